This is an optimization exercise on Yosys and OpenROAD, whose aim is small area, a short achievable clock period and few clock cycles, not a production implementation.
RTL that was checked went through simulation tests only; none was proved equivalent to the original.
The runs stand in the order in which they began. Some may have run side by side, so a run need not build on the results above it, and the first need not be the original design.
Not every run is shown, and edits may drop behaviour that the tests do not exercise.
Only the layout flow was run in runs 3, 7 and 10; the RTL was not checked for function there.
Power is estimated from default activity; no workload was simulated.

==> flow/design.v <==
module msfrx (
    input  wire        clk,
    input  wire        rst,           
    input  wire [1:0]  cmd,           
    input  wire        cancel,
    input  wire        rx_valid,
    input  wire [7:0]  rx_data,
    input  wire        rx_fault,
    output wire        rx_ready,
    output wire        busy,
    output wire        done,
    output wire        ok,
    output wire        err,
    output reg  [3:0]  outcome,
    output reg  [8:0]  frame_len,
    input  wire [7:0]  rd_addr,
    output wire [7:0]  rd_data,
    output reg         trk1_present,
    output reg  [8:0]  trk1_lo,
    output reg  [8:0]  trk1_hi,
    output reg  [8:0]  trk1_nf,
    output reg         trk2_present,
    output reg  [8:0]  trk2_lo,
    output reg  [8:0]  trk2_hi,
    output reg  [8:0]  trk2_nf,
    output reg         trk3_present,
    output reg  [8:0]  trk3_lo,
    output reg  [8:0]  trk3_hi,
    output reg  [8:0]  trk3_nf
);
    localparam [8:0] PAYLOAD_MAX = 9'd256;
    localparam [7:0] STX = 8'h02;
    localparam [7:0] ETX = 8'h03;
    localparam [7:0] CR  = 8'h15;
    localparam [7:0] TEND = 8'h3F;    
    localparam [3:0] OC_NONE       = 4'd0;
    localparam [3:0] OC_FRAME      = 4'd1;
    localparam [3:0] OC_DECODE     = 4'd2;
    localparam [3:0] OC_TRANSPORT  = 4'd3;
    localparam [3:0] OC_STOPPED    = 4'd4;
    localparam [3:0] OC_OVERFLOW   = 4'd5;
    localparam [2:0] S_IDLE  = 3'd0;
    localparam [2:0] S_HUNT  = 3'd1;
    localparam [2:0] S_DATA  = 3'd2;
    localparam [2:0] S_START = 3'd3;    
    localparam [2:0] S_SCAN  = 3'd4;    
    reg [2:0] state;
    reg [7:0] buf_mem [0:PAYLOAD_MAX-1];
    reg [1:0] trk;         
    reg [8:0] cur;         
    reg [8:0] idx;         
    reg [8:0] nsep;        
    reg       nonascii;    
    reg [7:0] t_start;
    reg [7:0] t_sep;
    always @(*) begin
        case (trk)
            2'd1:    begin t_start = 8'h25; t_sep = 8'h5E; end   
            2'd2:    begin t_start = 8'h3B; t_sep = 8'h3D; end   
            default: begin t_start = 8'h2B; t_sep = 8'h24; end   
        endcase
    end
    wire [8:0] dec_addr = (state == S_START) ? cur : idx;
    wire [7:0] dec_byte = buf_mem[dec_addr[7:0]];
    wire receiving = (state == S_HUNT) || (state == S_DATA);
    assign rx_ready = receiving && !cancel && !rst;
    assign busy     = (state != S_IDLE);
    assign done     = (state == S_IDLE) && (outcome != OC_NONE);
    assign ok       = (outcome == OC_FRAME);
    assign err      = (outcome == OC_DECODE) || (outcome == OC_TRANSPORT) ||
                      (outcome == OC_OVERFLOW);
    assign rd_data  = buf_mem[rd_addr];
    wire take_byte = rx_ready && rx_valid && !rx_fault;
    always @(posedge clk) begin
        if (state == S_DATA && take_byte && rx_data != ETX && rx_data != CR &&
            frame_len != PAYLOAD_MAX)
            buf_mem[frame_len[7:0]] <= rx_data;
    end
    task clear_tracks;
        begin
            trk1_present <= 1'b0; trk1_lo <= 9'd0; trk1_hi <= 9'd0; trk1_nf <= 9'd0;
            trk2_present <= 1'b0; trk2_lo <= 9'd0; trk2_hi <= 9'd0; trk2_nf <= 9'd0;
            trk3_present <= 1'b0; trk3_lo <= 9'd0; trk3_hi <= 9'd0; trk3_nf <= 9'd0;
        end
    endtask
    task next_track;
        begin
            if (trk == 2'd3) begin
                outcome <= OC_FRAME;
                state   <= S_IDLE;
            end else begin
                trk   <= trk + 2'd1;
                state <= S_START;
            end
        end
    endtask
    always @(posedge clk) begin
        if (rst) begin
            state     <= S_IDLE;
            outcome   <= OC_NONE;
            frame_len <= 9'd0;
            trk       <= 2'd1;
            cur       <= 9'd0;
            idx       <= 9'd0;
            nsep      <= 9'd0;
            nonascii  <= 1'b0;
            clear_tracks;
        end else begin
            case (state)
                S_IDLE: begin
                    if (!cancel && cmd == 2'd1) begin
                        outcome   <= OC_NONE;
                        frame_len <= 9'd0;
                        clear_tracks;
                        state     <= S_HUNT;
                    end
                end
                S_HUNT, S_DATA: begin
                    if (cancel) begin
                        outcome   <= OC_STOPPED;
                        frame_len <= 9'd0;
                        state     <= S_IDLE;
                    end else if (rx_fault) begin
                        outcome   <= OC_TRANSPORT;
                        frame_len <= 9'd0;
                        state     <= S_IDLE;
                    end else if (rx_valid) begin
                        if (state == S_HUNT) begin
                            if (rx_data == STX) begin
                                frame_len <= 9'd0;
                                state     <= S_DATA;
                            end
                        end else if (rx_data == ETX) begin
                            trk   <= 2'd1;
                            cur   <= 9'd0;
                            state <= S_START;
                        end else if (rx_data == CR) begin
                        end else if (frame_len == PAYLOAD_MAX) begin
                            outcome   <= OC_OVERFLOW;
                            frame_len <= 9'd0;
                            state     <= S_IDLE;
                        end else begin
                            frame_len <= frame_len + 9'd1;
                        end
                    end
                end
                S_START: begin
                    if (cur >= frame_len || dec_byte != t_start) begin
                        next_track;                       
                    end else begin
                        idx      <= cur + 9'd1;
                        nsep     <= 9'd0;
                        nonascii <= 1'b0;
                        state    <= S_SCAN;
                    end
                end
                S_SCAN: begin
                    if (idx >= frame_len) begin
                        next_track;                       
                    end else if (dec_byte == TEND) begin
                        if (nonascii) begin
                            outcome <= OC_DECODE;
                            clear_tracks;
                            state   <= S_IDLE;
                        end else begin
                            case (trk)
                                2'd1: begin
                                    trk1_present <= 1'b1; trk1_lo <= cur + 9'd1;
                                    trk1_hi <= idx; trk1_nf <= nsep + 9'd1;
                                end
                                2'd2: begin
                                    trk2_present <= 1'b1; trk2_lo <= cur + 9'd1;
                                    trk2_hi <= idx; trk2_nf <= nsep + 9'd1;
                                end
                                default: begin
                                    trk3_present <= 1'b1; trk3_lo <= cur + 9'd1;
                                    trk3_hi <= idx; trk3_nf <= nsep + 9'd1;
                                end
                            endcase
                            cur <= idx + 9'd1;
                            next_track;
                        end
                    end else begin
                        if (dec_byte[7])
                            nonascii <= 1'b1;
                        if (dec_byte == t_sep)
                            nsep <= nsep + 9'd1;
                        idx <= idx + 9'd1;
                    end
                end
                default: state <= S_IDLE;
            endcase
        end
    end
endmodule
==> flow/run.sh <==
#!/bin/bash
# synth_recipe.tcl (not shown) runs the flow's synth.tcl, then flattens the netlist and writes it again
# the make line also repeats each setting of config.mk as NAME=value (left out here)
make -C /OpenROAD-flow-scripts/flow DESIGN_CONFIG=/design/flow/config.mk WORK_HOME=/design/flow/orfs CLKGATE_MAP_FILE= SYNTH_SCRIPT=/design/flow/synth_recipe.tcl finish
==> flow/config.mk <==
export PLATFORM = sky130hd
export DESIGN_NAME = msfrx
export DESIGN_NICKNAME = msfrx
export VERILOG_FILES = /design/flow/design.v
export SDC_FILE = /design/flow/constraint.sdc
export NUM_CORES = 4
export LEC_CHECK = 0
export CAP_MARGIN = 20
export CORE_MARGIN = 2
export CORE_UTILIZATION = 30
export PLACE_DENSITY = 0.5
export SLEW_MARGIN = 20
==> flow/constraint.sdc <==
create_clock -name core_clock -period 7.0 [get_ports {clk}]
set_input_delay 1.4000 -clock core_clock [delete_from_list [all_inputs] [get_ports {clk}]]
set_output_delay 1.4000 -clock core_clock [all_outputs]
set_load 0.01 [all_outputs]
==> results of run 1 <==
[critical path, cell delays in order]
cell             delay, ns
buf_8                 0.29
buf_4                 0.52
mux4_2                0.58
mux4_2                0.60
mux4_2                0.64
mux4_2                0.63
clkdlybuf4s50_1       0.52
[worst max path at each step]
stage | startpoint | to | slack [ns] | depth (start not counted)
4_1_cts | rd_addr[0] | rd_data[4] | 0.30 | 8
2_1_floorplan | rd_addr[0] | rd_data[3] | 0.95 | 7
3_5_place_dp | rd_addr[0] | rd_data[6] | 0.29 | 7
3_3_place_gp | rx_data[7] | buf_mem[157][5]$_DFFE_PP_ | -0.32 | 8
5_1_grt | rd_addr[0] | rd_data[6] | 0.28 | 7
6_report | rd_addr[0] | rd_data[6] | 0.26 | 7
[power by group]
group / switching, mW / internal, mW
Sequential: 0.0189 / 14.2
Combinational: 1.02 / 0.602
Clock: 5.70 / 7.56
[placed cells by master, fill, tap and decap left out, drive strengths merged, types with 130 or more instances in the layout]
cell | Yosys | routed
dfxtp | 130 | 130
nand2 | 692 | 692
mux4 | 1066 | 1066
nor2 | 433 | 433
o21ai | 149 | 149
nand3 | 221 | 221
buf | 385 | 766
mux2i | 519 | 519
edfxtp | 2048 | 2048
a21oi | 232 | 232
clkbuf | 249 | 288
[cell families after synthesis]
| logic type | Yosys count |
|---|---|
| AO/OA/AOI/OAI | 1143 |
| XOR/XNOR | 28 |
| adder cells (fa/ha/maj) | 30 |
| buffers and inverters | 678 |
| flip-flops | 2178 |
| multiplexers | 1651 |
| AND/OR/NAND/NOR | 1741 |
[routing by layer]
layer | vias up | part of all wire (%) | global-route usage, % | routed length (µm)
met5 | - | 0.088 | 0 | 464
met2 | 6155 | 44 | 40.1 | 234000
met1 | 43500 | 37 | 33.6 | 197000
li1 | 31900 | - | - | -
met4 | 24 | 6.9 | 15.8 | 36200
met3 | 1232 | 11 | 7.46 | 58800
[area by class of cell]
| type | count | area (µm²) | area share [%] |
|---|---|---|---|
| antenna | 43 | 108 | 0.0805 |
| clock buffer | 284 | 6300 | 4.71 |
| clock inverter | 162 | 1700 | 1.27 |
| inverter | 44 | 165 | 0.124 |
| multi-input combinational | 4593 | 47000 | 35.1 |
| sequential | 2178 | 64100 | 48.0 |
| tap | 5016 | 6280 | 4.69 |
| timing repair buffer | 886 | 8070 | 6.04 |
[per-stage QoR]
step | cell area (µm²) | setup slack, ns | util (%) | std cells | power, mW
after global placement | 125000 | -0.316 | 33.1 | 12700 | 16.1
after detailed placement | 126000 | 0.290 | 33.1 | 12700 | 16.1
after floorplan | 114000 | 0.950 | - | 7449 | 15.3
after global routing | 134000 | 0.282 | 35.2 | 13200 | 29.7
after CTS | 134000 | 0.295 | 35.2 | 13200 | 29.2
final | 134000 | 0.262 | 35.3 | 13200 | 29.1
==> summary.txt, run 1 <==
Setup path
The required time of the worst setup path is 5.60 ns. The largest fanout on the critical path is 22. The startpoint identified for the worst register-to-register timing path is state[2]$_SDFFE_PP0P_. The nature of the critical path startpoint is an input pin. Setup slack on the worst reg-to-reg path comes out at 0.32 ns. The worst setup path is captured at a primary output. The destination of the worst register-to-register timing path is trk2_nf[3]$_SDFFE_PP0P_. The critical path in this run is classified as input pin to primary output. The arrival time reported for the critical path endpoint is about 5.3 ns. The worst reg2reg path depth is 16.

Clock network
The TritonCTS buffer count is between 200 and 250. CTS built an H-tree with a depth of 4. The TritonCTS clock tree is built. Buffers added to address setup during post-CTS repair amount to 0.

The clock transition time at the flip-flop clock pins of the worst setup and hold paths is around 0.060 ns. The maximum clock insertion buffer count is 4. The tree is rooted in a clkbuf_16. The number of clock sinks seen by CTS is roughly 2.2k. The count of cells resized by post-cts repair is 0.

The clock latency at the later pin of the worst-skew pair is around 0.95 ns. The post-cts hold buffer count is 0.

Timing
The final count of negative-setup-slack endpoints is 0. The total count of hold-check failures in the final report is 0. Of the available clock period, the critical path in the final layout requires between 90% and 100%.

At the pin with the least slew margin, the transition time is roughly 1.2 ns. The achievable frequency is 0.148 GHz. Setup repair after global routing left no endpoint under its margin. The relative max-transition margin is a little under a fifth. The max-slew violation count came to 0.

The minimum hold slack is around 0.46 ns. The final worst clock skew is approximately 0.036 ns. The setup total negative slack is 0 ns. Subtracting the final worst setup slack from the clock period gives between 6 and 7 ns.

Synth
By area, the combinational part of the netlist is dominated by multiplexers. Counting flops and latches in the post-synthesis netlist gives about 2.2k. The portion of synthesized area spent on multiplexers is between 20% and 30%. The number of warning messages in the yosys log is 1. Counting instances in the post-synthesis netlist gives the leading cell types as 2048 x edfxtp_1, 1065 x mux4_2, 688 x nand2_1, 518 x mux2i_1, 433 x nor2_1. The synthesized design spends more area on one cell type than any other, namely edfxtp_1. The number of synthesized flops with an enable pin is approximately 2.0k. The main flop type after synthesis is edfxtp_1. By area the synthesized netlist is led by edfxtp_1 54%, mux4_2 21%, mux2i_1 4.5%. The simple logic cell fraction of the synthesized area is under 10%. The synthesized area per cell is 15.3 µm².

The most common cell in the synthesized netlist is edfxtp_1. The post-synthesis instance total is ~7.4k. The fraction of registers with async set or reset after synthesis is 0%. The area share of the leading cell type in the synthesized netlist is a little over half. The fraction of the mapped netlist area in adder cells is less than 1%. The share of the Yosys chip area taken by registers is 56.1%.

The synthesized netlist devotes 7.09% of its cell area to compound gates. The share of the synthesized netlist area taken by xor and xnor gates is less than 1%. The count of cell types in the netlist is around 110. The cell area that synthesis handed to floorplanning was between 100000 and 150000 µm².

Power and ir drop
The static leakage is slightly above 40 nW. For this design the ratio of total power to cell area is ~220 nW/µm². The worst-case IR drop observed on VDD is 196 µV.

Layout
Relative to the synthesized area, the layout overhead comes to 17.0%. At the end of the flow, the number of nets in the layout was between 7k and 8k. Counting the fill cells in the layout gives between 30k and 40k. The number of flip-flops under the largest register name is 2048. The ratio of cells with drive above 1 in the final layout is a little under 30%.

Placed design
The half-perimeter wire length after placement is between 300000 and 400000 µm. In this run the tool buffered the top-level ports with approximately 130 buffer cells. The final weighted congestion in routability-driven placement is a little under 1.

Global route
The global routing usage summed across all routing layers is 26.5%. The number of antenna violations at the first check in global routing is 53. The first global-routing pass estimated 706000 µm of wire.

The remaining global-route overflow is 0. The maximum number of pins on one net before global-route repair is 197. The via count of the first global-routing pass was 78.8k.

Route
The via count is between 80k and 90k. The total length of routed wires is 527000 µm. After the first detailed-routing iteration, the DRC count stood at between 10k and 15k.

After detailed routing, the number of remaining DRC violations is 0. The detailed-routing iteration count for the pre-antenna-repair pass is 6. The count of antenna-violating nets left after detailed routing is 0. The routed length per instance is 39.9 µm. The average via count per standard cell is 6.27.

Floorplan
The overall die area is 386000 µm². The number of cell rows is 226. The core region is 379000 µm². The initial standard-cell utilization of the core is between 30% and 40%. The width of the chip is 621 µm. In this run the vertical extent of the chip is roughly 620 µm.

In this run the count of I/O pins placed on the die edge is roughly 130.

Run
The tool flagged a number of max-cap violations equal to 0.

Outcome
The flow ran to the end and the layout has no timing, DRC or antenna violations.

Min path
The sink of the worst hold path is trk2_nf[7]$_SDFFE_PP0P_. In this run the most critical hold path is launched from trk2_nf[7]$_SDFFE_PP0P_. Counting instances, the worst hold path has a depth of 2. The worst min-delay path class is flip-flop to flip-flop.
Testbench counts, summed over its fixed seeds: cycles 31,513.
==> run 2, diff against run 1 <==
==> flow/design.v (replaced) <==
module msfrx (
    input  wire        clk,
    input  wire        rst,           
    input  wire [1:0]  cmd,           
    input  wire        cancel,
    input  wire        rx_valid,
    input  wire [7:0]  rx_data,
    input  wire        rx_fault,
    output wire        rx_ready,
    output wire        busy,
    output wire        done,
    output wire        ok,
    output wire        err,
    output wire [3:0]  outcome,
    output reg  [8:0]  frame_len,
    input  wire [7:0]  rd_addr,
    output wire [7:0]  rd_data,
    output wire        trk1_present,
    output wire [8:0]  trk1_lo,
    output wire [8:0]  trk1_hi,
    output wire [8:0]  trk1_nf,
    output wire        trk2_present,
    output wire [8:0]  trk2_lo,
    output wire [8:0]  trk2_hi,
    output wire [8:0]  trk2_nf,
    output wire        trk3_present,
    output wire [8:0]  trk3_lo,
    output wire [8:0]  trk3_hi,
    output wire [8:0]  trk3_nf
);
    localparam [7:0] STX  = 8'h02;
    localparam [7:0] ETX  = 8'h03;
    localparam [7:0] CR   = 8'h15;
    localparam [7:0] TEND = 8'h3F;    
    localparam [2:0] OC_NONE       = 3'd0;
    localparam [2:0] OC_FRAME      = 3'd1;
    localparam [2:0] OC_DECODE     = 3'd2;
    localparam [2:0] OC_TRANSPORT  = 3'd3;
    localparam [2:0] OC_STOPPED    = 3'd4;
    localparam [2:0] OC_OVERFLOW   = 3'd5;
    localparam [1:0] S_IDLE = 2'd0;
    localparam [1:0] S_HUNT = 2'd1;
    localparam [1:0] S_DATA = 2'd2;
    localparam [1:0] D_EXPECT = 2'd0;
    localparam [1:0] D_BODY   = 2'd1;
    localparam [1:0] D_STOP   = 2'd2;
    localparam [1:0] D_FAULT  = 2'd3;
    reg [1:0] state;
    reg [2:0] oc;
    reg [1:0] dmode;
    reg [1:0] tn;          
    reg       nonascii;    
    reg [2:0] pres;
    reg [7:0] hi1, hi2, hi3;
    reg [7:0] nf1, nf2, nf3;
    reg [7:0] buf_mem [0:255];
    wire receiving = (state == S_HUNT) || (state == S_DATA);
    assign rx_ready = receiving && !cancel && !rst;
    assign busy     = (state != S_IDLE);
    assign outcome  = {1'b0, oc};
    assign done     = (state == S_IDLE) && (oc != OC_NONE);
    assign ok       = (oc == OC_FRAME);
    assign err      = (oc == OC_DECODE) || (oc == OC_TRANSPORT) || (oc == OC_OVERFLOW);
    assign rd_data  = buf_mem[rd_addr];
    wire [8:0] end1 = {1'b0, hi1} + 9'd2;
    wire [8:0] end2 = {1'b0, hi2} + 9'd2;
    wire [8:0] lo2  = pres[0] ? end1 : 9'd1;
    wire [8:0] lo3  = pres[1] ? end2 : lo2;
    assign trk1_present = pres[0];
    assign trk1_lo      = {8'd0, pres[0]};
    assign trk1_hi      = {1'b0, hi1};
    assign trk1_nf      = {1'b0, nf1};
    assign trk2_present = pres[1];
    assign trk2_lo      = pres[1] ? lo2 : 9'd0;
    assign trk2_hi      = {1'b0, hi2};
    assign trk2_nf      = {1'b0, nf2};
    assign trk3_present = pres[2];
    assign trk3_lo      = pres[2] ? lo3 : 9'd0;
    assign trk3_hi      = {1'b0, hi3};
    assign trk3_nf      = {1'b0, nf3};
    always @(posedge clk) begin
        if (!frame_len[8])
            buf_mem[frame_len[7:0]] <= rx_data;
    end
    wire b_etx  = (rx_data == ETX);
    wire b_cr   = (rx_data == CR);
    wire b_end  = (rx_data == TEND);
    wire b_s1   = (rx_data == 8'h25);    
    wire b_s2   = (rx_data == 8'h3B);    
    wire b_s3   = (rx_data == 8'h2B);    
    wire b_sep  = (tn == 2'd1) ? (rx_data == 8'h5E) :
                  (tn == 2'd2) ? (rx_data == 8'h3D) : (rx_data == 8'h24);
    always @(posedge clk) begin
        if (rst) begin
            state     <= S_IDLE;
            oc        <= OC_NONE;
            frame_len <= 9'd0;
            pres      <= 3'd0;
            hi1 <= 8'd0; hi2 <= 8'd0; hi3 <= 8'd0;
            nf1 <= 8'd0; nf2 <= 8'd0; nf3 <= 8'd0;
        end else begin
            case (state)
                S_IDLE: begin
                    if (!cancel && cmd == 2'd1) begin
                        oc        <= OC_NONE;
                        frame_len <= 9'd0;
                        pres      <= 3'd0;
                        hi1 <= 8'd0; hi2 <= 8'd0; hi3 <= 8'd0;
                        nf1 <= 8'd0; nf2 <= 8'd0; nf3 <= 8'd0;
                        dmode     <= D_EXPECT;
                        tn        <= 2'd1;
                        nonascii  <= 1'b0;
                        state     <= S_HUNT;
                    end
                end
                default: begin    
                    if (cancel || rx_fault || (rx_valid && state == S_DATA &&
                            !b_etx && !b_cr && frame_len[8])) begin
                        oc        <= cancel ? OC_STOPPED :
                                     rx_fault ? OC_TRANSPORT : OC_OVERFLOW;
                        frame_len <= 9'd0;
                        pres      <= 3'd0;
                        hi1 <= 8'd0; hi2 <= 8'd0; hi3 <= 8'd0;
                        nf1 <= 8'd0; nf2 <= 8'd0; nf3 <= 8'd0;
                        state     <= S_IDLE;
                    end else if (rx_valid) begin
                        if (state == S_HUNT) begin
                            if (rx_data == STX)
                                state <= S_DATA;
                        end else if (b_etx) begin
                            state <= S_IDLE;
                            if (dmode == D_FAULT) begin
                                oc   <= OC_DECODE;
                                pres <= 3'd0;
                                hi1 <= 8'd0; hi2 <= 8'd0; hi3 <= 8'd0;
                                nf1 <= 8'd0; nf2 <= 8'd0; nf3 <= 8'd0;
                            end else begin
                                oc <= OC_FRAME;
                                if (dmode == D_BODY) begin
                                    if (tn == 2'd1) nf1 <= 8'd0;
                                    if (tn == 2'd2) nf2 <= 8'd0;
                                    if (tn == 2'd3) nf3 <= 8'd0;
                                end
                            end
                        end else if (!b_cr) begin
                            frame_len <= frame_len + 9'd1;
                            case (dmode)
                                D_EXPECT: begin
                                    if (tn == 2'd1 && b_s1) begin
                                        dmode <= D_BODY; tn <= 2'd1; nf1 <= 8'd1;
                                    end else if (tn != 2'd3 && b_s2) begin
                                        dmode <= D_BODY; tn <= 2'd2; nf2 <= 8'd1;
                                    end else if (b_s3) begin
                                        dmode <= D_BODY; tn <= 2'd3; nf3 <= 8'd1;
                                    end else begin
                                        dmode <= D_STOP;
                                    end
                                    nonascii <= 1'b0;
                                end
                                D_BODY: begin
                                    if (b_end) begin
                                        if (nonascii) begin
                                            dmode <= D_FAULT;
                                        end else begin
                                            if (tn == 2'd1) begin pres[0] <= 1'b1; hi1 <= frame_len[7:0]; end
                                            if (tn == 2'd2) begin pres[1] <= 1'b1; hi2 <= frame_len[7:0]; end
                                            if (tn == 2'd3) begin pres[2] <= 1'b1; hi3 <= frame_len[7:0]; end
                                            if (tn == 2'd3) dmode <= D_STOP;
                                            else            dmode <= D_EXPECT;
                                            tn <= tn + 2'd1;
                                        end
                                    end else begin
                                        if (rx_data[7]) nonascii <= 1'b1;
                                        if (b_sep) begin
                                            if (tn == 2'd1) nf1 <= nf1 + 8'd1;
                                            if (tn == 2'd2) nf2 <= nf2 + 8'd1;
                                            if (tn == 2'd3) nf3 <= nf3 + 8'd1;
                                        end
                                    end
                                end
                                default: ;
                            endcase
                        end
                    end
                end
            endcase
        end
    end
endmodule
==> summary.txt, run 2 <==
Placed design
The total of buffers placed on input and output ports is 117. The final weighted congestion in routability-driven placement is ~0.85. The half-perimeter wire length after placement is 148000 µm.

Synth
The share of the yosys chip area belonging to registers is between 70 and 80%. The commonest cells after synthesis are 2053 x edfxtp_1, 418 x mux4_2, 374 x nor2_1, 234 x mux2i_1, 155 x clkbuf_1. The netlist uses a little over 80 different library cells.

The main combinational cell family by area after synthesis is multiplexers. The number of warning messages in the yosys log is 1. Sorting the synthesized cells by area gives the leading types as edfxtp_1 74%, mux4_2 11%, mux2i_1 2.8%. The cell area after technology mapping is ~83000 µm². The fraction of the mapped netlist area in adder cells is less than 1%. After synthesis, the share of flip-flops with an asynchronous set or reset is 0%. The biggest area contributor in the post-synthesis netlist is edfxtp_1. The portion of synthesized area spent on multiplexers is between 10% and 20%. Summing the areas of all xor and xnor instances in the mapped netlist gives less than 1% of the synthesized area. The synthesized netlist devotes 4.14% of its cell area to compound gates. In this run, synthesis produced a sequential element count of around 2.1k.

Dividing the synthesized area by the synthesized cell count gives between 15 and 20 µm². edfxtp_1 is the most common cell in the netlist. The post-synthesis instance total is around 4.4k. Of the total synthesized cell area, the portion taken by AND, OR, NAND and NOR gates is 4.24%.

Counting flops with a built-in enable in the synthesized netlist gives just over 2k. The main flop type after synthesis is edfxtp_1. Of the post-synthesis cell area, the dominant cell type holds 73.9%.

Clock network
The post-CTS setup buffer count is 0. The clock tree root buffer cell is clkbuf_16. The CTS H-tree depth is 4. TritonCTS built the clock tree. Post-CTS repair changed the size of 0 cells.

The TritonCTS buffer count is 218. The maximum clock insertion buffer count is 3. Buffers inserted to repair hold after CTS numbered 0.

The clock drives 2118 sinks. The clock transition time at the flip-flop clock pins of the worst setup and hold paths is 0.06 ns. The clock latency at the later pin of the worst-skew pair is around 0.88 ns.

Layout
The register with the most flip-flops in the layout has around 2k of them. In the final design database the tool counted 4658 nets. The footprint of the multi-input gates is ~19000 µm².

Cells with a size suffix above 1 make up between 20% and 30% of the layout. The number of fillers in the final layout is ~26k. Summing all flip-flop and latch instances after layout gives about 63000 µm². Leaving out fill and tap cells, the most frequent cells in the layout are 2053 x edfxtp_1, 418 x mux4_2, 370 x nor2_1.

The commonest non-fill, non-tap cell in the layout is edfxtp_1. The area growth from synthesis to layout is 16.5%.

Timing
The total count of hold-check failures in the final report is 0. Measured against its own limit, the worst slew margin works out to 17.4%. For the pin with the worst max-slew slack, the measured transition is about 1.2 ns. The final critical path takes up 100% of the cycle.

The achievable frequency is around 0.14 GHz. On the final layout, the worst clock skew is 0.0548 ns. The setup total negative slack is -0.0142 ns.

Across all setup checks in the final design, the least slack found is -0.0142 ns. Setup repair after global routing left no endpoint under its margin. The final count of negative-setup-slack endpoints is 1. The post-layout minimum cycle time is approximately 7 ns.

The max-slew violation count is 0. The minimum hold slack is ~0.49 ns.

Floorplan
After floorplanning, the core was sized to cover 276000 µm². The number of cell rows is just under 200. The die covers 282000 µm². The height of the chip is approximately 530 µm. The width of the chip is ~530 µm. For this configuration, the core starts out at a cell density of between 30% and 40%. During I/O placement, the number of pins put on the boundary was 133.

Power and ir drop
The proportion of power drawn by flip-flops and latches is approximately 50%. For this design the total switching power over the nets is between 6 and 7 mW. The clock network is responsible for a little over two fifths of the overall power.

The cell internal power dissipation is ~21 mW. Across the VDD grid, the largest voltage drop is 295 µV. The combinational cell fraction of total power is 7.3%. Of the total power, the share spent switching nets is 23.3%. The total power per unit cell area is about 290 nW/µm². The static leakage is around 30 nW.

Outcome
The run finished, with violations left. The layout checks failed on negative setup slack.

Min path
The path with the worst hold slack has its endpoint at nf3[7]$_SDFFE_PP0P_. Counting instances, the worst hold path has a depth of 1. In this run the worst hold path is classified as flip-flop to flip-flop. The origin of the worst min-delay path is nf3[7]$_SDFFE_PP0P_.

Route
In the routed layout, each cell is associated on average with a via count of around 5.1. The first-iteration detailed-routing DRC count is ~4.4k. The remaining routing DRC violations is 0. For this block, the via count after detailed routing is roughly 43k. The first detailed-routing pass took 5 iterations. After detailed routing, the average wire length per cell comes to approximately 27 µm. For this block, the routed nets add up to around 230000 µm of wire.

The count of antenna-violating nets left after detailed routing is 0.

Setup path
The largest individual stage delay along the critical path comes from the cell nor3_1. The maximum cell stage delay along the critical path is about 0.85 ns. The nature of the critical path startpoint is an input pin.

STA classifies the critical path endpoint as a primary output. In this run the worst path has a maximum fanout of 25. In this run the critical register-to-register path is captured at nf3[7]$_SDFFE_PP0P_. The worst reg2reg path depth is 8. The reg-to-reg critical path startpoint is state[1]$_SDFFE_PP0P_. The critical path contains buffers and inverters numbering 4 combined. Data on the critical path is required at its endpoint by ~5.6 ns. In this run the number of cells on the critical path is 11. Data on the critical path arrives at its endpoint at 5.61 ns. The critical path goes through buf_4 > nand2b_2 > buf_4 > o221ai_1 > o21a_1 > a21oi_1 > o22ai_1 > nor3_1 > nor4_2 > buf_12 > clkdlybuf4s50_1. The cell with the most instances on the worst path is buf_4.

The setup path with the least slack is of type input pin to primary output. Broken down by cell family, the worst path's largest delay share belongs to simple AND/OR/NAND/NOR gates. Setup slack on the worst reg-to-reg path comes out at about 3.5 ns.

Global route
The via count of the first global-routing pass was around 44k. The number of antenna violations at the first check in global routing is 15. The maximum number of pins on one net before global-route repair is roughly 150.

Global routing used between 10% and 20% of the available tracks. The first global-routing pass estimated around 330000 µm of wire. Summed over all layers, the global routing overflow is 0.

Run
The max-capacitance violation count is 0.
## run 2: changes by cell type after synthesis, sizes merged, moves of 123 or more
cell / change
mux2i: -285
a21oi: -123
nand2: -566
mux4: -648
nand3: -172
buf: -272
## run 2: worst max path at each step
stage,slack [ns],from,end
after CTS,0.09,rd_addr[0],rd_data[1]
after global placement,-0.42,rd_addr[2],rd_data[4]
after floorplan,2.09,rd_addr[0],rd_data[2]
final,-0.01,rd_addr[2],rd_data[2]
after detailed placement,0.10,rd_addr[0],rd_data[4]
after global routing,0.001,rd_addr[6],rd_data[2]
## run 2: cells by family after synthesis
logic type / Yosys count
XOR/XNOR: 18
AND/OR/NAND/NOR: 773
flip-flops: 2118
adder cells (fa/ha/maj): 17
other: 1
AO/OA/AOI/OAI: 494
buffers and inverters: 289
multiplexers: 654
## run 2: through the flow
stage               setup WS, ns  total power, mW  cell area (µm²)  std cells  utilization, %
floorplan                   2.09             15.3            83500       4378               -
global placement          -0.417             16.3            89800       8101            32.5
detailed placement         0.101             16.4            89800       8103            32.5
CTS                       0.0879             28.2            97200       8511            35.1
global route             0.00107             28.8            97200       8512            35.1
finish                   -0.0142             28.0            97200       8515            35.1
## run 2: cell type report
class / instances / share of cell area (%)
diodes: 4 / 0.0103
clock buffers: 257 / 5.76
clock inverters: 151 / 1.80
inverters: 18 / 0.0695
multi-input cells: 1971 / 19.8
flip-flops and latches: 2118 / 64.8
well taps: 3705 / 4.77
repair buffers: 291 / 2.98
## run 2: power groups by stage
stage | clock network [mW] | registers, mW | logic [mW]
finish | 11.9 | 14.0 | 2.05
global route | 12.6 | 14.0 | 2.17
CTS | 12.1 | 14.0 | 2.06
detailed placement | 0 | 14.3 | 2.06
global placement | 0 | 14.3 | 2.04
floorplan | 0 | 14.3 | 1.05
## run 2: routing by layer
metal	up-vias	part of all wire [%]	GRT usage, %
met2	1488	48	26.0
met3	333	6.4	2.83
met1	23200	43	22.6
li1	18400	-	-
met5	-	0	0
met4	0	2.7	4.56
Testbench counts for the RTL of run 2, summed over its fixed seeds: cycles 16,388.
==> run 3, diff against run 2 <==
--- a/flow/design.v
+++ b/flow/design.v
@@ -62,5 +62,14 @@
     assign ok       = (oc == OC_FRAME);
     assign err      = (oc == OC_DECODE) || (oc == OC_TRANSPORT) || (oc == OC_OVERFLOW);
-    assign rd_data  = buf_mem[rd_addr];
+    wire [15:0] ra_lo = 16'd1 << rd_addr[3:0];
+    wire [15:0] ra_hi = 16'd1 << rd_addr[7:4];
+    reg  [7:0]  rd_or;
+    integer k;
+    always @(*) begin
+        rd_or = 8'd0;
+        for (k = 0; k < 256; k = k + 1)
+            rd_or = rd_or | (buf_mem[k] & {8{ra_hi[k/16] & ra_lo[k%16]}});
+    end
+    assign rd_data = rd_or;
     wire [8:0] end1 = {1'b0, hi1} + 9'd2;
     wire [8:0] end2 = {1'b0, hi2} + 9'd2;
--- a/flow/config.mk
+++ b/flow/config.mk
@@ -8,5 +8,7 @@
 export CAP_MARGIN = 20
 export CORE_MARGIN = 2
-export CORE_UTILIZATION = 30
-export PLACE_DENSITY = 0.5
+export CORE_UTILIZATION = 65
+export CTS_BUF_LIST = sky130_fd_sc_hd__clkbuf_4 sky130_fd_sc_hd__clkbuf_8
+export PLACE_DENSITY = 0.7
+export SETUP_SLACK_MARGIN = 2.5
 export SLEW_MARGIN = 20
==> summary.txt, run 3 <==
Synth
Yosys instantiated no cell more often than edfxtp_1. The main flop type after synthesis is edfxtp_1. The cell area after technology mapping is around 80000 µm². The fraction of registers with async set or reset after synthesis is 0%. The synthesized netlist contains between 70 and 80 unique library cells. Sequential elements use 77.7% of the synthesized area. The synthesized design contains approximately 2.1k enable-type register cells. After synthesis, the most frequently instantiated cells are 2053 x edfxtp_1, 466 x nor2_1, 457 x a22oi_1, 239 x nand3_1, 227 x a32oi_1. The synthesized area per cell is roughly 16 µm². The post-synthesis instance total is roughly 5.0k. By area the synthesized netlist is led by edfxtp_1 76%, a22oi_1 4.2%, a32oi_1 2.5%. The area share of the leading cell type in the synthesized netlist is about three quarters. The number of warning messages in the yosys log is 1. Counting flops and latches in the post-synthesis netlist gives around 2.1k. The cell type with the highest aggregate area in the netlist is edfxtp_1.

Floorplan
The number of cell rows is around 130. The height of the chip is about 360 µm. The initial standard-cell utilization of the core is between 60% and 70%. The number of top-level design ports is 133. The width of the chip is 357 µm.

Global route
The via count of the first global-routing pass is 72.0k. The global routing usage summed across all routing layers is 83.3%. The maximum number of pins on one net before global-route repair is between 200 and 250.

The remaining global-route overflow is about 160. The wire length of the first global-routing pass is between 600000 and 700000 µm.

Outcome
The flow did not finish. The failing step is global routing. The first error in the log reads "[ERROR GRT-0116] Global routing finished with congestion. Check the congestion regions in the DRC Viewer".

Clock network
The clock net in this run drives a total of 2118 sinks. The tree is rooted in a clkbuf_8. The clock tree synthesis step divided the H-tree into 5 levels.

Counting along the longest clock path gives a buffer depth of 4. The TritonCTS buffer count is between 300 and 400.

Placed design
The half-perimeter wire length after placement is 320000 µm. The cell area reported after detailed placement is a little over 90000 µm². The total of buffers placed on input and output ports is 117. The final weighted congestion in routability-driven placement is 1.33.
## run 3: cell count changes after synthesis, sizes merged, moves of 33 or more
cell	change
a222oi	+68
mux4	-418
a21oi	-47
clkbuf	+68
and3	+51
mux2i	-215
nor2	+92
a22o	+73
nand3	+190
nand4	+95
o22ai	+80
o221ai	-33
a22oi	+338
a32oi	+224
## run 3: worst max-delay path by stage
stage | start | end | slack [ns]
after floorplan | rd_addr[1] | rd_data[6] | 2.09
after global placement | rd_addr[2] | rd_data[4] | -0.74
after detailed placement | rd_addr[2] | rd_data[5] | -0.56
after CTS | rd_addr[3] | rd_data[3] | 0.88
## run 3: per-layer routing
| metal | GRT usage (%) | overflow |
|---|---|---|
| met1 | 85.4 | 11 |
| met2 | 91.0 | 67 |
| met3 | 78.0 | 17 |
| met4 | 75.2 | 58 |
| met5 | 63.7 | 3 |
## run 3: logic make-up after synthesis
family / Yosys count / synth area share [%]
adder cells (fa/ha/maj): 16 / 0.247
AND/OR/NAND/NOR: 1290 / 8.05
AO/OA/AOI/OAI: 1205 / 11.6
multiplexers: 19 / 0.235
buffers and inverters: 374 / 1.98
flip-flops: 2118 / 77.7
other: 1 / 0.00463
XOR/XNOR: 16 / 0.173
## run 3: through the flow
step	TNS, ns	total power, mW	worst slack [ns]	cells	util [%]
after detailed placement	-1.98	15.4	-0.564	7238	73.4
after CTS	0	25.4	0.875	7971	81.3
after floorplan	0	14.6	2.09	5053	-
after global placement	-2.99	15.4	-0.741	7232	73.3
## run 3: power by group through the flow
stage          registers, mW  logic [mW]  clock network, mW
3_5_place_dp            14.2        1.21                  0
4_1_cts                 14.0        1.37               10.1
2_1_floorplan           14.2       0.406                  0
3_3_place_gp            14.2        1.19                  0
## run 3: what timing repair did
| item | 4_1_cts |
|---|---|
| hold buffers | 0 |
| gates resized for setup | 369 |
| gates cloned | 24 |
| setup buffers | 145 |
| pin swaps | 99 |
| endpoints found under the setup margin | 13 |
==> run 4, diff against run 3 <==
--- a/flow/design.v
+++ b/flow/design.v
@@ -62,14 +62,5 @@
     assign ok       = (oc == OC_FRAME);
     assign err      = (oc == OC_DECODE) || (oc == OC_TRANSPORT) || (oc == OC_OVERFLOW);
-    wire [15:0] ra_lo = 16'd1 << rd_addr[3:0];
-    wire [15:0] ra_hi = 16'd1 << rd_addr[7:4];
-    reg  [7:0]  rd_or;
-    integer k;
-    always @(*) begin
-        rd_or = 8'd0;
-        for (k = 0; k < 256; k = k + 1)
-            rd_or = rd_or | (buf_mem[k] & {8{ra_hi[k/16] & ra_lo[k%16]}});
-    end
-    assign rd_data = rd_or;
+    assign rd_data  = buf_mem[rd_addr];
     wire [8:0] end1 = {1'b0, hi1} + 9'd2;
     wire [8:0] end2 = {1'b0, hi2} + 9'd2;
==> summary.txt, run 4 <==
Outcome
The flow ran to the end and the layout has no timing, DRC or antenna violations.

Synth
Of the synthesized area, sequential elements account for between 70% and 80%. The post-synthesis instance total is 4364. The area share of the leading cell type in the synthesized netlist is between 70% and 80%. The number of synthesized flops with an enable pin is 2053. The number of warning messages in the yosys log is 1.

The netlist uses slightly above 80 different library cells. After synthesis, the cell types taking the most area are edfxtp_1 74%, mux4_2 11%, mux2i_1 2.8%. Among all cell types in the netlist, the one instantiated most often is edfxtp_1. The main flop type after synthesis is edfxtp_1. In the synthesized netlist the async set-or-reset flop fraction comes to 0%. By count the netlist is led by 2053 x edfxtp_1, 418 x mux4_2, 374 x nor2_1, 234 x mux2i_1, 155 x clkbuf_1. The biggest area contributor in the post-synthesis netlist is edfxtp_1.

Synthesis inferred approximately 2.1k register bits. A synthesized cell averages 19.1 µm². Summing every instance area after synthesis gives roughly 83000 µm².

Power and ir drop
VDD sags by at most 220 µV. Power spread over the standard cell area amounts to 273 nW/µm². Summed over all cells, the static leakage comes to between 30 and 40 nW.

Layout
The number of flip-flops under the largest register name is a little over 2k. The ratio of cells with drive above 1 in the final layout is between 20 and 30%. The top cell types in the final layout, fill and taps aside, are 2053 x edfxtp_1, 418 x mux4_2, 361 x nor2_1.

Relative to the synthesized area, the layout overhead comes to 15.4%. The number of nets in the finished design is about 4.8k. After routing the design area is slightly below 100000 µm². The commonest non-fill, non-tap cell in the layout is edfxtp_1.

Route
The count of antenna-violating nets left after detailed routing is 0. The detailed-routing iteration count for the pre-antenna-repair pass is 8. The via count is roughly 45k. After detailed routing, the number of remaining DRC violations is 0. Wires add up to around 220000 µm. After detailed routing, the average wire length per cell comes to about 32 µm. The first-iteration detailed-routing DRC count is 6291. Dividing the detail-routed via count by the number of cells gives between 6 and 7.

Clock network
Clock tree synthesis inserted a total of 341 buffers. No sink is reached through more buffers than the 4 on the longest clock path. The clock transition time at the flip-flop clock pins of the worst setup and hold paths is roughly 0.060 ns. The clock latency at the later pin of the worst-skew pair is 1.03 ns. In this run, post-CTS hold repair placed 0 buffers. CTS saw roughly 2.1k sinks. CTS built an H-tree with a depth of 5. TritonCTS built the clock tree.

The clock tree root buffer cell is clkbuf_8.

Floorplan
In this run the count of I/O pins placed on the die edge is roughly 130. The width of the chip is 362 µm. Row generation in the floorplan step produced about 130 rows. The height of the chip is 362 µm. The floorplan step defined a core boundary enclosing 128000 µm². The die covers between 100000 and 150000 µm².

The initial standard-cell utilization of the core is about 65%.

Setup path
The worst register-to-register path has a depth of 3. Data arrives at the worst endpoint at 4.01 ns. The type of the worst setup path is input pin to primary output. The element type at the critical path end is a primary output. Grouping stages by cell kind, the critical path spends the most delay in multiplexers.

The total number of cells along the worst setup path is 11. On the worst path, the slowest cell contributes a delay of 0.50 ns. The number of buffers and inverters on the critical path is 6. The critical-path cell with the highest stage delay is mux4_2.

The nature of the critical path startpoint is an input pin. Along the worst path, the maximum fanout reaches 8. The required time of the worst setup path is approximately 5.6 ns. Traced cell by cell, the critical path runs through buf_16 > buf_16 > buf_12 > buf_6 > mux4_2 > mux4_2 > a21oi_2 > nor3b_4 > nor4_4 > buf_4 > buf_6.

Global route
For this run the aggregate overflow at the end of global routing stands at 0. The via count of the first global-routing pass is approximately 45k. For this run, the total global-route usage over all layers was measured as 33.3%. The number of antenna violations at the first check in global routing is 11. The maximum number of pins on one net before global-route repair is approximately 200.

The wire length of the first global-routing pass is a little over 300000 µm.

Timing
In the finished design, the share of the clock period the worst path needs comes to 77.3%. The achievable frequency is about 0.18 GHz. The max-slew violation count is 0. Between clock sinks in the finished design, the worst skew comes to 0.0473 ns. The total count of hold-check failures in the final report is 0.

For the pin with the worst max-slew slack, the measured transition is between 1 and 1.5 ns. The final count of negative-setup-slack endpoints is 0. The post-layout minimum cycle time is between 5 and 6 ns.

The relative max-transition margin is 25.9%. Setup repair after global routing could not meet its margin everywhere. The setup total negative slack is 0 ns.

Run
The max-capacitance violation count is 0.

Placed design
The final weighted congestion in routability-driven placement is between 0.8 and 0.9. After legalization and detailed placement, the total HPWL measured ~130000 µm. After detailed placement, the total cell area comes to between 80000 and 90000 µm². The total of buffers placed on input and output ports is 117.

Min path
The hold path depth is 1. The worst min-delay path class is flip-flop to flip-flop.
## run 4: cell count changes after synthesis, sizes merged, moves of 51 or more
cell,delta
o22ai,-80
nor2,-92
a22o,-73
a32oi,-224
mux2i,+215
nand4,-95
and3,-51
nand3,-190
mux4,+418
a22oi,-338
a222oi,-68
clkbuf,-68
## run 4: worst paths after layout
path	start	endpoint	slack [ns]
max	rd_addr[0]	rd_data[1]	1.59
min	nf3[7]$_SDFFE_PP0P_	nf3[7]$_SDFFE_PP0P_	0.47
max reg2reg	frame_len[4]$_SDFFE_PP0P_	buf_mem[246][2]$_DFFE_PP_	3.46
min reg2reg	nf3[7]$_SDFFE_PP0P_	nf3[7]$_SDFFE_PP0P_	0.47
## run 4: final cells by class
type | instances | area, µm²
diodes | 2 | 5.00
clock buffers | 469 | 5750
clock inverters | 105 | 568
fillers | 7122 | 31200
inverters | 18 | 70.1
multi-input cells | 1972 | 20600
flip-flops and latches | 2118 | 63000
well taps | 1662 | 2080
repair buffers | 348 | 4220
## run 4: power breakdown
| group | leakage, nW | internal (mW) | switching, mW |
|---|---|---|---|
| Combinational | 8.52 | 0.772 | 1.42 |
| Clock | 3.37 | 5.45 | 4.63 |
| Sequential | 19.0 | 14.0 | 0.0489 |
| Total | 30.9 | 20.2 | 6.10 |
## run 4: stage by stage
| step | worst slack, ns | std cells | total power, mW | utilization [%] | hold slack [ns] |
|---|---|---|---|---|---|
| 6_report | 1.59 | 6694 | 26.3 | 75.5 | 0.470 |
| 5_1_grt | 1.58 | 6694 | 27.0 | 75.5 | 0.503 |
| 3_3_place_gp | 0.318 | 6025 | 16.2 | 68.2 | 0.451 |
| 3_5_place_dp | 0.312 | 6025 | 16.2 | 68.2 | 0.464 |
| 2_1_floorplan | 2.45 | 4378 | 15.4 | - | 0.492 |
| 4_1_cts | 1.61 | 6668 | 26.3 | 75.0 | 0.471 |
## run 4: metal layers
metal / GRT usage (%) / vias to the layer above / wire length (µm)
met5: 0 / - / 16
met4: 11.6 / 2 / 7450
met3: 8.10 / 468 / 24100
met2: 51.3 / 2792 / 102000
met1: 47.6 / 23400 / 82400
li1: - / 18800 / -
## run 4: what timing repair did
action,4_1_cts,5_1_grt
gates cloned,19,3
setup endpoints to repair,11,13
pin swaps,51,41
resized for setup,326,65
setup buffers,50,21
## run 4: cells by family after synthesis
kind of cell | synth area share [%]
xor gates and xnor gates | 0.189
buffers and inverters | 1.63
AOI/OAI and AO/OA | 4.14
DFF | 75.4
other | 0.00449
and+or+nand+nor | 4.24
muxes | 14.1
adders and majority gates | 0.255
## run 4: worst register-to-register path, stage by stage (launching register included)
cell and delay [ns]:
dfxtp_1 0.63, and2_1 0.62, nand3_1 0.88, nor2_1 1.05
Testbench counts for the RTL of run 4, summed over its fixed seeds: cycles 16,388.
==> run 5, diff against run 4 <==
--- a/flow/config.mk
+++ b/flow/config.mk
@@ -8,7 +8,9 @@
 export CAP_MARGIN = 20
 export CORE_MARGIN = 2
-export CORE_UTILIZATION = 65
-export CTS_BUF_LIST = sky130_fd_sc_hd__clkbuf_4 sky130_fd_sc_hd__clkbuf_8
-export PLACE_DENSITY = 0.7
+export CORE_UTILIZATION = 78
+export CTS_BUF_LIST = sky130_fd_sc_hd__clkbuf_16
+export CTS_CLUSTER_DIAMETER = 80
+export CTS_CLUSTER_SIZE = 28
+export PLACE_DENSITY = 0.82
 export SETUP_SLACK_MARGIN = 2.5
 export SLEW_MARGIN = 20
==> summary.txt, run 5 <==
Outcome
The failing step is clock tree synthesis. The tool reported: "[ERROR DPL-0033] detailed placement checks failed during check placement". The flow did not finish.

Synth
Counting flops with a built-in enable in the synthesized netlist gives between 2k and 2.5k. The count of cell types in the netlist is just over 80. In the synthesized netlist, the cells that appear most often are 2053 x edfxtp_1, 418 x mux4_2, 374 x nor2_1, 234 x mux2i_1, 155 x clkbuf_1.

The main flop type after synthesis is edfxtp_1. The number of flip-flops and latches in the synthesized netlist is roughly 2.1k. Ranked by total cell area, the synthesized netlist is headed by edfxtp_1 74%, mux4_2 11%, mux2i_1 2.8%.

The cell area after technology mapping is 83500 µm². The area share of the leading cell type in the synthesized netlist is about 74%. The synthesized area per cell is approximately 19 µm². The fraction of registers with async set or reset after synthesis is 0%. The cell type with the highest aggregate area in the netlist is edfxtp_1. The most common cell in the synthesized netlist is edfxtp_1. The share of the yosys chip area belonging to registers is about three quarters.

Synthesis produced around 4.4k cells. The number of warning messages in the yosys log is 1.

Floorplan
The number of cell rows is about 120. From bottom edge to top edge, the die measures 331 µm. The initial standard-cell utilization of the core is approximately four fifths. Pin placement for this block handled approximately 130 I/O pins.

The width of the chip is roughly 330 µm.

Clock network
The clock tree root buffer cell is clkbuf_16. The maximum clock insertion buffer count is 3. The post-cts hold buffer count is 0. The number of clock sinks seen by CTS is approximately 2.1k.

The post-CTS setup buffer count is 73. The TritonCTS buffer count is between 80 and 90. The count of cells resized by post-cts repair is roughly 300. The CTS H-tree depth is 3.

Placed design
The total of buffers placed on input and output ports is 117. The final weighted congestion in routability-driven placement is 0.943. Detailed placement ended at an HPWL of 132000 µm.

Counting tap cells, the placed design contains a total of 5742 instances.
==> run 5: cell counts after synthesis <==
No cell type changed its count.
==> run 5: worst min-delay path by stage <==
| stage | end | slack, ns | depth (start not counted) |
|---|---|---|---|
| after detailed placement | nf3[7]$_SDFFE_PP0P_ | 0.45 | 1 |
| after global placement | nf3[7]$_SDFFE_PP0P_ | 0.46 | 1 |
| after floorplan | hi1[0]$_SDFFE_PP0P_ | 0.49 | 2 |
==> run 5: through the flow <==
stage | setup WS (ns) | util, % | instance area [µm²] | hold slack, ns | power [mW]
after floorplan | 2.45 | - | 84200 | 0.492 | 15.4
after global placement | 0.127 | 81.9 | 86500 | 0.456 | 16.1
after detailed placement | -0.00275 | 81.9 | 86500 | 0.450 | 16.2
==> run 5: power groups by stage <==
stage / logic [mW] / clock network (mW) / registers, mW
after global placement: 1.85 / 0 / 14.3
after floorplan: 1.10 / 0 / 14.3
after detailed placement: 1.89 / 0 / 14.3
==> run 5: logic make-up after synthesis <==
family	synth area share, %
AO/OA/AOI/OAI	4.14
other	0.00449
adder cells (fa/ha/maj)	0.255
buffers and inverters	1.63
AND/OR/NAND/NOR	4.24
flip-flops	75.4
XOR/XNOR	0.189
multiplexers	14.1
==> run 6, diff against run 5 <==
--- a/flow/config.mk
+++ b/flow/config.mk
@@ -8,9 +8,9 @@
 export CAP_MARGIN = 20
 export CORE_MARGIN = 2
-export CORE_UTILIZATION = 78
+export CORE_UTILIZATION = 65
 export CTS_BUF_LIST = sky130_fd_sc_hd__clkbuf_16
 export CTS_CLUSTER_DIAMETER = 80
 export CTS_CLUSTER_SIZE = 28
-export PLACE_DENSITY = 0.82
-export SETUP_SLACK_MARGIN = 2.5
+export PLACE_DENSITY = 0.7
+export SETUP_SLACK_MARGIN = 1.5
 export SLEW_MARGIN = 20
==> summary.txt, run 6 <==
Synth
By count the netlist is led by 2053 x edfxtp_1, 418 x mux4_2, 374 x nor2_1, 234 x mux2i_1, 155 x clkbuf_1. The count of cell types in the netlist is 82. The most common cell in the synthesized netlist is edfxtp_1. Summed over its instances, the top area cell type makes up 73.9% of the synthesized netlist area. The post-synthesis instance total is 4364. The share of the yosys chip area belonging to registers is 75.4%. In the synthesized netlist the async set-or-reset flop fraction comes to 0%.

The number of flip-flops and latches in the synthesized netlist is ~2.1k. For this run, the number of Yosys warnings is 1. The main flop type after synthesis is edfxtp_1. In this run the cell area of the synthesized design comes to approximately 83000 µm². Ranked by total cell area, the synthesized netlist is headed by edfxtp_1 74%, mux4_2 11%, mux2i_1 2.8%. The synthesized design spends more area on one cell type than any other, namely edfxtp_1. The synthesized area per cell is approximately 19 µm². The number of synthesized flops with an enable pin is just over 2k.

Placed design
The final weighted congestion in routability-driven placement is 0.914. The half-perimeter wire length after placement is between 100000 and 150000 µm. The total of buffers placed on input and output ports is 117.

Clock network
Clock tree synthesis found a total of between 2k and 2.5k sinks. The maximum clock insertion buffer count is 3. Hold repair after CTS inserted 0 buffers.

For the worst-skew pair, the clock arrives at the later sink with an insertion delay of approximately 0.74 ns. The TritonCTS buffer count is 92. The CTS H-tree depth is 3.

The TritonCTS clock tree is built. Clock tree synthesis selected as its root buffer the cell clkbuf_16. Clock-pin slew was measured on the worst setup and hold paths at 0.10 ns.

Route
After detailed routing, the met3 layer carries about 25000 µm of wire. The total length of routed wires is approximately 210000 µm. Routed signal wires occupy layers up through met5.

In the final routing, the length of wire on met1 measures about 83000 µm. The detailed-routing iteration count for the pre-antenna-repair pass is 6. The average via count per standard cell is approximately 7.0. The count of antenna-violating nets left after detailed routing is 0. Summing over every cut layer, the via total after detailed routing is ~44k. After detailed routing, the number of remaining DRC violations is 0. For this block, the initial DRC count from the detailed router was 6284.

The routed length per instance is approximately 34 µm. In the detailed route, the total length drawn on met2 is ~100000 µm.

Setup path
The arrival time reported for the critical path endpoint is about 4.1 ns. The nature of the critical path startpoint is an input pin. The worst setup path is of the input pin to primary output kind. The element type at the critical path end is a primary output.

The largest fanout on the critical path is 24. At the worst endpoint, the required time is approximately 5.6 ns.

Global route
The via count of the first global-routing pass came to between 40k and 50k. The first global-routing pass estimated 305000 µm of wire. Entering global routing, the biggest net connects approximately 180 pins.

For this run the aggregate overflow at the end of global routing stands at 0. The number of antenna violations at the first check in global routing is 11. The global routing usage summed across all routing layers is around a third.

Power and ir drop
Power comes to approximately 23 mW. The largest vdd supply drop is 234 µV. The static leakage is between 20 and 30 nW. For this design the ratio of total power to cell area is 245 nW/µm².

Run
The max-capacitance violation count is 0.

Layout
The number of nets in the finished design is ~4.6k. The commonest non-fill, non-tap cell in the layout is edfxtp_1. The number of fillers in the final layout is about 7.7k.

The relative area change from synthesis to final layout is 10.2%. The register with the most flip-flops in the layout has about 2k of them. The post-route netlist has between 20% and 30% of its cells at a drive strength greater than 1. In the layout the commonest cells are 2053 x edfxtp_1, 418 x mux4_2, 364 x nor2_1.

Outcome
The run finished with no timing, DRC or antenna violations.

Floorplan
In this run the count of I/O pins placed on the die edge is around 130. The initialized floorplan defines around 130 standard-cell rows. The core area is 128000 µm². For this configuration, the core starts out at a cell density of between 60% and 70%. The overall die area is 131000 µm².

From bottom edge to top edge, the die measures roughly 360 µm. From left edge to right edge, the die measures around 360 µm.

Timing
The relative max-transition margin is 24.4%. The share of the cycle needed by the critical path after routing is 79.1%. The achievable frequency is 0.181 GHz. The final worst clock skew is ~0.026 ns.

The max-slew violation count is 0. The setup total negative slack is 0 ns. The total count of hold-check failures in the final report is 0.

Setup violations remaining at the end of the flow were counted as 0. Setup repair after global routing could not meet its margin everywhere. At the pin with the least slew margin, the transition time is about 1.1 ns.

The post-layout minimum cycle time is around 5.5 ns.

Min path
The path class of the tightest hold or removal check is flip-flop to flip-flop.
run 6: cell counts after synthesis:
Identical to the previous run, type by type.
run 6: cells by family after synthesis:
kind of cell	share of synthesized area, %
AO/OA/AOI/OAI	4.14
XOR/XNOR	0.189
adder cells (fa/ha/maj)	0.255
buffers and inverters	1.63
flip-flops	75.4
multiplexers	14.1
other	0.00449
AND/OR/NAND/NOR	4.24
run 6: repair_timing:
action,CTS,global route
setup endpoints to repair,8,7
cloned,17,3
gates resized for setup,213,58
pin swaps,37,27
setup buffers,25,13
run 6: through the flow:
stage | instance area (µm²) | hold slack (ns) | worst slack, ns | cells | util (%)
2_1_floorplan | 83500 | 0.492 | 2.09 | 4378 | -
3_3_place_gp | 87100 | 0.454 | 0.0783 | 6053 | 68.3
3_5_place_dp | 87100 | 0.464 | 0.415 | 6053 | 68.3
4_1_cts | 91600 | 0.485 | 1.32 | 6227 | 71.8
5_1_grt | 92000 | 0.510 | 1.43 | 6244 | 72.1
6_report | 92000 | 0.480 | 1.46 | 6246 | 72.1
run 6: final cells by class:
cell class              instances  area, µm²  area share (%)
flip-flops and latches       2118      63000            68.4
multi-input cells            1973      20300            22.0
repair buffers                341       3910            4.25
clock buffers                  93       2330            2.53
well taps                    1662       2080            2.26
clock inverters                39        379           0.412
inverters                      18       70.1          0.0762
diodes                          2       5.00         0.00544
run 6: worst max-delay path, cell delays in order:
cell      delay, ns
buf_16         0.17
buf_12         0.22
and2_4         0.22
buf_4          0.22
a221oi_2       0.38
o221ai_2       0.15
a21oi_2        0.19
a32oi_4        0.11
nor4_4         0.68
buf_4          0.21
clkbuf_2       0.12
run 6: worst paths after layout:
kind	from	endpoint	slack, ns	cells past startpoint
hold reg to reg	nf3[7]$_SDFFE_PP0P_	nf3[7]$_SDFFE_PP0P_	0.48	1
hold / removal	nf3[7]$_SDFFE_PP0P_	nf3[7]$_SDFFE_PP0P_	0.48	1
setup / recovery	rd_addr[1]	rd_data[5]	1.46	11
setup reg to reg	frame_len[0]$_SDFFE_PP0P_	buf_mem[83][4]$_DFFE_PP_	3.48	4
run 6: routing by layer:
layer	vias to the layer above	GRT usage [%]
li1	18100	-
met1	23000	49.5
met2	2626	50.6
met3	332	6.70
met4	6	7.88
met5	-	0
run 6: power breakdown:
part,total [mW],internal [mW],switching [mW],leakage [nW]
logic,2.15,0.743,1.41,8.34
clock network,6.40,2.57,3.82,1.35
registers,14.0,14.0,0.0489,19.0
total,22.6,17.3,5.28,28.7
==> run 7, diff against run 6 <==
--- a/flow/design.v
+++ b/flow/design.v
@@ -62,5 +62,14 @@
     assign ok       = (oc == OC_FRAME);
     assign err      = (oc == OC_DECODE) || (oc == OC_TRANSPORT) || (oc == OC_OVERFLOW);
-    assign rd_data  = buf_mem[rd_addr];
+    wire [255:0] rd_sel;
+    msfrx_rd_dec u_rd_dec (.addr(rd_addr), .sel(rd_sel));
+    reg  [7:0]  rd_or;
+    integer k;
+    always @(*) begin
+        rd_or = 8'd0;
+        for (k = 0; k < 256; k = k + 1)
+            rd_or = rd_or | (buf_mem[k] & {8{rd_sel[k]}});
+    end
+    assign rd_data = rd_or;
     wire [8:0] end1 = {1'b0, hi1} + 9'd2;
     wire [8:0] end2 = {1'b0, hi2} + 9'd2;
@@ -188,2 +197,15 @@
     end
 endmodule
+module msfrx_rd_dec (
+    input  wire [7:0]   addr,
+    output wire [255:0] sel
+);
+    wire [15:0] lo = 16'd1 << addr[3:0];
+    wire [15:0] hi = 16'd1 << addr[7:4];
+    genvar i;
+    generate
+        for (i = 0; i < 256; i = i + 1) begin : g_sel
+            assign sel[i] = hi[i / 16] & lo[i % 16];
+        end
+    endgenerate
+endmodule
--- a/flow/config.mk
+++ b/flow/config.mk
@@ -13,4 +13,6 @@
 export CTS_CLUSTER_SIZE = 28
 export PLACE_DENSITY = 0.7
-export SETUP_SLACK_MARGIN = 1.5
+export SETUP_SLACK_MARGIN = 2.5
 export SLEW_MARGIN = 20
+export SYNTH_HIERARCHICAL = 1
+export SYNTH_MINIMUM_KEEP_SIZE = 0
==> summary.txt, run 7 <==
Synth
Counting flops with a built-in enable in the synthesized netlist gives ~2.1k. Sequential elements use a little under 80% of the synthesized area. The number of flip-flops and latches in the synthesized netlist is about 2.1k. For this run, the number of Yosys warnings is 7. The synthesized area per cell is around 17 µm². The post-synthesis instance total is roughly 4.8k. Among all cell types in the netlist, the one instantiated most often is edfxtp_1.

Of all cell types, the one taking the most synthesized area is edfxtp_1. The share of synthesized area in the top cell type comes to 77.2%. The fraction of registers with async set or reset after synthesis is 0%. The main flop type after synthesis is edfxtp_1. The count of cell types in the netlist is ~80. After synthesis, the most frequently instantiated cells are 2053 x edfxtp_1, 570 x nor2_1, 360 x a22o_1, 352 x a221oi_1, 332 x clkbuf_1.

The cell area after technology mapping is 79800 µm². By area the synthesized netlist is led by edfxtp_1 77%, a22o_1 4.0%, a221oi_1 3.9%.

Floorplan
The floorplan has 128 rows. The number of top-level design ports is between 100 and 150. The height of the chip is between 300 and 400 µm. The width of the chip is roughly 350 µm. The initial standard-cell utilization of the core is between 60% and 70%.

Placed design
During placement, the flow inserted port buffers numbering approximately 120. The half-perimeter wire length after placement is approximately 330000 µm. The total placed cells including tap cells is roughly 7k. The worst slack after detailed placement is -0.736 ns. Routability-driven placement finished with a final weighted congestion of approximately 1.3.

Clock network
The clock tree synthesis step divided the H-tree into 3 levels. The post-cts hold buffer count is 0. The number of clock sinks seen by CTS is about 2.1k.

The TritonCTS buffer count is 90. Counting along the longest clock path gives a buffer depth of 3. The clock tree root buffer cell is clkbuf_16.

Outcome
The tool reported: "[ERROR GRT-0116] Global routing finished with congestion. Check the congestion regions in the DRC Viewer". The flow stopped in global routing. The run stopped with a tool error.

Global route
The maximum number of pins on one net before global-route repair is around 120. The via count of the first global-routing pass came to roughly 64k. The global routing usage summed across all routing layers is 79.7%. The wire length of the first global-routing pass is around 640000 µm.

After global routing the overflow that remains totals 17.
==> run 7: cell families after synthesis <==
kind of cell    Yosys count  synth area share, %
simple gates           1059                 6.51
xor+xnor                 17                0.187
fa+ha+maj                16                0.251
mux                      19                0.238
flops                  2118                 78.9
compound gates         1147                 11.7
buf+inv                 417                 2.19
other cells               1              0.00470
==> run 7: per-stage QoR <==
| step | cell area, µm² | TNS [ns] |
|---|---|---|
| after CTS | 95500 | 0 |
| after detailed placement | 89300 | -4.00 |
| after global placement | 89000 | -4.55 |
| after floorplan | 80400 | 0 |
==> run 7: what timing repair did <==
action / 4_1_cts
gates cloned: 11
setup buffers: 113
pin swaps: 106
gates resized for setup: 516
setup endpoints to repair: 8
==> run 7: how the worst min path moves through the flow <==
stage                     slack [ns]                  end
after floorplan                 0.50  nf1[1]$_SDFFE_PP0P_
after global placement          0.47  hi3[1]$_SDFFE_PP0P_
after CTS                       0.50  hi3[3]$_SDFFE_PP0P_
after detailed placement        0.47  hi3[4]$_SDFFE_PP0P_
==> run 7: power groups by stage <==
stage | clock (mW) | combinational, mW | sequential (mW)
after floorplan | 0 | 0.260 | 14.2
after CTS | 6.32 | 0.913 | 13.9
after detailed placement | 0 | 0.827 | 14.2
after global placement | 0 | 0.810 | 14.2
==> run 7: modules after synthesis (local to each module, per instance) <==
module	area (µm²)	times used
msfrx_rd_dec	1680	1
msfrx	78100	1
==> run 7: layer usage <==
metal,GRT usage [%],GRT overflow
met5,53.5,0
met4,72.3,7
met3,73.8,1
met2,88.1,9
met1,81.8,0
==> run 8, diff against run 7 <==
--- a/flow/design.v
+++ b/flow/design.v
@@ -62,14 +62,5 @@
     assign ok       = (oc == OC_FRAME);
     assign err      = (oc == OC_DECODE) || (oc == OC_TRANSPORT) || (oc == OC_OVERFLOW);
-    wire [255:0] rd_sel;
-    msfrx_rd_dec u_rd_dec (.addr(rd_addr), .sel(rd_sel));
-    reg  [7:0]  rd_or;
-    integer k;
-    always @(*) begin
-        rd_or = 8'd0;
-        for (k = 0; k < 256; k = k + 1)
-            rd_or = rd_or | (buf_mem[k] & {8{rd_sel[k]}});
-    end
-    assign rd_data = rd_or;
+    assign rd_data  = buf_mem[rd_addr];
     wire [8:0] end1 = {1'b0, hi1} + 9'd2;
     wire [8:0] end2 = {1'b0, hi2} + 9'd2;
@@ -197,15 +188,2 @@
     end
 endmodule
-module msfrx_rd_dec (
-    input  wire [7:0]   addr,
-    output wire [255:0] sel
-);
-    wire [15:0] lo = 16'd1 << addr[3:0];
-    wire [15:0] hi = 16'd1 << addr[7:4];
-    genvar i;
-    generate
-        for (i = 0; i < 256; i = i + 1) begin : g_sel
-            assign sel[i] = hi[i / 16] & lo[i % 16];
-        end
-    endgenerate
-endmodule
--- a/flow/config.mk
+++ b/flow/config.mk
@@ -8,11 +8,9 @@
 export CAP_MARGIN = 20
 export CORE_MARGIN = 2
-export CORE_UTILIZATION = 65
+export CORE_UTILIZATION = 72
 export CTS_BUF_LIST = sky130_fd_sc_hd__clkbuf_16
 export CTS_CLUSTER_DIAMETER = 80
 export CTS_CLUSTER_SIZE = 28
-export PLACE_DENSITY = 0.7
+export PLACE_DENSITY = 0.76
 export SETUP_SLACK_MARGIN = 2.5
 export SLEW_MARGIN = 20
-export SYNTH_HIERARCHICAL = 1
-export SYNTH_MINIMUM_KEEP_SIZE = 0
==> summary.txt, run 8 <==
Setup path
On the worst path, the slowest cell contributes a delay of 0.44 ns. The nature of the critical path startpoint is an input pin. The worst setup path is captured at a primary output. The arrival time reported for the critical path endpoint is approximately 4.2 ns.

The setup check on the worst reg-to-reg path leaves a slack of between 3 and 4 ns. The number of buffers and inverters on the critical path is 9. The category of cells accounting for the largest share of critical-path delay is buffers and inverters. For this design, the slowest cell found on the critical path is nor4_4. Of all nets on the critical path, the largest fanout is 7. The critical path is of the input pin to primary output type. Traced cell by cell, the critical path runs through buf_16 > buf_16 > buf_12 > buf_4 > buf_12 > buf_16 > buf_4 > mux4_2 > o221ai_4 > a221oi_4 > a31oi_4 > nor4_4 > buf_4 > buf_6. Data on the critical path is required at its endpoint by roughly 5.6 ns.

Clock network
The number of clock buffers added by TritonCTS is 87. The tree built by TritonCTS fans out to roughly 2.1k sinks. The TritonCTS clock tree is built. In this run the number of H-tree levels came out at 3.

The clock transition time at the flip-flop clock pins of the worst setup and hold paths is roughly 0.10 ns. Hold repair after CTS inserted 0 buffers. The clock latency at the later pin of the worst-skew pair is approximately 0.74 ns. The clock passes through at most 3 buffers. The clock tree root buffer cell is clkbuf_16.

Route
The remaining routing DRC violations is 0. In the routed layout, each cell is associated on average with a via count of between 7 and 8. The total length of routed wires is 216000 µm. Across all layers, the routed design uses approximately 45k vias.

The routed length per instance is approximately 35 µm. The count of nets left with antenna violations once routing finished came out at 0. Before antenna repair, the detailed router went through 6 iterations. The detailed router finished its first iteration with around 7.6k violations.

Placed design
Detailed placement ended at an HPWL of 129000 µm. The final weighted congestion in routability-driven placement is around 0.95. In this run the tool buffered the top-level ports with 117 buffer cells.

Timing
Setup total negative slack on the finished layout was measured at 0 ns. The share of the cycle needed by the critical path after routing is between 70% and 80%. The final worst clock skew is 0.0380 ns. For the pin with the worst max-slew slack, the measured transition is ~1.2 ns. For this run, the top clock speed supported by timing is roughly 0.18 GHz. The worst pin sits at a relative slew slack of approximately a quarter. Setup violations remaining at the end of the flow were counted as 0. The total count of hold-check failures in the final report is 0. Setup repair after global routing could not meet its margin everywhere. The max-slew violation count is 0. The post-layout minimum cycle time is 5.60 ns.

Synth
The synthesized area per cell is around 19 µm². The number of synthesized flops with an enable pin is roughly 2.1k. The number of warning messages in the yosys log is 1. By area the synthesized netlist is led by edfxtp_1 74%, mux4_2 11%, mux2i_1 2.8%.

For this run, the leading register cell type out of synthesis is edfxtp_1. By count the netlist is led by 2053 x edfxtp_1, 418 x mux4_2, 374 x nor2_1, 234 x mux2i_1, 155 x clkbuf_1. The count of cell types in the netlist is roughly 80. The most common cell in the synthesized netlist is edfxtp_1. The synthesized netlist occupies a cell area of 83500 µm². The post-synthesis instance total is approximately 4.4k.

After synthesis, flip-flops and latches occupy between 70% and 80% of the total area. The fraction of registers with async set or reset after synthesis is 0%. In this run the biggest area consumer among cell types represents between 70% and 80% of the synthesized area. The cell type with the highest aggregate area in the netlist is edfxtp_1. The synthesized design contains about 2.1k register bits.

Global route
The number of antenna violations at the first check in global routing is 4. The via count of the first global-routing pass was roughly 44k. The maximum number of pins on one net before global-route repair is between 150 and 200. The wire length of the first global-routing pass is roughly 310000 µm. In the global route stage, overall resource usage came out at between 30% and 40%. The remaining global-route overflow is 0.

Layout
In the final design database the tool counted 4616 nets. The number of fillers in the final layout is 5497. The library cell used most frequently in the layout, excluding fill and tap cells, is edfxtp_1. The relative area change from synthesis to final layout is 10.8%.

The ratio of cells with drive above 1 in the final layout is a little under a quarter. The register with the most flip-flops in the layout has a little over 2k of them. In the layout the commonest cells are 2053 x edfxtp_1, 418 x mux4_2, 366 x nor2_1.

Floorplan
The height of the chip is between 300 and 400 µm. The initial standard-cell utilization of the core is just over 70%. The number of cell rows is 124. The core area is between 100000 and 150000 µm². The width of the chip is 344 µm. The number of top-level design ports is between 100 and 150.

The die covers 119000 µm².

Min path
The worst min-delay path class is flip-flop to flip-flop.

Power and ir drop
The static leakage is slightly below 30 nW. Cell internal power was estimated by the tool at 17.2 mW. The combinational cell fraction of total power is about 9.9%. The proportion of power drawn by flip-flops and latches is between 60% and 70%. For this design the total switching power over the nets is 5.20 mW. Per report_power, the clock group accounts for around 28% of the total. The design draws ~22 mW. Power spread over the standard cell area amounts to ~240 nW/µm². The proportion of total power due to net switching is around 23%. The largest vdd supply drop is around 240 µV.

Run
The max-capacitance violation count is 0.

Outcome
The flow ran to the end and the layout has no timing, DRC or antenna violations.
-- run 8: changes by cell type after synthesis, moves of 177 or more --
cell / change
clkbuf_1: -177
mux4_2: +418
nor2_1: -196
a221oi_1: -319
mux2i_1: +215
a22o_1: -352
a22oi_1: -204
-- run 8: layout make-up --
cell class | count | area (µm²) | area share, %
antenna | 5 | 12.5 | 0.0135
tap | 1512 | 1890 | 2.05
clock buffer | 90 | 2250 | 2.44
inverter | 18 | 67.6 | 0.0731
multi-input combinational | 1971 | 20600 | 22.3
clock inverter | 29 | 249 | 0.269
sequential | 2118 | 63000 | 68.1
timing repair buffer | 380 | 4460 | 4.83
-- run 8: power groups by stage --
stage | logic [mW] | registers, mW | clock network (mW)
global route | 2.31 | 14.0 | 6.53
CTS | 2.14 | 14.0 | 6.15
detailed placement | 1.92 | 14.3 | 0
global placement | 1.89 | 14.3 | 0
finish | 2.23 | 14.0 | 6.18
floorplan | 1.10 | 14.3 | 0
-- run 8: per-stage QoR --
step	hold slack (ns)	area [µm²]	instances	setup WS, ns	util [%]
after floorplan	0.492	84200	4378	2.45	-
after global placement	0.453	86900	5886	0.143	75.8
after detailed placement	0.462	86900	5886	0.147	75.8
after CTS	0.481	92000	6097	1.55	80.3
after global routing	0.498	92500	6119	1.41	80.6
final	0.485	92500	6123	1.40	80.7
-- run 8: logic make-up (layout without fill, tap and decap cells) --
logic type / Yosys count / in the layout / synth area share, %
flip-flops: 2118 / 2118 / 75.4
AO/OA/AOI/OAI: 494 / 494 / 4.14
adder cells (fa/ha/maj): 17 / 17 / 0.255
multiplexers: 654 / 654 / 14.1
buffers and inverters: 289 / 517 / 1.63
XOR/XNOR: 18 / 18 / 0.189
AND/OR/NAND/NOR: 773 / 773 / 4.24
other: 1 / 20 / 0.00449
-- run 8: worst reg2reg max path, delay by kind of cell, from the launching register on --
family           cells  cell delay [ns]
flip-flops           1             0.63
AND/OR/NAND/NOR      3             2.56
-- run 8: metal layers --
layer | global-route usage (%) | wire length, µm
met5 | 0 | 0
met1 | 53.0 | 76100
met4 | 14.8 | 10000
met3 | 8.92 | 28100
met2 | 56.4 | 102000
-- run 8: final timing paths --
kind	start	end	depth (start not counted)
hold reg to reg	nf3[7]$_SDFFE_PP0P_	nf3[7]$_SDFFE_PP0P_	1
setup / recovery	rd_addr[0]	rd_data[7]	14
setup reg to reg	frame_len[2]$_SDFFE_PP0P_	buf_mem[4][7]$_DFFE_PP_	3
hold / removal	nf3[7]$_SDFFE_PP0P_	nf3[7]$_SDFFE_PP0P_	1
-- run 8: repair_timing --
item / in CTS / in global routing
pin swaps: 59 / 27
endpoints found under the setup margin: 8 / 8
resized for setup: 316 / 43
setup buffers: 76 / 20
gates cloned: 16 / 1
Testbench counts for the RTL of run 8, summed over its fixed seeds: cycles 16,388.
==> run 9, diff against run 8 <==
--- a/flow/config.mk
+++ b/flow/config.mk
@@ -8,9 +8,10 @@
 export CAP_MARGIN = 20
 export CORE_MARGIN = 2
-export CORE_UTILIZATION = 72
+export CORE_UTILIZATION = 65
 export CTS_BUF_LIST = sky130_fd_sc_hd__clkbuf_16
 export CTS_CLUSTER_DIAMETER = 80
 export CTS_CLUSTER_SIZE = 28
-export PLACE_DENSITY = 0.76
+export GPL_TIMING_DRIVEN = 0
+export PLACE_DENSITY = 0.7
 export SETUP_SLACK_MARGIN = 2.5
 export SLEW_MARGIN = 20
==> summary.txt, run 9 <==
Outcome
The flow ran to the end and the layout has no timing, DRC or antenna violations.

Synth
For this run, the number of Yosys warnings is 1. The most common cell in the synthesized netlist is edfxtp_1. The number of synthesized flops with an enable pin is ~2.1k. The fraction of registers with async set or reset after synthesis is 0%.

The cell area after technology mapping is around 83000 µm². The number of flip-flops and latches in the synthesized netlist is about 2.1k. Dividing the synthesized area by the synthesized cell count gives around 19 µm².

The count of cell types in the netlist is just over 80. The area share of the leading cell type in the synthesized netlist is 73.9%. The commonest cells after synthesis are 2053 x edfxtp_1, 418 x mux4_2, 374 x nor2_1, 234 x mux2i_1, 155 x clkbuf_1. In the post-synthesis netlist, the biggest area contributors are edfxtp_1 74%, mux4_2 11%, mux2i_1 2.8%. The cell type with the highest aggregate area in the netlist is edfxtp_1.

The share of the Yosys chip area taken by registers is approximately three quarters. The main flop type after synthesis is edfxtp_1. The post-synthesis instance total is 4364.

Setup path
The element type at the critical path end is a primary output. Data on the critical path arrives at its endpoint at about 4.3 ns. The reg-to-reg critical path startpoint is frame_len[2]$_SDFFE_PP0P_. STA classifies the critical path startpoint as an input pin. Counting cells, the worst reg-to-reg path comes to 6.

The setup slack of the worst register-to-register path is ~2.7 ns. Tracing the worst setup path back leads to its startpoint at rd_addr[1]. Data on the critical path is required at its endpoint by roughly 5.6 ns.

The type of the worst setup path is input pin to primary output. Along the worst path, the maximum fanout reaches 10.

Route
The first-iteration detailed-routing DRC count is 8961. The remaining routing DRC violations is 0. The routed length per instance is ~42 µm. For this block, the routed nets add up to between 200000 and 300000 µm of wire.

Once detail routing completed, the nets flagged for antenna violations numbered 0. The via count is 47.8k. The detailed-routing iteration count for the pre-antenna-repair pass is 6. Dividing the detail-routed via count by the number of cells gives about 7.4.

Clock network
After clock tree synthesis, the clock-pin slew on the worst setup and hold paths is around 0.10 ns. The post-cts hold buffer count is 0. Counting along the longest clock path gives a buffer depth of 3.

CTS built an H-tree with a depth of 3. CTS saw ~2.1k sinks. The clock tree root buffer cell is clkbuf_16.

The later pin in the worst-skew pair is clocked with a latency of slightly below 0.8 ns. The TritonCTS buffer count is 91. The TritonCTS clock tree is built.

Placed design
The total placed cells including tap cells is about 6.2k. Summed over all nets, the half-perimeter wirelength after detailed placement is roughly 180000 µm. The congestion estimate from routability-driven global placement came to ~1.0.

Buffers placed on the I/O ports in this run total approximately 110.

Power and ir drop
The design draws about 23 mW. The total power per unit cell area is approximately 240 nW/µm². Across the VDD grid, the largest voltage drop is 308 µV.

The static leakage is about 30 nW.

Timing
The final critical path takes up approximately four fifths of the cycle. Derived from the worst setup path, the maximum achievable clock frequency is roughly 0.18 GHz. The final count of negative-setup-slack endpoints is 0. Summed over all failing endpoints, the final setup total negative slack is 0 ns. The clock period could shrink to about 5.7 ns.

The total count of hold-check failures in the final report is 0. The max-slew violation count is 0. Setup repair after global routing could not meet its margin everywhere. The slew of the pin with the lowest slew margin is between 1 and 1.5 ns. The final worst clock skew is 0.0281 ns. Headroom to the max-slew limit came out at roughly 15%. The minimum hold slack is 0.477 ns.

Global route
The global routing usage summed across all routing layers is between 40% and 50%. The wire length of the first global-routing pass is around 370000 µm. The maximum number of pins on one net before global-route repair is 121. The number of antenna violations at the first check in global routing came to 18. The remaining global-route overflow is 0. The via count of the first global-routing pass is around 45k.

Min path
The hold path depth is 1. The origin of the worst min-delay path is nf3[7]$_SDFFE_PP0P_. The worst min-delay path class is flip-flop to flip-flop.

Run
Max-cap violations in this run came to 0.

Floorplan
The initialized floorplan defines ~130 standard-cell rows. Measured along the x axis, the die boundary spans 362 µm. The initial standard-cell utilization of the core is about two thirds. The core area is 128000 µm². The floorplan step defined a die boundary enclosing 131000 µm². The number of top-level design ports is 133. The height of the chip is approximately 360 µm.

Layout
The share of the core filled with cells is between 70% and 80%. The relative area change from synthesis to final layout is 14.1%. The number of nets in the finished design is about 4.8k. The top cell types in the final layout, fill and taps aside, are 2053 x edfxtp_1, 418 x mux4_2, 365 x nor2_1.

The library cell used most frequently in the layout, excluding fill and tap cells, is edfxtp_1. The number of flip-flops under the largest register name is a little over 2k. The post-route non-filler standard cell count is approximately 6.4k. The post-route netlist has between 20% and 30% of its cells at a drive strength greater than 1. Fill cells in the final layout number 7355.
## run 9: changes by cell type in the layout (fill, tap and decap cells not counted), sizes merged
cell,before,now
buf,273,268
diode,5,7
bufinv,3,2
clkinvlp,2,1
clkdlybuf4s50,92,94
bufbuf,6,1
inv,38,39
clkdlybuf4s15,2,1
clkinv,4,19
clkbuf,97,249
## run 9: metal layers
metal / vias up / wire length, µm / part of all wire, % / GRT usage [%]
met5: - / 134 / 0.049 / 1.11
met4: 18 / 18300 / 6.7 / 23.6
met3: 773 / 42200 / 16 / 16.4
met2: 3985 / 117000 / 43 / 58.0
met1: 24600 / 93600 / 35 / 57.0
li1: 18400 / - / - / -
## run 9: cell families after synthesis
| logic type | share of synthesized area [%] |
|---|---|
| and+or+nand+nor | 4.24 |
| other | 0.00449 |
| muxes | 14.1 |
| adders and majority gates | 0.255 |
| buffers and inverters | 1.63 |
| AOI/OAI and AO/OA | 4.14 |
| xor gates and xnor gates | 0.189 |
| DFF | 75.4 |
## run 9: what timing repair did
item,4_1_cts,5_1_grt
setup endpoints to repair,8,9
resized for setup,671,48
cloned,3,0
pin swaps,80,48
setup buffers,96,17
## run 9: path summary, 6_finish.rpt
kind                                                  end
worst max register to register  buf_mem[222][3]$_DFFE_PP_
worst max-delay path                           rd_data[6]
worst min-delay path                  nf3[7]$_SDFFE_PP0P_
worst min register to register        nf3[7]$_SDFFE_PP0P_
## run 9: worst max-delay path, stage by stage
cell and delay (ns):
buf_6 0.19, clkbuf_8 0.32, clkbuf_8 0.37, clkbuf_4 0.36, mux2i_1 0.17, o211ai_1 0.32, a31oi_4 0.22, nor4_4 0.63
buf_2 0.25
## run 9: power by group
part	internal, mW	switching (mW)
clock	2.56	3.93
sequential	14.0	0.0493
combinational	0.875	1.76
total	17.4	5.73
## run 9: final cells by class
type,instances,area (µm²),share of cell area (%)
antenna,7,17.5,0.0184
buffer,271,3470,3.64
clock buffer,93,2330,2.44
clock inverter,43,387,0.406
inverter,18,75.1,0.0788
multi-input combinational,1971,21000,22.1
sequential,2118,63000,66.1
tap,1662,2080,2.18
timing repair buffer,249,2880,3.02
## run 9: metrics by stage
step | cell area [µm²] | setup slack, ns
global placement | 87400 | -5.55
CTS | 94800 | 1.55
global route | 95200 | 1.40
floorplan | 84200 | 2.45
finish | 95200 | 1.31
detailed placement | 88100 | -1.09
==> run 10, diff against run 9 <==
--- a/flow/design.v
+++ b/flow/design.v
@@ -62,5 +62,14 @@
     assign ok       = (oc == OC_FRAME);
     assign err      = (oc == OC_DECODE) || (oc == OC_TRANSPORT) || (oc == OC_OVERFLOW);
-    assign rd_data  = buf_mem[rd_addr];
+    wire [63:0] grp_sel;
+    msfrx_rd_dec u_rd_dec (.addr(rd_addr[7:2]), .sel(grp_sel));
+    reg  [7:0]  rd_or;
+    integer k;
+    always @(*) begin
+        rd_or = 8'd0;
+        for (k = 0; k < 64; k = k + 1)
+            rd_or = rd_or | (buf_mem[{k[5:0], rd_addr[1:0]}] & {8{grp_sel[k]}});
+    end
+    assign rd_data = rd_or;
     wire [8:0] end1 = {1'b0, hi1} + 9'd2;
     wire [8:0] end2 = {1'b0, hi2} + 9'd2;
@@ -188,2 +197,15 @@
     end
 endmodule
+module msfrx_rd_dec (
+    input  wire [5:0]  addr,
+    output wire [63:0] sel
+);
+    wire [7:0] lo = 8'd1 << addr[2:0];
+    wire [7:0] hi = 8'd1 << addr[5:3];
+    genvar i;
+    generate
+        for (i = 0; i < 64; i = i + 1) begin : g_sel
+            assign sel[i] = hi[i / 8] & lo[i % 8];
+        end
+    endgenerate
+endmodule
--- a/flow/config.mk
+++ b/flow/config.mk
@@ -12,6 +12,7 @@
 export CTS_CLUSTER_DIAMETER = 80
 export CTS_CLUSTER_SIZE = 28
-export GPL_TIMING_DRIVEN = 0
 export PLACE_DENSITY = 0.7
 export SETUP_SLACK_MARGIN = 2.5
 export SLEW_MARGIN = 20
+export SYNTH_HIERARCHICAL = 1
+export SYNTH_MINIMUM_KEEP_SIZE = 0
==> summary.txt, run 10 <==
Clock network
The maximum clock insertion buffer count is 3. The clock reaches the later pin of the worst-skew pair after 0.75 ns. The root buffer cell chosen for the clock tree is clkbuf_16.

The TritonCTS clock tree is built. In this run, CTS created clock tree buffers numbering between 80 and 90. After clock tree synthesis, the clock-pin slew on the worst setup and hold paths is ~0.11 ns. The tree built by TritonCTS fans out to between 2k and 2.5k sinks. The CTS H-tree depth is 3.

Synth
edfxtp_1 takes more of the synthesized area than any other cell. edfxtp_1 is the most common cell in the netlist. Counting every instance in the synthesized netlist gives ~4.1k. Counting flops with a built-in enable in the synthesized netlist gives approximately 2.1k. After synthesis, the cell types taking the most area are edfxtp_1 75%, mux4_2 14%, a22oi_1 2.4%.

The main flop type after synthesis is edfxtp_1. The cell area after technology mapping is a little over 80000 µm². In this run, synthesis produced a sequential element count of ~2.1k. The area share of the leading cell type in the synthesized netlist is between 70% and 80%.

The fraction of registers with async set or reset after synthesis is 0%. The synthesized area per cell is ~20 µm². The count of cell types in the netlist is 68.

The Yosys step of the flow raised 7 warnings. Ranked by instance count, the synthesized netlist is headed by 2053 x edfxtp_1, 512 x mux4_2, 390 x nor2_1, 259 x a22oi_1, 164 x clkbuf_1. After synthesis, flip-flops and latches occupy approximately 76% of the total area.

Route
The via count is ~46k. The wire length on met1 is 90900 µm. Dividing the detail-routed wire length by the instance count gives about 45 µm. The detailed-routing iteration count for the pre-antenna-repair pass is 6. Summed over all nets, wire length on met2 after detailed routing comes to 122000 µm. The count of antenna-violating nets left after detailed routing is 0. The routed design has about 270000 µm of wire. The routed design uses about 40000 µm of met3 wire. The highest routing layer actually used is met5.

The remaining routing DRC violations is 0. The first-iteration detailed-routing DRC count is between 8k and 9k. Using the TritonRoute via totals, the vias-per-cell ratio works out to about 7.7.

Setup path
The required time of the worst setup path is approximately 5.6 ns. The setup path with the least slack is of type input pin to primary output. Along the worst path, the maximum fanout reaches 8.

STA puts the critical path data arrival time at approximately 4.2 ns. The element type at the critical path end is a primary output. The worst setup path is launched from an input pin.

Global route
Global routing used between 40% and 50% of the available tracks across all layers. The via count of the first global-routing pass is between 40k and 50k. The number of antenna violations at the first check in global routing is 19. The wire length of the first global-routing pass is approximately 370000 µm. The maximum number of pins on one net before global-route repair is 170. The total overflow left after global routing is 0.

Timing
Across all hold checks on the routed design, the worst slack comes to a little under 0.5 ns. The max-slew violation count is 0. The post-layout minimum cycle time is 5.62 ns. The total count of hold-check failures in the final report was 0.

Across the routed clock network, the largest skew measured is 0.0276 ns. Setup total negative slack on the finished layout was measured at 0 ns. Setup repair after global routing could not meet its margin everywhere. The slew of the pin with the lowest slew margin is about 1.3 ns.

Dividing the final minimum period by the clock period gives 80.3%. The achievable frequency is roughly 0.18 GHz. Setup violations remaining at the end of the flow were counted as 0. The relative max-transition margin is between 10% and 20%.

Layout
Leaving out fill and tap cells, the most frequent cells in the layout are 2053 x edfxtp_1, 512 x mux4_2, 359 x nor2_1. The ratio of cells with drive above 1 in the final layout is between 20% and 30%. The relative area change from synthesis to final layout is 11.1%. The commonest non-fill, non-tap cell in the layout is edfxtp_1. The number of flip-flops under the largest register name is between 2k and 2.5k. The number of nets in the finished design is ~4.4k.

Placed design
The total of buffers placed on input and output ports is 117. The congestion estimate from routability-driven global placement came to 1.09. The wire-length estimate of the detail-placed layout is 179000 µm.

Floorplan
The floorplan step defined a die boundary enclosing about 130000 µm². The initial standard-cell utilization of the core is between 60% and 70%. The width of the chip is 360 µm. The number of top-level design ports is approximately 130. After floorplanning, the core was sized to cover 126000 µm². The floorplan step set the die height to about 360 µm. After floorplanning, the core was divided into 130 placement rows.

Power and ir drop
The largest vdd supply drop is 228 µV. The total power per unit cell area is around 240 nW/µm². The analysis attributes to cell leakage a power of between 20 and 30 nW.

Min path
The worst min-delay path class is flip-flop to flip-flop.

Run
The max-capacitance violation count is 0.

Outcome
The run finished with no timing, DRC or antenna violations.
==> run 10: what timing repair did <==
action                     in CTS  in global routing
hold buffers                    0                  0
gates resized for setup       284                 25
cloned                         14                  0
setup buffers                  93                  7
pin swaps                      90                 33
setup endpoints to repair       8                  8
==> run 10: layout make-up <==
class                   instances  area (µm²)
inverters                      20        75.1
clock inverters                27         249
multi-input cells            1674       19500
fillers                      6905       34100
well taps                    1650        2060
clock buffers                  89        2230
diodes                         12        30.0
flip-flops and latches       2118       63000
repair buffers                408        4550
==> run 10: logic make-up (layout without fill, tap and decap cells) <==
group | count (synthesis) | in the layout | share of synthesized area (%)
XOR/XNOR | 18 | 18 | 0.191
flip-flops | 2118 | 2118 | 76.3
AO/OA/AOI/OAI | 386 | 386 | 3.48
multiplexers | 532 | 532 | 14.2
AND/OR/NAND/NOR | 707 | 707 | 4.06
buffers and inverters | 296 | 544 | 1.48
other | 1 | 27 | 0.00455
adder cells (fa/ha/maj) | 16 | 16 | 0.243
==> run 10: through the flow <==
stage	power (mW)	util, %	cell area [µm²]	cells	setup slack [ns]
after floorplan	15.3	-	82900	4088	2.51
after global placement	16.2	68.7	86400	5753	-0.0910
after detailed placement	16.2	68.7	86400	5754	0.0118
after CTS	22.2	72.6	91300	5977	1.53
after global routing	22.7	72.8	91600	5987	1.42
final	22.4	72.9	91600	5998	1.38
==> run 10: metal layers <==
metal	up-vias	GRT usage, %
met5	-	0
met4	8	24.0
met3	693	12.9
met2	4239	62.2
met1	23700	57.9
li1	17300	-
==> run 10: power by group <==
group / switching [mW] / internal (mW)
clock: 3.80 / 2.37
combinational: 1.48 / 0.711
sequential: 0.0704 / 14.0
total: 5.35 / 17.0
==> run 10: modules after synthesis (local to each module, per instance) <==
module | cells | times used | area (µm²)
msfrx | 3979 | 1 | 82000
msfrx_rd_dec | 95 | 1 | 468
==> run 10: path summary, 6_finish.rpt <==
check,startpoint,end,slack (ns),cells past startpoint
worst max-delay path,rd_addr[0],rd_data[1],1.38,11
worst min-delay path,hi3[5]$_SDFFE_PP0P_,hi3[5]$_SDFFE_PP0P_,0.50,1
worst max register to register,frame_len[3]$_SDFFE_PP0P_,buf_mem[137][7]$_DFFE_PP_,3.23,3
worst min register to register,hi3[5]$_SDFFE_PP0P_,hi3[5]$_SDFFE_PP0P_,0.50,1
==> run 10: worst max-delay path, cell delays in order <==
cell and delay [ns]:
buf_16 0.21, buf_16 0.18, buf_12 0.11, buf_16 0.12
mux4_2 0.52, a22oi_2 0.41, nand4_1 0.38, nor4_1 0.39
buf_4 0.17, nand2_2 0.11, buf_2 0.19
==> run 11, diff against run 10 <==
--- a/flow/design.v
+++ b/flow/design.v
@@ -62,14 +62,5 @@
     assign ok       = (oc == OC_FRAME);
     assign err      = (oc == OC_DECODE) || (oc == OC_TRANSPORT) || (oc == OC_OVERFLOW);
-    wire [63:0] grp_sel;
-    msfrx_rd_dec u_rd_dec (.addr(rd_addr[7:2]), .sel(grp_sel));
-    reg  [7:0]  rd_or;
-    integer k;
-    always @(*) begin
-        rd_or = 8'd0;
-        for (k = 0; k < 64; k = k + 1)
-            rd_or = rd_or | (buf_mem[{k[5:0], rd_addr[1:0]}] & {8{grp_sel[k]}});
-    end
-    assign rd_data = rd_or;
+    assign rd_data  = buf_mem[rd_addr];
     wire [8:0] end1 = {1'b0, hi1} + 9'd2;
     wire [8:0] end2 = {1'b0, hi2} + 9'd2;
@@ -197,15 +188,2 @@
     end
 endmodule
-module msfrx_rd_dec (
-    input  wire [5:0]  addr,
-    output wire [63:0] sel
-);
-    wire [7:0] lo = 8'd1 << addr[2:0];
-    wire [7:0] hi = 8'd1 << addr[5:3];
-    genvar i;
-    generate
-        for (i = 0; i < 64; i = i + 1) begin : g_sel
-            assign sel[i] = hi[i / 8] & lo[i % 8];
-        end
-    endgenerate
-endmodule
--- a/flow/config.mk
+++ b/flow/config.mk
@@ -6,5 +6,5 @@
 export NUM_CORES = 4
 export LEC_CHECK = 0
-export CAP_MARGIN = 20
+export CAP_MARGIN = 5
 export CORE_MARGIN = 2
 export CORE_UTILIZATION = 65
@@ -14,5 +14,3 @@
 export PLACE_DENSITY = 0.7
 export SETUP_SLACK_MARGIN = 2.5
-export SLEW_MARGIN = 20
-export SYNTH_HIERARCHICAL = 1
-export SYNTH_MINIMUM_KEEP_SIZE = 0
+export SLEW_MARGIN = 5
==> summary.txt, run 11 <==
Synth
The largest total area in the synthesized netlist belongs to edfxtp_1. The main flop type after synthesis is edfxtp_1. After synthesis, flip-flops and latches occupy 75.4% of the total area. Summed over its instances, the top area cell type makes up between 70% and 80% of the synthesized netlist area. The number of warning messages in the yosys log is 1. After technology mapping, the gate count stands at 4364. Counting instances in the post-synthesis netlist gives the leading cell types as 2053 x edfxtp_1, 418 x mux4_2, 374 x nor2_1, 234 x mux2i_1, 155 x clkbuf_1.

The number of flip-flops and latches in the synthesized netlist is 2118. After synthesis, the share of flip-flops with an asynchronous set or reset is 0%. Summing every instance area after synthesis gives about 83000 µm². After synthesis, the cell types taking the most area are edfxtp_1 74%, mux4_2 11%, mux2i_1 2.8%. edfxtp_1 is the most common cell in the netlist. Yosys mapped the design onto 82 distinct sky130hd cell types. Counting flops with a built-in enable in the synthesized netlist gives 2053.

A synthesized cell averages 19.1 µm².

Route
The remaining routing DRC violations is 0. The detailed-routing iteration count for the pre-antenna-repair pass is 6. The via count is 43.5k. The count of antenna-violating nets left after detailed routing is 0. The total length of routed wires is 210000 µm.

Dividing the detail-routed wire length by the instance count gives 33.7 µm. The first-iteration detailed-routing DRC count is between 6k and 7k. Using the TritonRoute via totals, the vias-per-cell ratio works out to 6.97.

Layout
The count of inserted antenna diode cells is 0. The top cell types in the final layout, fill and taps aside, are 2053 x edfxtp_1, 418 x mux4_2, 365 x nor2_1. Leaving out fill and tap cells, the most frequent cell in the layout is edfxtp_1. The register with the most flip-flops in the layout has about 2.0k of them. The final layout contains between 4k and 5k nets. Cells with a size suffix above 1 make up 21.7% of the layout.

Compared with the post-synthesis result, the final layout area differs by 10.4%.

Global route
After global routing the overflow that remains totals 0. The via count of the first global-routing pass is 42.4k. Entering global routing, the biggest net connects roughly 200 pins.

The global routing usage summed across all routing layers is 32.4%. The number of antenna violations at the first check in global routing is 7. The first global-routing pass estimated ~300000 µm of wire.

Timing
The relative max-transition margin is a little over a fifth. For this run, the top clock speed supported by timing is 0.181 GHz. Summed over all failing endpoints, the final setup total negative slack is 0 ns. The share of the cycle needed by the critical path after routing is roughly 79%. After layout, the worst setup slack is approximately 1.5 ns. Setup repair after global routing could not meet its margin everywhere. Setup violations remaining at the end of the flow were counted as 0. The slew of the pin with the lowest slew margin is between 1 and 1.5 ns. The max-slew violation count is 0. The clock period could shrink to about 5.5 ns. The final worst clock skew is between 0.02 and 0.025 ns. The total count of hold-check failures in the final report came to 0.

Setup path
The number of cells on the worst reg-to-reg path is 3. Of all nets on the critical path, the largest fanout is 26. The type of the worst setup path is input pin to primary output.

The destination of the worst register-to-register timing path is buf_mem[244][7]$_DFFE_PP_. Data on the critical path is required at its endpoint by 5.60 ns. For flop-to-flop paths, the worst setup slack is 3.40 ns.

STA classifies the critical path endpoint as a primary output. Data arrives at the worst endpoint at approximately 4.1 ns. The nature of the critical path startpoint is an input pin.

The launching element of the worst setup path is rd_addr[2]. The worst setup path endpoint is rd_data[3]. In this run the critical register-to-register path is launched from frame_len[4]$_SDFFE_PP0P_.

Clock network
The CTS H-tree depth is 3. After clock tree synthesis, the flow added hold-fix buffers numbering 0. The clock tree root buffer cell is clkbuf_16. The clock reaches the later pin of the worst-skew pair after about 0.74 ns.

The TritonCTS clock tree is built. The TritonCTS buffer count is 92. The maximum clock insertion buffer count is 3.

After clock tree synthesis, the clock-pin slew on the worst setup and hold paths is about 0.10 ns. The number of clock sinks seen by CTS is 2118.

Placed design
The half-perimeter wire length after placement is ~130000 µm. The total of buffers placed on input and output ports is 117. The final weighted congestion in routability-driven placement is between 0.8 and 0.9.

Timing analysis after detailed placement gives a worst setup slack of roughly 0.3 ns.

Floorplan
In this run the count of I/O pins placed on the die edge is roughly 130. Measured along the x axis, the die boundary spans around 360 µm. The height of the chip is between 300 and 400 µm. The total area inside the core boundary comes to about 130000 µm². The initial standard-cell utilization of the core is around 65%. The overall die area is 131000 µm². The initialized floorplan defines ~130 standard-cell rows.

Power and ir drop
IR analysis of the VDD net gives a maximum drop of around 240 µV. The static leakage is 28.6 nW. The total power per unit cell area is 245 nW/µm².

Min path
The tightest min-delay check is of the flip-flop to flip-flop type.

Run
The max-capacitance violation count is 0.

Outcome
The flow ran to the end and the layout has no timing, DRC or antenna violations.
==> run 11: critical path, stage by stage <==
cell     delay, ns
buf_4         0.35
buf_4         0.22
and2_1        0.20
buf_12        0.24
buf_4         0.19
a22oi_2       0.09
a21oi_1       0.27
nor4_4        0.13
buf_4         0.16
nor4_4        0.57
buf_2         0.24
==> run 11: timing repair <==
action	in CTS	in global routing
gates resized for setup	259	49
setup endpoints to repair	8	8
endpoints found under the hold margin	0	0
gates cloned	16	0
setup buffers	52	7
pin swaps	51	32
==> run 11: routing by layer <==
metal / GRT usage [%] / vias to the layer above / share of wire, %
li1: - / 18100 / -
met1: 48.0 / 22800 / 39
met2: 50.7 / 2345 / 48
met3: 6.33 / 293 / 11
met4: 8.66 / 2 / 2.7
met5: 0 / - / 0.011
==> run 11: cells by family (layout without fill, tap and decap cells) <==
kind of cell               after synthesis  in the layout  share of synthesized area [%]
DFF                                   2118           2118                           75.4
adders and majority gates               17             17                          0.255
other                                    1             15                        0.00449
and+or+nand+nor                        773            774                           4.24
AOI/OAI and AO/OA                      494            494                           4.14
xor gates and xnor gates                18             18                          0.189
buffers and inverters                  289            487                           1.63
muxes                                  654            654                           14.1
==> run 11: final cells by class <==
class,instances,area (µm²)
Timing Repair Buffer,330,3850
Inverter,18,67.6
Fill cell,7570,35400
Multi-Input combinational cell,1972,20400
Clock buffer,94,2350
Tap cell,1662,2080
Clock inverter,45,413
Sequential cell,2118,63000
==> run 11: how the worst min path moves through the flow <==
| stage | startpoint | end | slack [ns] | cells past startpoint |
|---|---|---|---|---|
| 6_report | nf3[7]$_SDFFE_PP0P_ | nf3[7]$_SDFFE_PP0P_ | 0.47 | 1 |
| 3_5_place_dp | nf3[7]$_SDFFE_PP0P_ | nf3[7]$_SDFFE_PP0P_ | 0.46 | 1 |
| 4_1_cts | nf3[7]$_SDFFE_PP0P_ | nf3[7]$_SDFFE_PP0P_ | 0.48 | 1 |
| 2_1_floorplan | hi1[0]$_SDFFE_PP0P_ | hi1[0]$_SDFFE_PP0P_ | 0.49 | 2 |
| 5_1_grt | nf3[7]$_SDFFE_PP0P_ | nf3[7]$_SDFFE_PP0P_ | 0.52 | 1 |
| 3_3_place_gp | nf3[7]$_SDFFE_PP0P_ | nf3[7]$_SDFFE_PP0P_ | 0.45 | 1 |
==> run 11: where the power goes <==
group          leakage, nW  switching [mW]  internal [mW]
Clock                 1.39            3.84           2.60
Combinational         8.27            1.41          0.746
Sequential            19.0          0.0472           14.0
Total                 28.6            5.29           17.3
==> run 11: metrics by stage <==
step                hold slack [ns]  power (mW)  instance area, µm²  cells  utilization, %
floorplan                     0.492        15.4               84200   4378               -
global placement              0.451        16.2               87000   6025            68.2
detailed placement            0.464        16.2               87000   6025            68.2
CTS                           0.479        22.6               91800   6232            72.0
global route                  0.524        23.1               92100   6239            72.3
finish                        0.470        22.6               92100   6239            72.3
Testbench counts for the RTL of run 11, summed over its fixed seeds: cycles 16,388.
==> run 12, diff against run 11 <==
--- a/flow/config.mk
+++ b/flow/config.mk
@@ -6,5 +6,5 @@
 export NUM_CORES = 4
 export LEC_CHECK = 0
-export CAP_MARGIN = 5
+export CAP_MARGIN = 20
 export CORE_MARGIN = 2
 export CORE_UTILIZATION = 65
@@ -13,4 +13,4 @@
 export CTS_CLUSTER_SIZE = 28
 export PLACE_DENSITY = 0.7
-export SETUP_SLACK_MARGIN = 2.5
-export SLEW_MARGIN = 5
+export SETUP_SLACK_MARGIN = 4.0
+export SLEW_MARGIN = 20
==> summary.txt, run 12 <==
Power and ir drop
The proportion of total power due to net switching is approximately a quarter. The analysis attributes to cell leakage a power of slightly above 30 nW. Of the total power, registers draw 60.7%.

The largest vdd supply drop is roughly 250 µV. The internal portion of the total power is approximately 18 mW. The clock network burns between 20 and 30% of the power. The switching power is approximately 5.5 mW. The post-layout total power is ~23 mW. The share of total power dissipated in combinational logic is a little under an eighth. The total power per unit cell area is ~240 nW/µm².

Timing
The final critical path takes up between 70 and 80% of the cycle. The max-slew violation count is 0. In the final timing run, aggregate negative setup slack is 0 ns. The achievable frequency is roughly 0.19 GHz. The final critical-path setup slack is about 1.7 ns. The minimum hold slack is ~0.49 ns. The final worst clock skew is between 0.02 and 0.025 ns.

The total count of hold-check failures in the final report is 0. Setup repair after global routing could not meet its margin everywhere. The final count of negative-setup-slack endpoints is 0. In this run the tightest slew margin relative to its limit is about a fifth. The slew of the pin with the lowest slew margin is roughly 1.2 ns. After layout, the minimum clock period comes to between 5 and 6 ns.

Synth
By instance count, the leading cell after synthesis is edfxtp_1. The cell area after technology mapping is ~83000 µm². Ranked by total cell area, the synthesized netlist is headed by edfxtp_1 74%, mux4_2 11%, mux2i_1 2.8%.

After synthesis, the share of flip-flops with an asynchronous set or reset is 0%. Summed over all instances, the cell type with the most area after synthesis is edfxtp_1. Synthesis inferred approximately 2.1k register bits. The number of synthesized flops with an enable pin is about 2k. After synthesis, flip-flops and latches occupy roughly three quarters of the total area. The number of warning messages in the yosys log is 1.

The commonest cells after synthesis are 2053 x edfxtp_1, 418 x mux4_2, 374 x nor2_1, 234 x mux2i_1, 155 x clkbuf_1. The top cell type by area accounts for 73.9% of the synthesized area. The most used flip-flop cell after synthesis is edfxtp_1. The count of cell types in the netlist is 82.

The synthesized area per cell is approximately 19 µm². The post-synthesis instance total is 4364.

Placed design
The half-perimeter wire length after placement is 131000 µm. Timing analysis after detailed placement gives a worst setup slack of around 0.36 ns. Once placement finished, the instance area stood at about 87000 µm². The final weighted congestion in routability-driven placement is around 0.92. The total placed cells including tap cells is just over 6k.

Input and output buffers added on the ports amount to about 120.

Run
The tool flagged a number of max-cap violations equal to 0.

Global route
The number of antenna violations at the first check in global routing was 7. The wire length of the first global-routing pass is roughly 320000 µm. The maximum number of pins on one net before global-route repair is between 150 and 200. The via count of the first global-routing pass is ~44k. Global routing consumed, over all layers together, approximately a third of the routing resources. Global routing finished with a remaining overflow of 0.

Clock network
The CTS H-tree depth is 3. No sink is reached through more buffers than the 3 on the longest clock path. The TritonCTS buffer count is 91. Clock latency on the worst-skew pair, taken at its later pin, is approximately 0.74 ns. Counting every sink on the clock net gives between 2k and 2.5k. The clock transition time at the flip-flop clock pins of the worst setup and hold paths is ~0.11 ns.

The clock tree root buffer cell is clkbuf_16. TritonCTS built the clock tree.

Layout
The footprint of the multi-input gates is 21400 µm². The post-route netlist has 30.0% of its cells at a drive strength greater than 1. Leaving out fill and tap cells, the most frequent cell in the layout is edfxtp_1. The relative area change from synthesis to final layout is 14.3%.

The number of nets in the finished design is 4750. The register with the most flip-flops in the layout has about 2k of them. Counting the fill cells in the layout gives around 7.3k.

The sequential cell area is approximately 63000 µm². The top cell types in the final layout, fill and taps aside, are 2053 x edfxtp_1, 418 x mux4_2, 271 x nor2_1. Excluding fillers, the count of instances in the completed layout stands at 6406. The design area is 95400 µm². Measured on the finished design, the core utilization comes to 74.8%.

Floorplan
The floorplan step set the die height to between 300 and 400 µm. The number of top-level design ports is approximately 130. The floorplan step defined a core boundary enclosing roughly 130000 µm². In this run the horizontal extent of the chip is about 360 µm. The initial utilization of the core area, before any placement, comes to approximately two thirds. Row generation in the floorplan step produced between 100 and 150 rows. The overall die area is about 130000 µm².

Route
The routed length per instance is between 30 and 40 µm. For this block, the initial DRC count from the detailed router was about 6.6k. Across all layers, the routed design uses 45.4k vias. After detailed routing, the number of vias per cell comes to just over 7. The detailed-routing iteration count for the pre-antenna-repair pass is 9. The total length of routed wires is around 230000 µm. The remaining routing DRC violations is 0.

The count of antenna-violating nets left after detailed routing is 0.

Setup path
Along the worst path, the maximum fanout reaches 5. The worst setup path is launched from an input pin. The element type at the critical path end is a primary output. The type of the worst setup path is input pin to primary output.

STA puts the critical path data arrival time at between 3 and 4 ns. At the worst endpoint, the required time is approximately 5.6 ns.

Min path
The worst min-delay path class is flip-flop to flip-flop.

Outcome
The run finished with no timing, DRC or antenna violations.
==> run 12: cell counts after synthesis <==
No cell type changed its count.
==> run 12: path summary, 6_finish.rpt <==
path	start	end	slack, ns	cells past startpoint
worst max register to register	frame_len[4]$_SDFFE_PP0P_	buf_mem[205][2]$_DFFE_PP_	3.82	3
worst min-delay path	hi1[0]$_SDFFE_PP0P_	hi1[0]$_SDFFE_PP0P_	0.49	2
worst max-delay path	rd_addr[0]	rd_data[1]	1.69	12
worst min register to register	hi1[0]$_SDFFE_PP0P_	hi1[0]$_SDFFE_PP0P_	0.49	2
==> run 12: metal layers <==
layer  wire length (µm)  track usage, %
met5                  0               0
met4               8280            9.91
met3              25700            6.81
met2             108000            54.2
met1              83900            49.9
==> run 12: kinds of logic after synthesis <==
family / share of synthesized area (%)
xor gates and xnor gates: 0.189
adders and majority gates: 0.255
other: 0.00449
AOI/OAI and AO/OA: 4.14
buffers and inverters: 1.63
and+or+nand+nor: 4.24
DFF: 75.4
muxes: 14.1
==> run 12: critical path: stages <==
cell and delay [ns]:
buf_16 0.15, buf_16 0.17, buf_16 0.14, buf_12 0.13, mux2i_1 0.22, a221oi_2 0.40, o21a_1 0.25, a2111oi_4 0.06
o21ai_2 0.21, a31oi_2 0.09, nor4_4 0.45, buf_2 0.22
==> run 12: power by group through the flow <==
stage	combinational (mW)	sequential, mW	clock, mW
finish	2.63	14.0	6.44
detailed placement	2.01	14.3	0
floorplan	1.18	14.3	0
global placement	1.99	14.3	0
CTS	2.42	14.0	6.45
global route	2.72	14.0	6.84
==> run 12: timing repair <==
item	4_1_cts	5_1_grt
gates resized for setup	694	201
hold buffers	0	0
endpoints found under the setup margin	1365	536
gates cloned	37	3
pin swaps	98	86
setup buffers	128	65
==> run 12: layout make-up <==
type / count / share of cell area [%]
Sequential cell: 2118 / 66.1
Tap cell: 1662 / 2.18
Inverter: 18 / 0.0839
Multi-Input combinational cell: 1972 / 22.4
Antenna cell: 1 / 0.00262
Timing Repair Buffer: 509 / 6.42
Clock buffer: 95 / 2.49
Clock inverter: 31 / 0.346
==> run 13, diff against run 12 <==
--- a/flow/config.mk
+++ b/flow/config.mk
@@ -12,5 +12,5 @@
 export CTS_CLUSTER_DIAMETER = 80
 export CTS_CLUSTER_SIZE = 28
-export PLACE_DENSITY = 0.7
+export PLACE_DENSITY = 0.8
 export SETUP_SLACK_MARGIN = 4.0
 export SLEW_MARGIN = 20
==> summary.txt, run 13 <==
Setup path
The element type at the critical path end is a primary output. STA classifies the critical path startpoint as an input pin. Data arrives at the worst endpoint at just over 4 ns. The largest fanout on the critical path is 25. The critical-path cell with the highest stage delay is nor4_4. The cell that appears most often on the critical path is buf_8. The type of the worst setup path is input pin to primary output. On the worst path, the slowest cell contributes a delay of a little under 0.6 ns. At the worst endpoint, the required time is 5.60 ns. Traced cell by cell, the critical path runs through buf_8 > buf_8 > nor4b_4 > a221oi_1 > o21a_1 > a21oi_1 > o22ai_2 > nor3_4 > nor4_4 > buf_2.

Placed design
The final weighted congestion in routability-driven placement is between 0.9 and 1. The half-perimeter wire length after placement is between 100000 and 150000 µm. The total placed cells including tap cells is about 6.0k.

The total of buffers placed on input and output ports is about 120.

Floorplan
~130 I/O pins were placed. The number of cell rows is 131. The width of the chip is between 300 and 400 µm. The die covers 131000 µm².

The region available for standard cell placement spans 128000 µm². Once the floorplan was initialized, standard cells occupied between 60 and 70% of the core. The die is 362 µm tall.

Route
The average via count per standard cell is approximately 7.5. The count of antenna-violating nets left after detailed routing is 0. The first-iteration detailed-routing DRC count is roughly 8.6k. Across all layers, the routed design uses 48.1k vias.

After detailed routing, the average wire length per cell comes to around 38 µm. The remaining routing DRC violations is 0. The total length of routed wires is around 240000 µm. The detailed-routing iteration count for the pre-antenna-repair pass is 6.

Run
The max-capacitance violation count is 0.

Synth
The top cell type by area accounts for between 70% and 80% of the synthesized area. The average instance in the mapped netlist occupies ~19 µm². The most common cell in the synthesized netlist is edfxtp_1. The synthesized design contains roughly 2.1k register bits. The fraction of registers with async set or reset after synthesis is 0%. The count of cell types in the netlist is just over 80.

By area, the combinational part of the netlist is dominated by multiplexers. By area the synthesized netlist is led by edfxtp_1 74%, mux4_2 11%, mux2i_1 2.8%. The biggest area contributor in the post-synthesis netlist is edfxtp_1. Sorting the synthesized cells by how often they occur yields 2053 x edfxtp_1, 418 x mux4_2, 374 x nor2_1, 234 x mux2i_1, 155 x clkbuf_1.

The share of the synthesized netlist area taken by xor and xnor gates is less than 1%. The main flop type after synthesis is edfxtp_1. The fraction of the mapped netlist area in compound gates is 4.14%. After Yosys synthesis, full adders, half adders and majority gates account for less than 1% of the synthesized area. The number of synthesized flops with an enable pin is roughly 2.1k. The simple logic cell fraction of the synthesized area is approximately 4.2%.

The share of the yosys chip area belonging to registers is about 75%. For this run, the number of Yosys warnings is 1. The cell area after technology mapping is 83500 µm².

In the synthesized netlist, the number of instances is approximately 4.4k. The portion of synthesized area spent on multiplexers is between 10 and 15%.

Global route
Summed over all layers, the global routing overflow is 0. The via count of the first global-routing pass was 46.5k. Entering global routing, the biggest net connects approximately 150 pins. The wire length of the first global-routing pass is 335000 µm.

Global routing used between 30% and 40% of the available tracks. The number of antenna violations at the first check in global routing is 16.

Clock network
The maximum clock insertion buffer count is 3. The clock latency at the later pin of the worst-skew pair is 0.75 ns. TritonCTS created 91 clock buffers. After clock tree synthesis, the clock-pin slew on the worst setup and hold paths is around 0.1 ns. The tree is rooted in a clkbuf_16. The CTS H-tree depth is 3. CTS saw about 2.1k sinks. The TritonCTS clock tree is built.

Timing
The total count of hold-check failures in the final report came to 0. The max-slew violation count is 0. The slew of the pin with the lowest slew margin is 1.08 ns. The setup total negative slack is 0 ns. Hold timing on the final database bottoms out at a slack of slightly below 0.5 ns.

Static timing analysis puts the maximum clock frequency at ~0.18 GHz. The final worst clock skew is around 0.054 ns. The share of the cycle needed by the critical path after routing is between 70% and 80%. Setup repair after global routing could not meet its margin everywhere.

Setup violations remaining at the end of the flow were counted as 0. The post-layout minimum cycle time is around 5.4 ns. Measured against its own limit, the worst slew margin works out to a little over a quarter.

Power and ir drop
The static leakage is approximately 31 nW. The total power per unit cell area is between 200 and 250 nW/µm². IR analysis of the VDD net gives a maximum drop of 279 µV.

Layout
The final layout contains between 4k and 5k nets. The share of the core filled with cells is about 75%. The register with the most flip-flops in the layout has between 2k and 2.5k of them. The ratio of cells with drive above 1 in the final layout is ~32%. The relative area change from synthesis to final layout is 15.0%. The commonest non-fill, non-tap cell in the layout is edfxtp_1. In the layout the commonest cells are 2053 x edfxtp_1, 418 x mux4_2, 220 x mux2i_1.

Once layout is complete, the cells apart from fillers number 6413.

Outcome
The run finished with no timing, DRC or antenna violations.

Min path
The path class of the tightest hold or removal check is flip-flop to flip-flop.
[run 13: cell counts after synthesis]
Identical to the previous run, type by type.
[run 13: worst paths after layout]
kind                            cells past startpoint                 startpoint  slack (ns)                       end
worst min-delay path                                2        nf3[4]$_SDFFE_PP0P_        0.49       nf3[4]$_SDFFE_PP0P_
worst max register to register                      4  frame_len[4]$_SDFFE_PP0P_        3.78  buf_mem[54][2]$_DFFE_PP_
worst max-delay path                               10                 rd_addr[4]        1.56                rd_data[0]
worst min register to register                      2        nf3[4]$_SDFFE_PP0P_        0.49       nf3[4]$_SDFFE_PP0P_
[run 13: stage by stage]
step / setup slack, ns / cell area [µm²] / power, mW
finish: 1.56 / 96000 / 23.2
global route: 1.59 / 96000 / 23.5
CTS: 1.75 / 94100 / 22.7
detailed placement: 0.397 / 87000 / 16.3
global placement: 0.455 / 87000 / 16.2
floorplan: 2.45 / 84400 / 15.5
[run 13: what timing repair did]
action,CTS,global route
gates resized for setup,771,281
hold buffers,0,0
setup endpoints to repair,1639,1431
setup buffers,135,80
gates cloned,49,4
pin swaps,107,108
[run 13: critical path: cells and delay by family]
family | cells | cell delay, ns
buf+inv | 3 | 0.79
simple gates | 3 | 0.78
compound gates | 4 | 1.01
[run 13: area by class of cell]
cell class,instances,area (µm²)
Clock inverter,34,383
Antenna cell,10,25.0
Clock buffer,92,2300
Timing Repair Buffer,506,6210
Inverter,18,83.8
Sequential cell,2118,63100
Fill cell,6329,31500
Tap cell,1662,2080
Multi-Input combinational cell,1973,21900
[run 13: per-layer routing]
layer  track usage, %  routed length, µm  vias to the layer above
met5                0                 89                        -
met4             19.4              18200                       14
met3             10.5              36300                     1028
met2             55.8             113000                     4625
met1             47.5              77000                    24000
li1                 -                  -                    18400
[run 13: cell families after synthesis]
kind of cell | after synthesis
AO/OA/AOI/OAI | 494
buffers and inverters | 289
XOR/XNOR | 18
adder cells (fa/ha/maj) | 17
multiplexers | 654
flip-flops | 2118
AND/OR/NAND/NOR | 773
other | 1
[run 13: power by group]
group	internal (mW)	switching (mW)
sequential	14.0	0.0566
clock	2.53	3.85
combinational	1.07	1.73
==> run 14, diff against run 13 <==
--- a/flow/config.mk
+++ b/flow/config.mk
@@ -13,4 +13,4 @@
 export CTS_CLUSTER_SIZE = 28
 export PLACE_DENSITY = 0.8
-export SETUP_SLACK_MARGIN = 4.0
+export SETUP_SLACK_MARGIN = 2.5
 export SLEW_MARGIN = 20
==> summary.txt, run 14 <==
Synth
The main flop type after synthesis is edfxtp_1. The synthesized design spends more area on one cell type than any other, namely edfxtp_1. The area share of the leading cell type in the synthesized netlist is ~74%. Sorting the synthesized cells by area gives the leading types as edfxtp_1 74%, mux4_2 11%, mux2i_1 2.8%. The count of cell types in the netlist is approximately 80. For this run, the number of Yosys warnings is 1. The share of the yosys chip area belonging to registers is roughly three quarters.

After synthesis the cells add up to about 83000 µm². The number of synthesized flops with an enable pin is roughly 2.1k. The number of flip-flops and latches in the synthesized netlist is 2118. The fraction of registers with async set or reset after synthesis is 0%.

The post-synthesis instance total is roughly 4.4k. The synthesized area per cell is approximately 19 µm². Sorting the synthesized cells by how often they occur yields 2053 x edfxtp_1, 418 x mux4_2, 374 x nor2_1, 234 x mux2i_1, 155 x clkbuf_1. edfxtp_1 is the most common cell in the netlist.

Route
The detailed-routing iteration count for the pre-antenna-repair pass is 10. The via count is ~46k. The average via count per standard cell is 7.27. In this run the remaining antenna-violating nets after routing total 0. The first-iteration detailed-routing DRC count is 7506. After detailed routing, the total wire length is 221000 µm. For this run, design rule violations remaining after detail routing come to 0. The routed length per instance is between 30 and 40 µm.

Setup path
Across all register-to-register paths, the minimum setup slack is roughly 3.3 ns. For this run, the slowest stage of the critical path takes ~0.50 ns. The type of the worst setup path is input pin to primary output. The critical path goes through bufbuf_16 > or2_4 > o221ai_1 > o22ai_1 > o32ai_2 > nor3_2 > buf_4 > nor4_4 > buf_2.

The largest fanout on the critical path is 13. The element type at the critical path end is a primary output. On the critical path the largest part of the delay comes from simple AND/OR/NAND/NOR gates. The required time of the worst setup path is ~5.6 ns. At the worst endpoint, the arrival time is 4.00 ns.

STA classifies the critical path startpoint as an input pin. The number of buffers and inverters on the critical path is 3. The largest individual stage delay along the critical path comes from the cell nor4_4.

Timing
On the final layout, the worst clock skew is between 0.03 and 0.04 ns. Derived from the worst setup path, the maximum achievable clock frequency is between 0.15 and 0.2 GHz. Measured against its own limit, the worst slew margin works out to 22.3%. Setup repair after global routing could not meet its margin everywhere. The total count of hold-check failures in the final report is 0. The post-layout minimum cycle time is 5.40 ns. The final critical path takes up a little under 80% of the cycle. The final count of negative-setup-slack endpoints is 0. After routing, the total negative slack on setup checks comes to 0 ns.

The max-slew violation count is 0. The slew of the pin with the lowest slew margin is approximately 1.2 ns. Across all hold checks on the routed design, the worst slack comes to between 0.5 and 0.6 ns.

Global route
The remaining global-route overflow is 0. The number of antenna violations at the first check in global routing was 2. The first global-routing pass estimated between 300000 and 400000 µm of wire. The via count of the first global-routing pass is approximately 44k. The maximum number of pins on one net before global-route repair is about 190. Global routing consumed, over all layers together, 33.6% of the routing resources.

Layout
In the layout the commonest cells are 2053 x edfxtp_1, 418 x mux4_2, 358 x nor2_1. Cells fill about 73% of the core in the end. The number of nets in the finished design is approximately 4.6k. The number of flip-flops under the largest register name is between 2k and 2.5k.

Cells with a size suffix above 1 make up ~23% of the layout. The relative area change from synthesis to final layout is 11.5%. The commonest non-fill, non-tap cell in the layout is edfxtp_1. The number of fillers in the final layout is approximately 6.9k. The post-route non-filler standard cell count is 6262.

Min path
The worst min-delay path class is flip-flop to flip-flop.

Floorplan
The floorplan step defined a die boundary enclosing about 130000 µm². The number of cell rows is 131. The core area is 128000 µm². The width of the chip is roughly 360 µm. The initial standard-cell utilization of the core is ~65%.

Measured along the y axis, the die boundary spans 362 µm. In this run the count of I/O pins placed on the die edge is approximately 130.

Clock network
Clock-pin slew was measured on the worst setup and hold paths at roughly 0.090 ns. CTS saw 2118 sinks. No sink is reached through more buffers than the 3 on the longest clock path. Clock tree synthesis inserted a total of about 90 buffers.

The H-tree was split into 3 levels. The post-cts hold buffer count is 0. Clock latency on the worst-skew pair, taken at its later pin, is 0.77 ns. The clock tree root buffer cell is clkbuf_16. The TritonCTS clock tree is built.

Power and ir drop
For this design the ratio of total power to cell area is between 200 and 250 nW/µm². The analysis attributes to cell leakage a power of 29.0 nW. The largest vdd supply drop is between 200 and 250 µV. The post-layout total power is between 20 and 25 mW.

Placed design
Routability-driven placement finished with a final weighted congestion of 0.926. The total of buffers placed on input and output ports is 117. The half-perimeter wire length after placement is 127000 µm. Once placement completed, the tool counted placed cells totaling between 6k and 7k.

Outcome
The run finished with no timing, DRC or antenna violations.

Run
Across the run, the number of max-cap violations was 0.
-- run 14: cells by family (layout without fill, tap and decap cells) --
kind of cell	after synthesis	after routing	share of synthesized area (%)
fa+ha+maj	17	17	0.255
other cells	1	19	0.00449
buf+inv	289	506	1.63
simple gates	773	774	4.24
flops	2118	2118	75.4
mux	654	654	14.1
compound gates	494	494	4.14
xor+xnor	18	18	0.189
-- run 14: power by group --
part | internal, mW | total [mW] | switching, mW
clock | 2.44 | 6.20 | 3.77
combinational | 0.804 | 2.25 | 1.45
sequential | 14.0 | 14.0 | 0.0487
total | 17.2 | 22.5 | 5.26
-- run 14: worst paths after layout --
| path | start | to | depth (start not counted) |
|---|---|---|---|
| max reg2reg | frame_len[5]$_SDFFE_PP0P_ | buf_mem[224][3]$_DFFE_PP_ | 3 |
| max | rd_addr[1] | rd_data[1] | 9 |
| min reg2reg | nf3[7]$_SDFFE_PP0P_ | nf3[7]$_SDFFE_PP0P_ | 1 |
| min | nf3[7]$_SDFFE_PP0P_ | nf3[7]$_SDFFE_PP0P_ | 1 |
-- run 14: timing repair --
action                                  4_1_cts  5_1_grt
pin swaps                                    54       40
cloned                                       25        4
endpoints found under the setup margin        9        8
gates resized for setup                     338       78
setup buffers                                70       20
-- run 14: routing by layer --
| metal | global-route usage, % | wire length [µm] | vias up |
|---|---|---|---|
| met1 | 46.4 | 74500 | 23000 |
| met2 | 52.3 | 105000 | 3797 |
| met4 | 13.7 | 10900 | 2 |
| li1 | - | - | 18100 |
| met5 | 0 | 7 | - |
| met3 | 8.47 | 31200 | 643 |
-- run 14: layout make-up --
cell class	count	area (µm²)	area share [%]
clock inverters	36	310	0.333
well taps	1662	2080	2.23
multi-input cells	1972	20800	22.4
clock buffers	89	2230	2.39
inverters	18	75.1	0.0807
flip-flops and latches	2118	63000	67.6
repair buffers	363	4600	4.94
diodes	4	10.0	0.0108
-- run 14: per-stage QoR --
stage	area, µm²	worst slack (ns)
6_report	93100	1.60
4_1_cts	92400	1.78
2_1_floorplan	84200	2.45
3_3_place_gp	86900	0.493
3_5_place_dp	86900	0.292
5_1_grt	93100	1.60
==> run 15, diff against run 14 <==
--- a/flow/config.mk
+++ b/flow/config.mk
@@ -12,4 +12,5 @@
 export CTS_CLUSTER_DIAMETER = 80
 export CTS_CLUSTER_SIZE = 28
+export GPL_ROUTABILITY_DRIVEN = 0
 export PLACE_DENSITY = 0.8
 export SETUP_SLACK_MARGIN = 2.5
==> summary.txt, run 15 <==
Outcome
The run finished with no timing, DRC or antenna violations.

Global route
The first global-routing pass estimated 313000 µm of wire. The via count of the first global-routing pass is approximately 44k. The remaining global-route overflow is 0. The number of antenna violations at the first check in global routing is 2.

Across every metal layer, demand over resource in global routing totals between 30% and 40%. Entering global routing, the biggest net connects ~190 pins.

Synth
Yosys mapped the design onto between 80 and 90 distinct sky130hd cell types. In the synthesized netlist, the cells that appear most often are 2053 x edfxtp_1, 418 x mux4_2, 374 x nor2_1, 234 x mux2i_1, 155 x clkbuf_1. After synthesis, flip-flops and latches occupy about three quarters of the total area.

The number of warning messages in the yosys log is 1. In this run the mean area of a mapped cell was 19.1 µm². The top cell type by area accounts for about three quarters of the synthesized area.

edfxtp_1 takes more of the synthesized area than any other cell. The number of synthesized flops with an enable pin is about 2.1k. The number of flip-flops and latches in the synthesized netlist is approximately 2.1k. The cell area after technology mapping is between 80000 and 90000 µm². In the post-synthesis netlist, the biggest area contributors are edfxtp_1 74%, mux4_2 11%, mux2i_1 2.8%. The fraction of registers with async set or reset after synthesis is 0%.

In the post-synthesis netlist, the cell with the most instances is edfxtp_1. The main flop type after synthesis is edfxtp_1. The post-synthesis instance total is 4364.

Power and ir drop
The largest vdd supply drop is 225 µV. Internal power comes to about 17 mW. The total power per unit cell area is about 240 nW/µm². In this run the static leakage power is 29.0 nW. The clock network is responsible for approximately 28% of the overall power. The switching power is about 5.3 mW. Registers are responsible for between 60% and 70% of the overall power.

The design draws 22.5 mW. Net switching is a little under a quarter of the power. Of the total power, combinational logic draws between 10% and 20%.

Placed design
Before CTS, the worst setup slack after placement is just under 0.3 ns. Detailed placement ended at an HPWL of roughly 130000 µm. The count of buffers added on input and output ports is 117.

Clock network
The H-tree was split into 3 levels. CTS saw approximately 2.1k sinks. The cell sitting at the root of the clock tree is a clkbuf_16. Hold repair after CTS inserted 0 buffers.

The TritonCTS buffer count is approximately 90. The TritonCTS clock tree is built. The later pin in the worst-skew pair is clocked with a latency of around 0.77 ns. Clock-pin slew was measured on the worst setup and hold paths at approximately 0.090 ns. The maximum clock insertion buffer count is 3.

Min path
The worst min-delay path class is flip-flop to flip-flop.

Setup path
The worst setup path is launched from an input pin. The required time of the worst setup path is about 5.6 ns. The element type at the critical path end is a primary output. The type of the worst setup path is input pin to primary output.

The largest fanout on the critical path is 13. STA puts the critical path data arrival time at roughly 4.0 ns.

Route
The via count is 45.5k. In this run, the number of DRC markers left after iteration 0 of detailed routing was about 7.5k. After detailed routing, the average wire length per cell comes to approximately 35 µm. The count of antenna-violating nets left after detailed routing is 0. Using the TritonRoute via totals, the vias-per-cell ratio works out to between 7 and 8. The first TritonRoute pass finished after 10 iterations. The total length of routed wires is 221000 µm. For this run, design rule violations remaining after detail routing come to 0.

Timing
The final critical path takes up 77.1% of the cycle. At the pin with the least slew margin, the transition time is ~1.2 ns. Subtracting the final worst setup slack from the clock period gives 5.40 ns. The final critical-path setup slack is around 1.6 ns.

The total count of hold-check failures in the final report came to 0. In the final timing run, aggregate negative setup slack is 0 ns. Clock skew on the completed layout was measured at around 0.038 ns. The max-slew violation count was 0.

The final count of negative-setup-slack endpoints is 0. Setup repair after global routing could not meet its margin everywhere. The worst pin sits at a relative slew slack of between 20 and 25%.

The achievable frequency is approximately 0.19 GHz.

Floorplan
The number of cell rows is 131. The core area is around 130000 µm². The die covers around 130000 µm². The initial standard-cell utilization of the core is between 60% and 70%.

The width of the chip is ~360 µm. The die is approximately 360 µm tall. The number of top-level design ports is 133.

Layout
The final layout contains between 4k and 5k nets. Fill cells in the final layout number 6874. The share of the core filled with cells is 73.0%. The relative area change from synthesis to final layout is 11.5%. The ratio of cells with drive above 1 in the final layout is between 20% and 30%.

In the layout the commonest cells are 2053 x edfxtp_1, 418 x mux4_2, 358 x nor2_1. The commonest non-fill, non-tap cell in the layout is edfxtp_1. The number of flip-flops under the largest register name is between 2k and 2.5k.

Run
The max-capacitance violation count is 0.
-- run 15: path summary, 6_finish.rpt --
check             cells after the start                 startpoint  slack, ns                   endpoint
setup / recovery                      9                 rd_addr[1]       1.60                 rd_data[1]
setup reg to reg                      3  frame_len[5]$_SDFFE_PP0P_       3.34  buf_mem[224][3]$_DFFE_PP_
hold / removal                        1        nf3[7]$_SDFFE_PP0P_       0.51        nf3[7]$_SDFFE_PP0P_
hold reg to reg                       1        nf3[7]$_SDFFE_PP0P_       0.51        nf3[7]$_SDFFE_PP0P_
-- run 15: layer usage --
metal | share of wire [%] | GRT usage (%) | vias to the layer above
li1 | - | - | 18100
met1 | 34 | 46.4 | 23000
met2 | 47 | 52.3 | 3797
met3 | 14 | 8.47 | 643
met4 | 4.9 | 13.7 | 2
met5 | 0.0032 | 0 | -
-- run 15: what timing repair did --
item,CTS,global route
pin swaps,54,40
setup endpoints to repair,9,8
setup buffers,70,20
cloned,25,4
resized for setup,338,78
-- run 15: critical path: stages --
cell,delay [ns]
bufbuf_16,0.30
or2_4,0.36
o221ai_1,0.39
o22ai_1,0.18
o32ai_2,0.36
nor3_2,0.08
buf_4,0.18
nor4_4,0.50
buf_2,0.23
-- run 15: layout make-up --
cell class	instances	area, µm²	area share (%)
antenna	4	10.0	0.0108
clock buffer	89	2230	2.39
clock inverter	36	310	0.333
inverter	18	75.1	0.0807
multi-input combinational	1972	20800	22.4
sequential	2118	63000	67.6
tap	1662	2080	2.23
timing repair buffer	363	4600	4.94
-- run 15: kinds of logic after synthesis --
group,count (synthesis),synth area share [%]
AOI/OAI and AO/OA,494,4.14
adders and majority gates,17,0.255
xor gates and xnor gates,18,0.189
buffers and inverters,289,1.63
muxes,654,14.1
other,1,0.00449
DFF,2118,75.4
and+or+nand+nor,773,4.24
-- run 15: power groups by stage --
stage / registers, mW / clock network [mW] / logic (mW)
6_report: 14.0 / 6.20 / 2.25
5_1_grt: 14.0 / 6.54 / 2.32
4_1_cts: 14.0 / 6.15 / 2.12
3_5_place_dp: 14.3 / 0 / 1.88
3_3_place_gp: 14.3 / 0 / 1.85
2_1_floorplan: 14.3 / 0 / 1.10
-- run 15: through the flow --
| stage | hold slack (ns) | std cells | instance area, µm² |
|---|---|---|---|
| after global placement | 0.452 | 6012 | 86900 |
| final | 0.505 | 6262 | 93100 |
| after floorplan | 0.492 | 4378 | 84200 |
| after detailed placement | 0.477 | 6012 | 86900 |
| after global routing | 0.537 | 6258 | 93100 |
| after CTS | 0.494 | 6232 | 92400 |

## port drivers added, routing unchanged
Ports are ideal in the flow. The routed layouts listed here were re-timed in OpenROAD. Step 1, drivers: a clkbuf_16 drives clk and a buf_2 each remaining input, both assumed. Step 2, shift: input delay + t, output delay - t, t = (earliest + latest rising clock arrival at the registers) / 2. This alone moves slack from input paths to output paths. Slacks: ideal / step 1 / step 2; pairs: ideal / step 1.
run | t, ns | slack for setup (ns) | worst register clock-pin slew, ns
run 1 | 1.049 | 0.262 / 0.204 / 0.204 | 0.07 / 0.07
run 2 | 0.949 | -0.014 / -0.096 / -0.096 | 0.07 / 0.07
run 4 | 1.079 | 1.587 / 1.222 / 1.222 | 0.07 / 0.07
run 6 | 0.801 | 1.461 / 1.256 / 1.256 | 0.11 / 0.11
run 8 | 0.810 | 1.403 / 1.183 / 1.183 | 0.12 / 0.12
run 9 | 0.837 | 1.312 / 1.253 / 1.253 | 0.11 / 0.11
run 10 | 0.818 | 1.378 / 1.103 / 1.103 | 0.11 / 0.11
run 11 | 0.808 | 1.478 / 1.233 / 1.233 | 0.11 / 0.11
run 12 | 0.818 | 1.688 / 1.335 / 1.335 | 0.11 / 0.11
run 13 | 0.812 | 1.557 / 1.159 / 1.159 | 0.12 / 0.12
run 14 | 0.842 | 1.600 / 1.265 / 1.265 | 0.11 / 0.11
run 15 | 0.842 | 1.600 / 1.265 / 1.265 | 0.11 / 0.11
The setup slack of run 13, which loses most, moves by -0.398 ns with the drivers and by -0.398 ns with both steps.
